This is an optimization exercise on Yosys and OpenROAD, whose aim is small area, a short achievable clock period and few clock cycles, not a production implementation.
Function was checked by simulation only, so behaviour that the tests miss may differ from the original.
Order is by start time. A run may have started before the one above it ended, and the first run may already hold edits.
Some runs may be left out. An edit can pass the tests and still lose a function that they never use.

==> design.v <==
module bod_framer #(
    parameter FB_CAP    = 64,       
    parameter MAX_FRAME = 80,       
    parameter [7:0] DATA_TERM = 8'h03
) (
    input  wire       clk,
    input  wire       rst,
    input  wire       cp_req_valid,
    output wire       cp_req_ready,
    input  wire [7:0] cp_req_data,
    output wire       cp_rsp_valid,
    input  wire       cp_rsp_ready,
    output reg  [7:0] cp_rsp_data
);
    localparam AW = $clog2(FB_CAP);
    localparam [7:0] OP_ENC = 8'h20, OP_DEC = 8'h21, OP_FBPUSH = 8'h30,
                     OP_VALIDATE = 8'h31, OP_FBCLEAR = 8'h32, OP_BVAL = 8'h40,
                     OP_BDATA = 8'h41, OP_STAT = 8'h60;
    localparam [7:0] ST_OK = 8'h00, ST_NEED = 8'h01, ST_CSUM = 8'h02,
                     ST_FULL = 8'h05, ST_TOO_LONG = 8'h06, ST_BAD_DIGIT = 8'h07,
                     ST_NONCANON = 8'h08, ST_ILLEGAL = 8'h0F;
    localparam [7:0] STX = 8'h02, ETX = 8'h03;
    localparam [2:0] S_OPC = 3'd0, S_OPND = 3'd1, S_LEN = 3'd2, S_DATA = 3'd3,
                     S_EXEC = 3'd4, S_SCAN = 3'd5, S_RESP = 3'd6,
                     S_CHECK = 3'd7;
    reg [2:0]  state;
    reg [7:0]  opc;
    reg [7:0]  opnd [0:4];       
    reg [2:0]  opnd_cnt;         
    reg [7:0]  dlen;             
    reg [7:0]  dcnt;             
    reg [7:0]  acc;              
    reg [7:0]    fbuf [0:FB_CAP-1];
    reg [AW-1:0] fb_head;
    reg [AW:0]   fb_len;
    reg [15:0]   csum_err_cnt;
    reg [7:0] dbuf [0:MAX_FRAME-2];
    reg [AW:0]   scan_i;         
    reg          scan_stx;       
    reg [AW:0]   scan_s;         
    reg [7:0]    scan_x;         
    reg [7:0]    scan_prev;      
    reg [7:0]    rsp_st;
    reg [7:0]    rsp_len;        
    reg [7:0]    rsp_idx;        
    reg [7:0]    kc, kr;         
    reg [AW-1:0] span_start;     
    reg [7:0]    span_len;
    wire [31:0] w_val = {opnd[0], opnd[1], opnd[2], opnd[3]};
    wire [34:0] w_raw = {{3{w_val[31]}}, w_val};
    wire [7:0]  enc0 = {1'b0, w_raw[34:28]} + 8'd32;
    wire [7:0]  enc1 = {1'b0, w_raw[27:21]} + 8'd32;
    wire [7:0]  enc2 = {1'b0, w_raw[20:14]} + 8'd32;
    wire [7:0]  enc3 = {1'b0, w_raw[13:7]}  + 8'd32;
    wire [7:0]  enc4 = {1'b0, w_raw[6:0]}   + 8'd32;
    wire [7:0]  bval_k = (enc0 ^ enc1 ^ enc2 ^ enc3 ^ enc4) | 8'h80;
    function digit_ok(input [7:0] d);
        digit_ok = (d >= 8'd32) && (d <= 8'd159);
    endfunction
    wire [7:0] g0 = opnd[0] - 8'd32;
    wire [7:0] g1 = opnd[1] - 8'd32;
    wire [7:0] g2 = opnd[2] - 8'd32;
    wire [7:0] g3 = opnd[3] - 8'd32;
    wire [7:0] g4 = opnd[4] - 8'd32;
    wire [34:0] dec_raw = {g0[6:0], g1[6:0], g2[6:0], g3[6:0], g4[6:0]};
    wire dec_valid = digit_ok(opnd[0]) && digit_ok(opnd[1]) && digit_ok(opnd[2]) &&
                     digit_ok(opnd[3]) && digit_ok(opnd[4]);
    wire dec_canon = (dec_raw[34:31] == 4'b0000) || (dec_raw[34:31] == 4'b1111);
    wire [31:0] dec_val = dec_valid ? dec_raw[31:0] : 32'd0;
    assign cp_req_ready = !rst && (state == S_OPC || state == S_OPND ||
                                   state == S_LEN || state == S_DATA);
    wire req_fire = cp_req_valid && cp_req_ready;
    assign cp_rsp_valid = !rst && (state == S_RESP);
    wire rsp_fire = cp_rsp_valid && cp_rsp_ready;
    wire [AW-1:0] fb_tail = fb_head + fb_len[AW-1:0];
    wire [AW-1:0] scan_addr = fb_head + scan_i[AW-1:0];
    wire [7:0]    scan_b = fbuf[scan_addr];
    always @(posedge clk) begin
        if (rst) begin
            state        <= S_OPC;
            fb_head      <= {AW{1'b0}};
            fb_len       <= {(AW+1){1'b0}};
            csum_err_cnt <= 16'd0;
            opnd_cnt     <= 3'd0;
            dlen         <= 8'd0;
            dcnt         <= 8'd0;
            acc          <= 8'd0;
            rsp_idx      <= 8'd0;
            rsp_len      <= 8'd0;
            rsp_st       <= 8'd0;
        end else begin
            case (state)
            S_OPC: if (req_fire) begin
                opc <= cp_req_data;
                dcnt <= 8'd0;
                acc <= 8'd0;
                case (cp_req_data)
                OP_ENC, OP_BVAL: begin opnd_cnt <= 3'd4; state <= S_OPND; end
                OP_DEC:          begin opnd_cnt <= 3'd5; state <= S_OPND; end
                OP_FBPUSH, OP_BDATA: state <= S_LEN;
                default:         state <= S_EXEC;
                endcase
            end
            S_OPND: if (req_fire) begin
                opnd[0] <= opnd[1];
                opnd[1] <= opnd[2];
                opnd[2] <= opnd[3];
                opnd[3] <= opnd[4];
                opnd[4] <= cp_req_data;
                if (opnd_cnt == 3'd1) begin
                    if (opc != OP_DEC) begin
                        opnd[0] <= opnd[2];
                        opnd[1] <= opnd[3];
                        opnd[2] <= opnd[4];
                        opnd[3] <= cp_req_data;
                    end
                    state <= S_EXEC;
                end
                opnd_cnt <= opnd_cnt - 3'd1;
            end
            S_LEN: if (req_fire) begin
                dlen <= cp_req_data;
                state <= (cp_req_data == 8'd0) ? S_EXEC : S_DATA;
            end
            S_DATA: if (req_fire) begin
                if (opc == OP_FBPUSH) begin
                    if (fb_len != FB_CAP) begin
                        fbuf[fb_tail] <= cp_req_data;
                        fb_len <= fb_len + 1'b1;
                        acc <= acc + 8'd1;
                    end
                end else if (dcnt < MAX_FRAME - 1) begin
                    dbuf[dcnt] <= cp_req_data;
                end
                dcnt <= dcnt + 8'd1;
                if (dcnt + 8'd1 == dlen) state <= S_EXEC;
            end
            S_EXEC: begin
                rsp_idx <= 8'd0;
                state <= S_RESP;
                case (opc)
                OP_ENC: begin rsp_st <= ST_OK; rsp_len <= 8'd6; end
                OP_DEC: begin
                    rsp_st <= !dec_valid ? ST_BAD_DIGIT : (dec_canon ? ST_OK : ST_NONCANON);
                    rsp_len <= 8'd5;
                end
                OP_FBPUSH: begin
                    rsp_st <= (acc == dlen) ? ST_OK : ST_FULL;
                    rsp_len <= 8'd2;
                end
                OP_VALIDATE: begin
                    scan_i <= {(AW+1){1'b0}};
                    scan_stx <= 1'b0;
                    scan_s <= {(AW+1){1'b0}};
                    scan_x <= 8'd0;
                    scan_prev <= 8'd0;
                    state <= S_SCAN;
                end
                OP_FBCLEAR: begin
                    fb_len <= {(AW+1){1'b0}};
                    rsp_st <= ST_OK;
                    rsp_len <= 8'd1;
                end
                OP_BVAL: begin rsp_st <= ST_OK; rsp_len <= 8'd10; end
                OP_BDATA: begin
                    if ({1'b0, dlen} + 9'd1 > MAX_FRAME) begin
                        rsp_st <= ST_TOO_LONG;
                        rsp_len <= 8'd1;
                    end else begin
                        rsp_st <= ST_OK;
                        rsp_len <= dlen + 8'd3;
                    end
                end
                OP_STAT: begin rsp_st <= ST_OK; rsp_len <= 8'd6; end
                default: begin rsp_st <= ST_ILLEGAL; rsp_len <= 8'd1; end
                endcase
            end
            S_SCAN: begin
                if (scan_i == fb_len) begin
                    rsp_st <= ST_NEED;
                    rsp_len <= 8'd1;
                    state <= S_RESP;
                end else if (scan_b == ETX && scan_stx) begin
                    kr <= scan_prev;
                    kc <= ((scan_i == scan_s + 1'b1) ? 8'h00 : (scan_x ^ scan_prev)) | 8'h80;
                    span_start <= fb_head + scan_s[AW-1:0];
                    span_len <= scan_i - scan_s + 1'b1;
                    fb_head <= fb_head + scan_i[AW-1:0] + 1'b1;
                    fb_len <= fb_len - scan_i - 1'b1;
                    state <= S_CHECK;
                end else begin
                    if (scan_b == STX) begin
                        scan_stx <= 1'b1;
                        scan_s <= scan_i;
                        scan_x <= 8'd0;
                    end else begin
                        scan_x <= scan_x ^ scan_b;
                    end
                    scan_prev <= scan_b;
                    scan_i <= scan_i + 1'b1;
                end
            end
            S_CHECK: begin  
                rsp_idx <= 8'd0;
                if (kc == kr) begin
                    rsp_st <= ST_OK;
                    rsp_len <= span_len + 8'd5;
                end else begin
                    rsp_st <= ST_CSUM;
                    rsp_len <= 8'd3;
                    if (csum_err_cnt != 16'hFFFF) csum_err_cnt <= csum_err_cnt + 16'd1;
                end
                state <= S_RESP;
            end
            S_RESP: if (rsp_fire) begin
                rsp_idx <= rsp_idx + 8'd1;
                if (rsp_idx + 8'd1 == rsp_len) state <= S_OPC;
            end
            default: state <= S_OPC;
            endcase
        end
    end
    wire [7:0] v_addr = fbuf[span_start + {{(AW-1){1'b0}}, 1'b1}];
    wire [7:0] v_node = v_addr - 8'd10;
    wire [7:0] v_span = fbuf[span_start + rsp_idx[AW-1:0] - 3'd5];
    wire [7:0] d_idx  = rsp_idx - 8'd2;
    always @(*) begin
        cp_rsp_data = 8'h00;
        if (rsp_idx == 8'd0) begin
            cp_rsp_data = rsp_st;
        end else begin
            case (opc)
            OP_ENC: case (rsp_idx)
                8'd1: cp_rsp_data = enc0;
                8'd2: cp_rsp_data = enc1;
                8'd3: cp_rsp_data = enc2;
                8'd4: cp_rsp_data = enc3;
                default: cp_rsp_data = enc4;
                endcase
            OP_DEC: case (rsp_idx)
                8'd1: cp_rsp_data = dec_val[31:24];
                8'd2: cp_rsp_data = dec_val[23:16];
                8'd3: cp_rsp_data = dec_val[15:8];
                default: cp_rsp_data = dec_val[7:0];
                endcase
            OP_FBPUSH: cp_rsp_data = acc;
            OP_VALIDATE:
                if (rsp_st == ST_CSUM)
                    cp_rsp_data = (rsp_idx == 8'd1) ? kc : kr;
                else case (rsp_idx)
                    8'd1: cp_rsp_data = v_addr;
                    8'd2: cp_rsp_data = (v_addr < 8'd10) ? 8'hFF : 8'h00;
                    8'd3: cp_rsp_data = v_node;
                    8'd4: cp_rsp_data = span_len;
                    default: cp_rsp_data = v_span;
                    endcase
            OP_BVAL: case (rsp_idx)
                8'd1: cp_rsp_data = 8'd8;
                8'd2: cp_rsp_data = STX;
                8'd3: cp_rsp_data = enc0;
                8'd4: cp_rsp_data = enc1;
                8'd5: cp_rsp_data = enc2;
                8'd6: cp_rsp_data = enc3;
                8'd7: cp_rsp_data = enc4;
                8'd8: cp_rsp_data = bval_k;
                default: cp_rsp_data = ETX;
                endcase
            OP_BDATA:
                if (rsp_idx == 8'd1) cp_rsp_data = dlen + 8'd1;
                else if (d_idx == dlen) cp_rsp_data = DATA_TERM;
                else cp_rsp_data = dbuf[d_idx];
            OP_STAT: case (rsp_idx)
                8'd1: cp_rsp_data = {{(7-AW){1'b0}}, fb_len};
                8'd2: cp_rsp_data = csum_err_cnt[15:8];
                8'd3: cp_rsp_data = csum_err_cnt[7:0];
                default: cp_rsp_data = 8'h00;    
                endcase
            default: cp_rsp_data = 8'h00;
            endcase
        end
    end
endmodule
==> run.sh <==
#!/bin/bash
# synth_recipe.tcl (not shown) runs the flow's synth.tcl, then flattens the netlist and writes it again
# the make line also repeats each setting of config.mk as NAME=value (left out here)
make -C /OpenROAD-flow-scripts/flow DESIGN_CONFIG=/design/flow/config.mk WORK_HOME=/design/flow/orfs CLKGATE_MAP_FILE= SYNTH_SCRIPT=/design/flow/synth_recipe.tcl finish
==> config.mk <==
export PLATFORM = sky130hd
export DESIGN_NAME = bod_framer
export DESIGN_NICKNAME = bod_framer
export VERILOG_FILES = /design/flow/design.v
export SDC_FILE = /design/flow/constraint.sdc
export NUM_CORES = 4
export LEC_CHECK = 0
export CAP_MARGIN = 20
export CORE_MARGIN = 2
export CORE_UTILIZATION = 40
export SLEW_MARGIN = 20
==> constraint.sdc <==
create_clock -name core_clock -period 10.0 [get_ports {clk}]
set_input_delay 2.0000 -clock core_clock [delete_from_list [all_inputs] [get_ports {clk}]]
set_output_delay 2.0000 -clock core_clock [all_outputs]
set_load 0.01 [all_outputs]
==> results of run 1 <==
-- cell families after synthesis --
kind of cell	count (synthesis)	synth area share
compound gates	479	0.04957
xor+xnor	196	0.02643
fa+ha+maj	78	0.01541
buf+inv	324	0.02237
flops	1330	0.5910
mux	739	0.2316
simple gates	887	0.06357
-- final cells by class --
| cell class | instances | area share |
|---|---|---|
| well taps | 2189 | 0.03717 |
| clock buffers | 178 | 0.05304 |
| multi-input cells | 2379 | 0.3510 |
| inverters | 73 | 0.003718 |
| flip-flops and latches | 1330 | 0.5313 |
| repair buffers | 111 | 0.01375 |
| clock inverters | 89 | 0.009830 |
| diodes | 4 | 0.0001358 |
-- flip-flops by register name, summed over array words and instances (netlist names), 7 cells and up --
name and count:
acc 8, rsp_idx 8, fb_len 7, opnd 40, scan_i 7, kr 8, scan_x 7, dcnt 8
scan_prev 8, dlen 8, dbuf 632, kc 7, fbuf 512, span_len 8, opc 8, csum_err_cnt 16
scan_s 7, rsp_len 8
-- synth_stat cells, types with 14 or more instances --
cell          n
nor3_1       47
o22ai_1      25
a2111oi_0    15
nand2b_1     15
buf_2        62
nand4_1      42
a211oi_1     28
nand3_1      75
buf_4        28
mux2_2       39
nor2_1      346
and3_1       43
ha_1         72
clkbuf_1    119
inv_1        71
a22oi_1      25
a221oi_1     15
nor2b_1      27
and2_1       24
a222oi_1     14
buf_1        31
a21oi_1     113
xor2_1       71
a31oi_1      16
xnor2_1     122
nand2_1     184
mux2i_1      69
a21o_1       17
o21ai_0      86
dfxtp_1      79
edfxtp_1   1251
mux4_2      631
-- per-layer routing --
layer  up-vias  track usage  share of wire
met5         -            0              0
met4         0      0.09914          0.046
met3       449      0.05027          0.091
met2      2142       0.3668           0.47
met1     21230       0.3235           0.40
li1      16570            -              -
-- worst max-delay path by stage --
stage                     slack, ns  depth (start not counted)              to        from
after floorplan                2.54                         18  cp_rsp_data[5]  rsp_idx[1]
after global placement         1.95                         15  cp_rsp_data[4]  rsp_idx[1]
after detailed placement       2.14                         11  cp_rsp_data[7]  rsp_idx[1]
after CTS                      1.28                         11  cp_rsp_data[7]  rsp_idx[2]
after global routing           1.10                         11  cp_rsp_data[7]  rsp_idx[2]
final                          1.26                         15  cp_rsp_data[0]  rsp_idx[1]
-- through the flow --
stage	hold slack (ns)	setup slack (ns)	std cells	utilization	cell area, um2
6_report	0.4311	1.260	6353	0.4477	73690
5_1_grt	0.4383	1.099	6349	0.4476	73680
4_1_cts	0.4413	1.282	6347	0.4472	73620
3_5_place_dp	0.4130	2.136	6080	0.4191	68990
3_3_place_gp	0.4178	1.955	6077	0.4188	68940
2_1_floorplan	0.4003	2.541	4033	-	66230
-- worst max-delay path, delay by kind of cell (launching register included) --
family	cells	cell delay (ns)
xor+xnor	1	0.16
fa+ha+maj	3	0.96
flops	1	0.80
compound gates	5	1.35
mux	2	1.16
buf+inv	4	1.49
==> impl_metrics.toml, run 1 <==
[cells_and_area]
n_fill_cell = 14220
regArea_mm2 = 0.03916
final_cell_mix = "1251 x edfxtp_1, 631 x mux4_2, 334 x nor2_1, 183 x nand2_1, 150 x clkbuf_16"
drive_gt1_frac = 0.2529
fin_nets = 4131
final_common_cell = "edfxtp_1"
multi_input_area_mm2 = 0.02587
syn2layout_area_growth_pct = 11.26

[timing]
worst_pin_slew_ns = 1.248
fin_crit_sh = 0.8740
finalSetupViolations = 0
rsz0062_at_grt = "false"
skew_ns = 0.04335
maxSlewHeadroom = 0.1462
fmax_mhz = 114.4
drv_slew = 0
setup_tns_ns = 0
finalHoldViolations = 0
finalCriticalPeriod_ns = 8.740

[synth]
synthArstFlopShare = 0
synth.largest_area_cell = "edfxtp_1"
ys_warn_count = 2
syn_area_mm2 = 0.06623
synth_seq_area_share = 0.5910
synth-main-ff-cell = "edfxtp_1"
synth_top_cell_area_share = 0.5672
synthCells = 4033
synth_area_leaders = "edfxtp_1 57%, mux4_2 21%, dfxtp_1 2.4%, nor2_1 2.0%, xnor2_1 1.6%"
synth_cell_types = 96
syn_area_per_cell_um2 = 16.42
ys_ff_latch = 1330
synth_edf_count = 1251

[worst_setup_path]
cp.arrival_ns = 6.74
critPathRequiredTime_ns = 8.00
startpoint_type = "register"
path_cells = "inv_1 > ha_1 > inv_1 > ha_4 > fa_2 > a21o_1 > a21oi_1 > xnor2_2 > buf_4 > mux4_2 > mux2i_1 > a21oi_1 > o21ai_0 > o221ai_1 > clkdlybuf4s50_1"
crit_path_top_delay_cell = "dfxtp_4"
ff2ff_path_depth = 13
r2r_end = "kc[2]"
r2r_slack_ns = 2.91
worst-path-max-fanout = 42
path_class = "register to output port"
slowest_delay_ns = 0.80
cp-end-kind = "output port"
r2r-start = "scan_i[2]"

[clock_tree]
cts_made_buffers = 146
post-cts-setup-buffers = 0
cts.htree.levels = 4
cts_tree = "built"
cts_hold_buf = 0
root_buffer = "clkbuf_16"
ctsResizeCount = 0
cts.sinks = 1330
clkTransAtPathRegs_ns = 0.06
cts.path.max_buffers = 3
clock_latency_ns = 0.80

[global_routing]
grt_max_degree = 108
first_global_vias = 39520
antenna_found_initial = 4
overflow = 0
grt_usage = 0.2362
grt_pass1_wl_um = 288900

[drt]
ant_nets = 0
drc = 0
drt_iter0_drc = 5726
wl_per_cell_um = 31.41
firstDrtPassIters = 8
num_vias = 40400
totalWireLength_um = 199500
via_per_inst = 6.359

[floorplanning]
num_rows = 149
io_pins = 22
fp.coreArea_mm2 = 0.1646
start_util = 0.4024
fp.dieW_um = 410.9
dieArea_mm2 = 0.1689
fp.dieH_um = 410.9

[placed_design]
place_hpwl_um = 131800
routabilityCongestion = 0.9657
port_buffers = 21

[min_path]
hold_end = "kr[7]"
hold_path_startpoint = "scan_prev[7]"
worst_hold_path_type = "register to register"
holdPathStages = 0

[job]
cap_viol_max_count = 0

[run_status]
status = "no timing/DRC/antenna violations"
Testbench counts, summed over its fixed seeds: cycles 258,616.
Power of run 1 is not shown: the default activity estimate is doubtful for this run.
==> run 2: changes to the inputs <==
==> design.v (replaced) <==
module bod_framer #(
    parameter FB_CAP    = 64,       
    parameter MAX_FRAME = 80,       
    parameter [7:0] DATA_TERM = 8'h03
) (
    input  wire       clk,
    input  wire       rst,
    input  wire       cp_req_valid,
    output wire       cp_req_ready,
    input  wire [7:0] cp_req_data,
    output wire       cp_rsp_valid,
    input  wire       cp_rsp_ready,
    output wire [7:0] cp_rsp_data
);
    localparam AW = $clog2(FB_CAP);
    localparam DB = MAX_FRAME - 1;       
    localparam [7:0] OP_ENC = 8'h20, OP_DEC = 8'h21, OP_FBPUSH = 8'h30,
                     OP_VALIDATE = 8'h31, OP_FBCLEAR = 8'h32, OP_BVAL = 8'h40,
                     OP_BDATA = 8'h41, OP_STAT = 8'h60;
    localparam [7:0] ST_OK = 8'h00, ST_NEED = 8'h01, ST_CSUM = 8'h02,
                     ST_FULL = 8'h05, ST_TOO_LONG = 8'h06, ST_BAD_DIGIT = 8'h07,
                     ST_NONCANON = 8'h08, ST_ILLEGAL = 8'h0F;
    localparam [7:0] STX = 8'h02, ETX = 8'h03;
    localparam [2:0] S_OPC = 3'd0, S_OPND = 3'd1, S_LEN = 3'd2, S_DATA = 3'd3,
                     S_WAITV = 3'd4, S_RESP = 3'd5;
    localparam [2:0] C_ENC = 3'd0, C_DEC = 3'd1, C_PUSH = 3'd2, C_VAL = 3'd3,
                     C_BVAL = 3'd4, C_BDATA = 3'd5, C_STAT = 3'd6, C_ONE = 3'd7;
    reg [2:0]  state;
    reg [2:0]  cls;
    reg        ready_r, valid_r;
    reg [7:0]  out_q;            
    reg [7:0]  cnt;              
    reg [6:0]  ptr;              
    reg [3:0]  idx;              
    reg        err;              
    reg [7:0]  r1, r2;           
    reg [7:0]    fbuf [0:FB_CAP-1];
    reg [AW-1:0] fb_head;
    reg [AW:0]   fb_len;
    reg [15:0]   cerr;
    reg [7:0] dbuf [0:DB-1];
    reg          sc_found;       
    reg          sc_stx;         
    reg          sc_apend;       
    reg [AW:0]   sc_off;         
    reg [AW-1:0] sc_ptr;         
    reg [AW-1:0] sc_s;           
    reg [6:0]    sc_flen;        
    reg [7:0]    sc_x;           
    reg [7:0]    sc_prev;        
    reg [7:0]    sc_a;           
    assign cp_req_ready = ready_r & ~rst;
    assign cp_rsp_valid = valid_r & ~rst;
    assign cp_rsp_data  = out_q;
    wire req_fire = cp_req_valid & ready_r;
    wire rsp_fire = cp_rsp_ready & valid_r;
    wire [7:0] din = cp_req_data;
    wire [7:0] w3 = dbuf[0], w2 = dbuf[1], w1 = dbuf[2], w0 = dbuf[3];
    wire [7:0] enc0 = {1'b0, {3{w3[7]}}, w3[7:4]} + 8'd32;
    wire [7:0] enc1 = {1'b0, w3[3:0], w2[7:5]} + 8'd32;
    wire [7:0] enc2 = {1'b0, w2[4:0], w1[7:6]} + 8'd32;
    wire [7:0] enc3 = {1'b0, w1[5:0], w0[7]} + 8'd32;
    wire [7:0] enc4 = {1'b0, w0[6:0]} + 8'd32;
    wire [7:0] bval_k = (enc0 ^ enc1 ^ enc2 ^ enc3 ^ enc4) | 8'h80;
    function digit_ok(input [7:0] d);
        digit_ok = (d >= 8'd32) && (d <= 8'd159);
    endfunction
    wire [6:0] g0 = dbuf[0][6:0] - 7'd32;
    wire [6:0] g1 = dbuf[1][6:0] - 7'd32;
    wire [6:0] g2 = dbuf[2][6:0] - 7'd32;
    wire [6:0] g3 = dbuf[3][6:0] - 7'd32;
    wire [6:0] g4 = dbuf[4][6:0] - 7'd32;
    wire [31:0] dec_val = {g0[3:0], g1, g2, g3, g4};
    wire dec_bad = !(digit_ok(dbuf[0]) && digit_ok(dbuf[1]) && digit_ok(dbuf[2]) &&
                     digit_ok(dbuf[3]) && digit_ok(din));
    wire [6:0] dg0 = dbuf[0][6:0] - 7'd32;
    wire dec_canon = (dg0[6:3] == 4'b0000) || (dg0[6:3] == 4'b1111);
    wire rd_rsp = (state == S_RESP) && (cls == C_VAL) && !err && (idx >= 4'd4);
    wire [AW-1:0] rd_addr = rd_rsp ? ptr[AW-1:0] : sc_ptr;
    wire [7:0] rd_b = fbuf[rd_addr];
    wire sc_idle = sc_found || (sc_off == fb_len);
    wire val_go = sc_idle && ((state == S_OPC && req_fire && din == OP_VALIDATE) ||
                              state == S_WAITV);
    wire sc_step = !sc_found && (sc_off != fb_len) && !rd_rsp;
    wire [7:0] sc_kc = sc_apend ? 8'h80 : ((sc_x ^ sc_prev) | 8'h80);
    wire sc_ok = (sc_kc == sc_prev);
    wire [AW-1:0] fb_tail = fb_head + fb_len[AW-1:0];
    wire fb_full = fb_len[AW];
    reg [7:0] nxt;
    always @(*) begin
        nxt = 8'h00;
        case (cls)
        C_ENC: case (idx)
            4'd0: nxt = enc0;
            4'd1: nxt = enc1;
            4'd2: nxt = enc2;
            4'd3: nxt = enc3;
            default: nxt = enc4;
            endcase
        C_DEC: if (!err) case (idx)
            4'd0: nxt = dec_val[31:24];
            4'd1: nxt = dec_val[23:16];
            4'd2: nxt = dec_val[15:8];
            default: nxt = dec_val[7:0];
            endcase
        C_PUSH: nxt = {1'b0, ptr};
        C_VAL: if (idx >= 4'd4) nxt = rd_b;
            else case (idx)
            4'd0: nxt = r1;
            4'd1: nxt = err ? r2 : ((r1 < 8'd10) ? 8'hFF : 8'h00);
            4'd2: nxt = r1 - 8'd10;
            default: nxt = r2;
            endcase
        C_BVAL: case (idx)
            4'd0: nxt = 8'h08;
            4'd1: nxt = STX;
            4'd2: nxt = enc0;
            4'd3: nxt = enc1;
            4'd4: nxt = enc2;
            4'd5: nxt = enc3;
            4'd6: nxt = enc4;
            4'd7: nxt = bval_k;
            default: nxt = ETX;
            endcase
        C_BDATA: if (idx == 4'd0) nxt = {1'b0, ptr} + 8'd1;
            else if (cnt == 8'd1) nxt = DATA_TERM;
            else nxt = dbuf[ptr];
        C_STAT: case (idx)
            4'd0: nxt = {1'b0, fb_len};
            4'd1: nxt = cerr[15:8];
            4'd2: nxt = cerr[7:0];
            default: nxt = 8'h00;
            endcase
        default: nxt = 8'h00;
        endcase
    end
    always @(posedge clk) begin
        if (req_fire && state == S_DATA && cls == C_PUSH && !fb_full)
            fbuf[fb_tail] <= din;
        if (req_fire && (state == S_OPND || (state == S_DATA && cls == C_BDATA && !err)))
            dbuf[ptr] <= din;
    end
    always @(posedge clk) begin
        if (rst) begin
            state    <= S_OPC;
            ready_r  <= 1'b1;
            valid_r  <= 1'b0;
            fb_head  <= {AW{1'b0}};
            fb_len   <= {(AW+1){1'b0}};
            cerr     <= 16'd0;
            sc_found <= 1'b0;
            sc_stx   <= 1'b0;
            sc_apend <= 1'b0;
            sc_off   <= {(AW+1){1'b0}};
            sc_ptr   <= {AW{1'b0}};
        end else begin
            if (sc_step) begin
                sc_off <= sc_off + 1'b1;
                sc_ptr <= sc_ptr + 1'b1;
                sc_flen <= sc_flen + 7'd1;
                if (!(rd_b == ETX && sc_stx)) sc_prev <= rd_b;
                if (rd_b == STX) begin
                    sc_stx <= 1'b1;
                    sc_apend <= 1'b1;
                    sc_s <= sc_ptr;
                    sc_flen <= 7'd1;
                    sc_x <= 8'd0;
                end else if (rd_b == ETX && sc_stx) begin
                    sc_found <= 1'b1;
                end else begin
                    sc_x <= sc_x ^ rd_b;
                    if (sc_apend) begin
                        sc_a <= rd_b;
                        sc_apend <= 1'b0;
                    end
                end
            end
            case (state)
            S_OPC: if (req_fire) begin
                ptr <= 7'd0;
                idx <= 4'd0;
                case (din)
                OP_ENC, OP_BVAL: begin
                    cls <= (din == OP_ENC) ? C_ENC : C_BVAL;
                    cnt <= 8'd4;
                    state <= S_OPND;
                end
                OP_DEC: begin
                    cls <= C_DEC;
                    cnt <= 8'd5;
                    state <= S_OPND;
                end
                OP_FBPUSH, OP_BDATA: begin
                    cls <= (din == OP_FBPUSH) ? C_PUSH : C_BDATA;
                    state <= S_LEN;
                end
                OP_VALIDATE: begin
                    cls <= C_VAL;
                    ready_r <= 1'b0;
                    state <= S_WAITV;
                end
                OP_STAT: begin
                    cls <= C_STAT;
                    ready_r <= 1'b0;
                    valid_r <= 1'b1;
                    out_q <= ST_OK;
                    cnt <= 8'd5;
                    state <= S_RESP;
                end
                default: begin   
                    cls <= C_ONE;
                    ready_r <= 1'b0;
                    valid_r <= 1'b1;
                    out_q <= (din == OP_FBCLEAR) ? ST_OK : ST_ILLEGAL;
                    cnt <= 8'd0;
                    state <= S_RESP;
                    if (din == OP_FBCLEAR) begin
                        fb_len <= {(AW+1){1'b0}};
                        sc_found <= 1'b0;
                        sc_stx <= 1'b0;
                        sc_apend <= 1'b0;
                        sc_off <= {(AW+1){1'b0}};
                        sc_ptr <= fb_head;
                    end
                end
                endcase
            end
            S_OPND: if (req_fire) begin
                ptr <= ptr + 7'd1;
                cnt <= cnt - 8'd1;
                if (cnt == 8'd1) begin
                    ready_r <= 1'b0;
                    valid_r <= 1'b1;
                    state <= S_RESP;
                    case (cls)
                    C_DEC: begin
                        err <= dec_bad;
                        out_q <= dec_bad ? ST_BAD_DIGIT : (dec_canon ? ST_OK : ST_NONCANON);
                        cnt <= 8'd4;
                    end
                    C_ENC: begin out_q <= ST_OK; cnt <= 8'd5; end
                    default: begin out_q <= ST_OK; cnt <= 8'd9; end
                    endcase
                end
            end
            S_LEN: if (req_fire) begin
                cnt <= din;
                err <= (cls == C_BDATA) && (din >= MAX_FRAME);
                if (din == 8'd0) begin
                    ready_r <= 1'b0;
                    valid_r <= 1'b1;
                    out_q <= ST_OK;
                    cnt <= (cls == C_PUSH) ? 8'd1 : 8'd2;
                    state <= S_RESP;
                end else
                    state <= S_DATA;
            end
            S_DATA: if (req_fire) begin
                cnt <= cnt - 8'd1;
                if (cls == C_PUSH) begin
                    if (fb_full) err <= 1'b1;
                    else begin
                        fb_len <= fb_len + 1'b1;
                        ptr <= ptr + 7'd1;
                    end
                end else if (!err)
                    ptr <= ptr + 7'd1;
                if (cnt == 8'd1) begin
                    ready_r <= 1'b0;
                    valid_r <= 1'b1;
                    state <= S_RESP;
                    if (cls == C_PUSH) begin
                        out_q <= (err || fb_full) ? ST_FULL : ST_OK;
                        cnt <= 8'd1;
                    end else begin
                        out_q <= err ? ST_TOO_LONG : ST_OK;
                        cnt <= err ? 8'd0 : {1'b0, ptr} + 8'd3;
                    end
                end
            end
            S_RESP: if (rsp_fire) begin
                if (cnt == 8'd0) begin
                    valid_r <= 1'b0;
                    ready_r <= 1'b1;
                    state <= S_OPC;
                end else begin
                    out_q <= nxt;
                    cnt <= cnt - 8'd1;
                    if (idx != 4'd15) idx <= idx + 4'd1;
                    if ((cls == C_VAL && idx >= 4'd4) || (cls == C_BDATA && idx != 4'd0))
                        ptr <= ptr + 7'd1;
                    else if (cls == C_BDATA)
                        ptr <= 7'd0;
                end
            end
            S_WAITV: ;
            default: state <= S_OPC;
            endcase
            if (val_go) begin
                valid_r <= 1'b1;
                state <= S_RESP;
                if (sc_found) begin
                    fb_head <= sc_ptr;
                    fb_len <= fb_len - sc_off;
                    sc_found <= 1'b0;
                    sc_stx <= 1'b0;
                    sc_apend <= 1'b0;
                    sc_off <= {(AW+1){1'b0}};
                    ptr <= {1'b0, sc_s};
                    err <= !sc_ok;
                    if (sc_ok) begin
                        out_q <= ST_OK;
                        cnt <= {1'b0, sc_flen} + 8'd4;
                        r1 <= sc_a;
                        r2 <= {1'b0, sc_flen};
                    end else begin
                        out_q <= ST_CSUM;
                        cnt <= 8'd2;
                        r1 <= sc_kc;
                        r2 <= sc_prev;
                        if (cerr != 16'hFFFF) cerr <= cerr + 16'd1;
                    end
                end else begin
                    out_q <= ST_NEED;
                    cnt <= 8'd0;
                end
            end
        end
    end
endmodule
==> run 2 against run 1 <==
  * Highest routed layer is now met5
  * Area after synthesis fell by 15%
  * Synthesized cell count fell by 8.0%
  * Clock skew fell by 0.023 ns
  * Die area fell by 15%
  * Register-to-register slack improved by 0.10 ns
  * Cell count fell by 10%
  * Critical path depth fell by 2
  * Non-clock buffer count rose by 6
==> impl_metrics.toml, run 2 <==
[worst_setup_path]
crit_path_top_delay_cell = "edfxtp_1"
path_class = "register to register"
r2r_slack_ns = 3.01
cp.arrival_ns = 7.43
crit_start = "idx[2]"
worst-path-max-fanout = 35
slowest_delay_ns = 0.95
r2r_end = "sc_prev[2]"
path_cells = "o21bai_2 > o31a_1 > buf_4 > nor2_4 > buf_4 > buf_4 > mux2i_1 > a211oi_1 > a2111oi_0 > nand4_1 > or3_1 > nor3b_1 > a21oi_1"
critical_path.top_delay_family = "simple AND/OR/NAND/NOR gates"
r2r-start = "idx[2]"
critPathRequiredTime_ns = 10.45
cp-end-kind = "register"
cp_num_buf_inv = 3
ff2ff_path_depth = 13
startpoint_type = "register"
crit_top_cell = "buf_4"

[synth]
synthArstFlopShare = 0
syn_area_per_cell_um2 = 15.19
synthCells = 3712
synth_cell_types = 97
synth_commonest_cells = "1235 x edfxtp_1, 284 x nor2_1, 269 x nand2_1, 208 x mux4_2, 136 x clkbuf_1"
yosysMostFrequentCell = "edfxtp_1"
synth.largest_area_cell = "edfxtp_1"
ys_warn_count = 1
syn_area_mm2 = 0.05637
synth_area_leaders = "edfxtp_1 66%, mux4_2 8.3%, dfxtp_1 2.0%, nor2_1 1.9%, nand2_1 1.8%"
synth_edf_count = 1235
synth_seq_area_share = 0.6781
synth_top_cell_area_share = 0.6579
synth-main-ff-cell = "edfxtp_1"
ys_ff_latch = 1292

[drt]
drc = 0
ant_nets = 0
num_vias = 34850
totalWireLength_um = 167500
firstDrtPassIters = 7
via_per_inst = 6.114
wl_per_cell_um = 29.39
drt_iter0_drc = 4408

[clock_tree]
post-cts-setup-buffers = 0
clkTransAtPathRegs_ns = 0.06
ctsResizeCount = 0
cts.sinks = 1292
cts.path.max_buffers = 3
clock_latency_ns = 0.78
cts.htree.levels = 4
cts_hold_buf = 0
cts_made_buffers = 132
cts_tree = "built"
root_buffer = "clkbuf_16"

[timing]
skew_ns = 0.01985
finalHoldViolations = 0
rsz0062_at_grt = "false"
worst_pin_slew_ns = 1.132
finalSetupViolations = 0
fin_crit_sh = 0.6985
setup_tns_ns = 0
fmax_mhz = 143.2
maxSlewHeadroom = 0.2423
holdWs_ns = 0.4777
finalCriticalPeriod_ns = 6.985
drv_slew = 0

[global_routing]
grt_max_degree = 146
antenna_found_initial = 1
grt_pass1_wl_um = 242100
grt_usage = 0.2322
first_global_vias = 33300
overflow = 0

[floorplanning]
num_rows = 137
dieArea_mm2 = 0.1439
fp.coreArea_mm2 = 0.1397
fp.dieH_um = 379.4
start_util = 0.4035
fp.dieW_um = 379.4
io_pins = 22

[run_status]
status = "no timing/DRC/antenna violations"

[min_path]
worst_hold_path_type = "register to register"
hold_end = "fb_head[4]"
hold_path_startpoint = "fb_head[4]"
holdPathStages = 2

[placed_design]
port_buffers = 21
routabilityCongestion = 0.9665
place_hpwl_um = 108200
place_area_mm2 = 0.05861

[cells_and_area]
final_cell_mix = "1235 x edfxtp_1, 284 x nor2_1, 269 x nand2_1, 208 x mux4_2, 134 x a211oi_1"
n_fill_cell = 12210
drive_gt1_frac = 0.1498
final_common_cell = "edfxtp_1"
top_regs = "dbuf (640), fbuf (512), cerr (16)"
fin_nets = 3769
finalInstanceArea_mm2 = 0.06292
syn2layout_area_growth_pct = 11.62
regMostFlops = "dbuf"
diodes = 0
largest_reg_flops = 640
multi_input_area_mm2 = 0.01691
regArea_mm2 = 0.03824

[job]
cap_viol_max_count = 0
## run 2: changes by cell type after synthesis, moves of 57 or more
cell / previous run / this run
mux4_2: 631 / 208
nor2_1: 346 / 284
and3_1: 43 / 127
a211oi_1: 28 / 134
nand2_1: 184 / 269
xnor2_1: 122 / 65
## run 2: per-layer routing
layer	GRT usage	vias up	wire length [um]
met3	0.03652	319	13540
met4	0.09314	2	6620
met5	0	-	7
li1	-	14810	-
met2	0.3587	1711	77720
met1	0.3292	18000	69640
## run 2: cell type report
class,count,area share
Clock inverter,68,0.01320
Sequential cell,1292,0.6077
Tap cell,1876,0.03730
Inverter,44,0.002625
Timing Repair Buffer,117,0.01511
Multi-Input combinational cell,2133,0.2687
Clock buffer,170,0.05542
## run 2: logic make-up (layout without fill, tap and decap cells)
group | after synthesis | in the layout | synth area share
flip-flops | 1292 | 1292 | 0.6781
adder cells (fa/ha/maj) | 37 | 37 | 0.008479
AO/OA/AOI/OAI | 704 | 704 | 0.08725
AND/OR/NAND/NOR | 985 | 985 | 0.08634
XOR/XNOR | 110 | 110 | 0.01709
buffers and inverters | 287 | 399 | 0.02315
multiplexers | 297 | 297 | 0.09957
## run 2: worst max path at each step
| stage | to | cells after the start |
|---|---|---|
| global placement | sc_flen[4] | 13 |
| CTS | sc_x[3] | 13 |
| floorplan | cnt[0] | 8 |
| detailed placement | sc_x[3] | 13 |
| global route | sc_prev[3] | 13 |
| finish | sc_prev[2] | 13 |
## run 2: worst reg2reg max path: cells and delay by family (launching register included)
kind | cells | cell delay [ns]
mux | 1 | 0.23
buf+inv | 3 | 1.31
flops | 1 | 0.95
compound gates | 5 | 1.90
simple gates | 4 | 2.27
## run 2: through the flow
| stage | setup WS, ns | instances | utilization |
|---|---|---|---|
| after global placement | 3.259 | 5462 | 0.4195 |
| after CTS | 3.156 | 5700 | 0.4504 |
| final | 3.015 | 5700 | 0.4504 |
| after detailed placement | 3.188 | 5462 | 0.4195 |
| after floorplan | 4.643 | 3712 | - |
| after global routing | 2.657 | 5700 | 0.4504 |
Testbench counts for the RTL of run 2, summed over its fixed seeds: cycles 183,195.
Power of run 2 is not shown: the default activity estimate is doubtful for this run.
==> run 3: changes to the inputs <==
--- a/design.v
+++ b/design.v
@@ -35,3 +35,3 @@
     reg        err;              
-    reg [7:0]  r1, r2;           
+    reg [7:0]  r1, r2, r3;       
     reg [7:0]    fbuf [0:FB_CAP-1];
@@ -77,5 +77,12 @@
     wire dec_canon = (dg0[6:3] == 4'b0000) || (dg0[6:3] == 4'b1111);
-    wire rd_rsp = (state == S_RESP) && (cls == C_VAL) && !err && (idx >= 4'd4);
+    reg rd_rsp;
     wire [AW-1:0] rd_addr = rd_rsp ? ptr[AW-1:0] : sc_ptr;
     wire [7:0] rd_b = fbuf[rd_addr];
+    reg [7:0] rd_d;
+    integer di;
+    always @(*) begin
+        rd_d = 8'h00;
+        for (di = 0; di < DB; di = di + 1)
+            rd_d = rd_d | (dbuf[di] & {8{ptr == di}});
+    end
     wire sc_idle = sc_found || (sc_off == fb_len);
@@ -106,4 +113,9 @@
         C_PUSH: nxt = {1'b0, ptr};
-        C_VAL: if (idx >= 4'd4) nxt = rd_b;
-            else case (idx)
+        C_VAL: if (idx >= 4'd4) begin
+                if (cnt == 8'd1) nxt = ETX;
+                else if (cnt == 8'd2) nxt = r3;
+                else if (idx == 4'd4) nxt = STX;
+                else if (idx == 4'd5) nxt = r1;
+                else nxt = rd_b;
+            end else case (idx)
             4'd0: nxt = r1;
@@ -126,3 +138,3 @@
             else if (cnt == 8'd1) nxt = DATA_TERM;
-            else nxt = dbuf[ptr];
+            else nxt = rd_d;
         C_STAT: case (idx)
@@ -137,5 +149,5 @@
     always @(posedge clk) begin
-        if (req_fire && state == S_DATA && cls == C_PUSH && !fb_full)
+        if (state == S_DATA && cls == C_PUSH && !fb_full)
             fbuf[fb_tail] <= din;
-        if (req_fire && (state == S_OPND || (state == S_DATA && cls == C_BDATA && !err)))
+        if (state == S_OPND || (state == S_DATA && cls == C_BDATA && !err))
             dbuf[ptr] <= din;
@@ -145,2 +157,3 @@
             state    <= S_OPC;
+            rd_rsp   <= 1'b0;
             ready_r  <= 1'b1;
@@ -282,2 +295,3 @@
                 if (cnt == 8'd0) begin
+                    rd_rsp <= 1'b0;
                     valid_r <= 1'b0;
@@ -288,4 +302,5 @@
                     cnt <= cnt - 8'd1;
+                    rd_rsp <= (cls == C_VAL) && !err && (idx >= 4'd5) && (cnt > 8'd3);
                     if (idx != 4'd15) idx <= idx + 4'd1;
-                    if ((cls == C_VAL && idx >= 4'd4) || (cls == C_BDATA && idx != 4'd0))
+                    if (rd_rsp || (cls == C_BDATA && idx != 4'd0))
                         ptr <= ptr + 7'd1;
@@ -308,3 +323,4 @@
                     sc_off <= {(AW+1){1'b0}};
-                    ptr <= {1'b0, sc_s};
+                    ptr <= {1'b0, sc_s + 2'd2};
+                    r3 <= sc_prev;
                     err <= !sc_ok;
==> run 3 against run 2 <==
  * Still clean on timing, DRC and antenna
  * Routed wire length grew 20%
  * Sequential share of layout area shrank 1.1 points
  * Via count grew 19%
  * Area after synthesis grew 0.43%
  * Global-route usage grew 3.8 points
  * Non-clock buffer count grew 71
  * Count of clock-buffer cells in the layout shrank 2
  * First-iteration DRC count grew 52%
  * Flip-flop and latch count shrank 6
  * Cell count grew 13%
  * Critical endpoint is now sc_prev[4]
  * Largest cell class unchanged
==> impl_metrics.toml, run 3 <==
[run_status]
status = "no timing/DRC/antenna violations"

[clock_tree]
root_buffer = "clkbuf_16"
ctsResizeCount = 0
clock_latency_ns = 0.78
cts_hold_buf = 0
clkTransAtPathRegs_ns = 0.07
cts_tree = "built"
post-cts-setup-buffers = 0
cts.path.max_buffers = 3
cts.sinks = 1286
cts.htree.levels = 4
cts_made_buffers = 135

[synth]
synth_commonest_cells = "1235 x edfxtp_1, 471 x nor2_1, 372 x a22oi_1, 293 x nand2_1, 264 x a21oi_1"
synthCells = 4338
synth_adder_area_share = 0.009768
synth_seq_area_share = 0.6731
synthArstFlopShare = 0
synthXorXnorAreaFrac = 0.01717
synth-main-ff-cell = "edfxtp_1"
synth-simple-area-share = 0.1059
synth_compound_area_frac = 0.1593
synth_area_leaders = "edfxtp_1 66%, a22oi_1 4.9%, nor2_1 3.1%, a21oi_1 2.3%, nand2_1 1.9%"
syn_area_mm2 = 0.05661
synth_top_cell_area_share = 0.6551
ys_ff_latch = 1286
synth.largest_area_cell = "edfxtp_1"
syn_area_per_cell_um2 = 13.05
synth_comb_area_leader = "compound AO/OA/AOI/OAI gates"
synth_mux_area_frac = 0.01295
yosysMostFrequentCell = "edfxtp_1"
synth_edf_count = 1235
ys_warn_count = 1
synth_cell_types = 89

[placed_design]
routabilityCongestion = 1.025
port_buffers = 21
place_hpwl_um = 133300

[worst_setup_path]
crit_cells = 11
cp_num_buf_inv = 2
critical_path.top_delay_family = "compound AO/OA/AOI/OAI gates"
cp.arrival_ns = 6.43
ff2ff_path_depth = 11
critPathRequiredTime_ns = 10.40
path_cells = "buf_4 > mux2i_4 > buf_4 > or3_1 > a31oi_1 > a41oi_1 > nand4_1 > nor4_1 > o211a_1 > nor3b_1 > a31oi_1"
cp-end-kind = "register"
startpoint_type = "register"
slowest_delay_ns = 0.84
worst-path-max-fanout = 45
crit_path_top_delay_cell = "a31oi_1"
path_class = "register to register"
r2r_slack_ns = 3.97

[timing]
maxSlewHeadroom = 0.1785
drv_slew = 0
worst_pin_slew_ns = 1.228
finalCriticalPeriod_ns = 6.029
finalSetupViolations = 0
finalHoldViolations = 0
setup_tns_ns = 0
skew_ns = 0.03135
fmax_mhz = 165.9
rsz0062_at_grt = "false"
fin_crit_sh = 0.6029

[drt]
drc = 0
dr.max_layer_used = "met5"
ant_nets = 0
firstDrtPassIters = 6
wl_met2_um = 85940
dr_wl_met3_um = 27110
via_per_inst = 6.462
wl_per_cell_um = 31.15
totalWireLength_um = 200800
met1_length_um = 80340
num_vias = 41640
drt_iter0_drc = 6686

[global_routing]
antenna_found_initial = 6
grt_max_degree = 88
first_global_vias = 38670
grt_usage = 0.2705
overflow = 0
grt_pass1_wl_um = 284000

[cells_and_area]
regMostFlops = "dbuf"
n_fill_cell = 12580
final_common_cell = "edfxtp_1"
final_cell_mix = "1235 x edfxtp_1, 440 x nor2_1, 372 x a22oi_1, 293 x nand2_1, 264 x a21oi_1"
syn2layout_area_growth_pct = 12.89
drive_gt1_frac = 0.1033
top_regs = "dbuf (632), fbuf (512), cerr (16)"
largest_reg_flops = 632
fin_nets = 4495

[floorplanning]
num_rows = 138
fp.coreArea_mm2 = 0.1411
fp.dieH_um = 380.2
dieArea_mm2 = 0.1446
start_util = 0.4013
io_pins = 22
fp.dieW_um = 380.2

[job]
cap_viol_max_count = 0

[min_path]
holdPathStages = 2
worst_hold_path_type = "register to register"
-- run 3: cell types whose count changed after synthesis, sizes merged, moves of 67 or more --
cell,change
a21oi,+159
a22oi,+355
and3,-110
mux4,-196
nand2b,+67
nor2,+186
-- run 3: kinds of logic after synthesis --
kind of cell | after synthesis
XOR/XNOR | 111
AND/OR/NAND/NOR | 1259
flip-flops | 1286
buffers and inverters | 278
multiplexers | 56
AO/OA/AOI/OAI | 1305
adder cells (fa/ha/maj) | 43
-- run 3: metrics by stage --
stage	utilization	worst slack [ns]	hold slack (ns)	cell area (um2)	std cells
6_report	0.4531	3.971	0.4829	63910	6444
5_1_grt	0.4530	3.711	0.5173	63910	6441
3_3_place_gp	0.4214	3.416	0.4676	59450	6185
3_5_place_dp	0.4219	3.946	0.4738	59520	6188
2_1_floorplan	-	5.156	0.4029	56610	4338
4_1_cts	0.4526	3.951	0.4836	63850	6436
-- run 3: area by class of cell --
type                    count  area (um2)  share of cell area
diodes                      3       7.507           0.0001175
clock buffers             168        3608             0.05646
clock inverters            80       724.4             0.01133
inverters                  55       211.5            0.003308
multi-input cells        2774       17400              0.2723
flip-flops and latches   1286       38110              0.5963
well taps                1890        2365             0.03700
repair buffers            188        1479             0.02314
-- run 3: path summary, 6_finish.rpt --
path	start	end
max	rd_rsp	sc_prev[4]
min	fb_head[4]	fb_head[4]
max reg2reg	rd_rsp	sc_prev[4]
min reg2reg	fb_head[4]	fb_head[4]
-- run 3: routing by layer --
metal / vias to the layer above / track usage
met2: 2994 / 0.3917
met4: 6 / 0.09223
met5: - / 0
met1: 20750 / 0.3841
met3: 506 / 0.08411
li1: 17380 / -
-- run 3: tightest hold or removal path, cell delays in order, from the launching register on --
cell	delay, ns
dfxtp_1	0.32
nand2_1	0.06
a21oi_1	0.06
Testbench counts for the RTL of run 3, summed over its fixed seeds: cycles 178,481.
Power of run 3 is not shown: the default activity estimate is doubtful for this run.
==> run 4: changes to the inputs <==
--- a/config.mk
+++ b/config.mk
@@ -10,2 +10,3 @@
 export CORE_UTILIZATION = 40
+export SETUP_SLACK_MARGIN = 5
 export SLEW_MARGIN = 20
==> run 4 against run 3 <==
  * Still clean
  * Clock skew is essentially flat
  * Critical path depth grew 1
  * Fmax grew 21%
  * Die area is the same
  * Global-route usage is essentially flat
  * Cell count is essentially flat
  * Via count is essentially flat
  * Largest cell class unchanged
==> impl_metrics.toml, run 4 <==
[timing]
finalCriticalPeriod_ns = 5.001
holdWs_ns = 0.4798
rsz0062_at_grt = "false"
drv_slew = 0
skew_ns = 0.03120
worst_pin_slew_ns = 1.203
setup_tns_ns = 0
finalSetupViolations = 0
maxSlewHeadroom = 0.1953
fin_crit_sh = 0.5001
fmax_mhz = 200.0
finalHoldViolations = 0

[synth]
syn_area_per_cell_um2 = 13.05
yosysMostFrequentCell = "edfxtp_1"
synth_area_leaders = "edfxtp_1 66%, a22oi_1 4.9%, nor2_1 3.1%, a21oi_1 2.3%, nand2_1 1.9%"
synth.largest_area_cell = "edfxtp_1"
synth_edf_count = 1235
synthArstFlopShare = 0
synth_seq_area_share = 0.6731
synth_commonest_cells = "1235 x edfxtp_1, 471 x nor2_1, 372 x a22oi_1, 293 x nand2_1, 264 x a21oi_1"
synth_cell_types = 89
synth_top_cell_area_share = 0.6551
syn_area_mm2 = 0.05661
ys_ff_latch = 1286
synth-main-ff-cell = "edfxtp_1"
synthCells = 4338
ys_warn_count = 1

[worst_setup_path]
path_cells = "buf_6 > inv_4 > ha_1 > or4b_2 > nor2_2 > a22oi_1 > nand4_1 > nor3_1 > nand3_1 > o221a_2 > nor3_1 > a21oi_1"
path_class = "register to register"
slowest_delay_ns = 0.74
worst-path-max-fanout = 39
critPathRequiredTime_ns = 10.52
cp.arrival_ns = 5.52
crit_path_top_delay_cell = "a22oi_1"
cp-end-kind = "register"
crit_top_cell = "nor3_1"
startpoint_type = "register"

[clock_tree]
cts_tree = "built"
cts.sinks = 1286
cts_made_buffers = 135
cts.path.max_buffers = 3
clkTransAtPathRegs_ns = 0.07
root_buffer = "clkbuf_16"
clock_latency_ns = 0.79
cts.htree.levels = 4

[cells_and_area]
fin_util = 0.4544
largest_reg_flops = 632
fin_nets = 4496
syn2layout_area_growth_pct = 13.22
drive_gt1_frac = 0.1065
final_cell_mix = "1235 x edfxtp_1, 438 x nor2_1, 371 x a22oi_1, 292 x nand2_1, 264 x a21oi_1"
final_common_cell = "edfxtp_1"
regMostFlops = "dbuf"
top_regs = "dbuf (632), fbuf (512), cerr (16)"

[drt]
drt_iter0_drc = 7196
wl_per_cell_um = 31.25
drc = 0
num_vias = 41650
via_per_inst = 6.462
firstDrtPassIters = 9
totalWireLength_um = 201400
ant_nets = 0

[global_routing]
first_global_vias = 38730
grt_max_degree = 88
grt_pass1_wl_um = 284300
antenna_found_initial = 7
overflow = 0
grt_usage = 0.2708

[floorplanning]
num_rows = 138
fp.dieW_um = 380.2
fp.coreArea_mm2 = 0.1411
dieArea_mm2 = 0.1446
fp.dieH_um = 380.2
start_util = 0.4013
io_pins = 22

[placed_design]
routabilityCongestion = 1.025
place_hpwl_um = 133300
port_buffers = 21

[job]
cap_viol_max_count = 0

[run_status]
status = "no timing/DRC/antenna violations"

[min_path]
worst_hold_path_type = "register to register"
## run 4: changes by cell type in the layout (fill, tap and decap cells not counted), sizes merged
cell	before	now
dlymetal6s2s	0	1
dlygate4sd2	0	1
clkdlybuf4s50	12	10
diode	3	4
buf	176	177
## run 4: kinds of logic (layout without fill, tap and decap cells)
kind of cell	after synthesis	in the layout	synth area share
flops	1286	1286	0.6731
buf+inv	278	492	0.02179
compound gates	1305	1305	0.1593
mux	56	56	0.01295
simple gates	1259	1259	0.1059
fa+ha+maj	43	43	0.009768
other cells	0	4	0
xor+xnor	111	111	0.01717
## run 4: routing by layer
layer / up-vias / share of wire / global-route usage
li1: 17370 / - / -
met1: 20740 / 0.40 / 0.3851
met2: 3018 / 0.43 / 0.3915
met3: 515 / 0.13 / 0.08376
met4: 8 / 0.036 / 0.09347
met5: - / 0.00028 / 0
## run 4: path summary, 6_finish.rpt
| check | startpoint | endpoint | slack [ns] | depth (start not counted) |
|---|---|---|---|---|
| max | ptr[0] | out_q[1] | 5.00 | 12 |
| min | fb_head[4] | fb_head[4] | 0.48 | 2 |
| max reg2reg | ptr[0] | out_q[1] | 5.00 | 12 |
| min reg2reg | fb_head[4] | fb_head[4] | 0.48 | 2 |
## run 4: worst max-delay path, delay by kind of cell, from the launching register on
family	cells	cell delay, ns
adder cells (fa/ha/maj)	1	0.41
buffers and inverters	2	0.59
AO/OA/AOI/OAI	3	1.27
AND/OR/NAND/NOR	6	1.95
flip-flops	1	0.45
## run 4: final cells by class
class	instances	area [um2]
Multi-Input combinational cell	2774	17510
Antenna cell	4	10.01
Sequential cell	1286	38120
Fill cell	12560	76970
Clock inverter	80	724.4
Tap cell	1890	2365
Inverter	55	211.5
Clock buffer	168	3608
Timing Repair Buffer	189	1559
## run 4: repair_timing
action | CTS | global route
setup buffers | 2 | 1
pin swaps | 1 | 1
hold buffers | 0 | 0
setup endpoints to repair | 56 | 48
gates resized for setup | 25 | 13
## run 4: through the flow
| step | cells | cell area [um2] | worst slack (ns) |
|---|---|---|---|
| 2_1_floorplan | 4338 | 56610 | 5.156 |
| 3_3_place_gp | 6185 | 59450 | 3.416 |
| 3_5_place_dp | 6188 | 59520 | 3.946 |
| 4_1_cts | 6438 | 63980 | 5.009 |
| 5_1_grt | 6442 | 64090 | 5.033 |
| 6_report | 6446 | 64100 | 4.999 |
Power of run 4 is not shown: the default activity estimate is doubtful for this run.
==> run 5: changes to the inputs <==
--- a/design.v
+++ b/design.v
@@ -79,10 +79,22 @@
     wire [AW-1:0] rd_addr = rd_rsp ? ptr[AW-1:0] : sc_ptr;
-    wire [7:0] rd_b = fbuf[rd_addr];
-    reg [7:0] rd_d;
-    integer di;
-    always @(*) begin
-        rd_d = 8'h00;
-        for (di = 0; di < DB; di = di + 1)
-            rd_d = rd_d | (dbuf[di] & {8{ptr == di}});
-    end
+    wire [8*FB_CAP-1:0] fb_flat;
+    genvar gi;
+    generate for (gi = 0; gi < FB_CAP; gi = gi + 1) begin : g_fb
+        assign fb_flat[8*gi +: 8] = fbuf[gi];
+    end endgenerate
+    wire [7:0] rd_b;
+    wire [8*DB-1:0] db_flat;
+    generate for (gi = 0; gi < DB; gi = gi + 1) begin : g_db
+        assign db_flat[8*gi +: 8] = dbuf[gi];
+    end endgenerate
+    wire [7:0] rd_d;
+    reg [DB-1:0] dsel;                   
+    always @(*)
+        for (si = 0; si < DB; si = si + 1) dsel[si] = (ptr == si);
+    bod_framer_rdport #(.N(DB)) u_db_rd (.mem(db_flat), .sel(dsel), .q(rd_d));
+    reg [FB_CAP-1:0] fsel;               
+    integer si;
+    always @(*)
+        for (si = 0; si < FB_CAP; si = si + 1) fsel[si] = (rd_addr == si);
+    bod_framer_rdport #(.N(FB_CAP)) u_fb_rd (.mem(fb_flat), .sel(fsel), .q(rd_b));
     wire sc_idle = sc_found || (sc_off == fb_len);
@@ -148,2 +160,3 @@
     end
+    integer wi;
     always @(posedge clk) begin
@@ -151,4 +164,5 @@
             fbuf[fb_tail] <= din;
-        if (state == S_OPND || (state == S_DATA && cls == C_BDATA && !err))
-            dbuf[ptr] <= din;
+        for (wi = 0; wi < DB; wi = wi + 1)
+            if (dsel[wi] && (state == S_OPND || (state == S_DATA && cls == C_BDATA && !err)))
+                dbuf[wi] <= din;
     end
@@ -345,2 +359,38 @@
     end
+endmodule
+module bod_framer_rdport #(parameter N = 64) (
+    input  wire [8*N-1:0] mem,
+    input  wire [N-1:0]   sel,           
+    output wire [7:0]     q
+);
+    localparam NT = (N + 2) / 3;         
+    wire [3*NT-1:0] selp = {{(3*NT-N){1'b0}}, sel};
+    wire [8*3*NT-1:0] memp = {{(8*(3*NT-N)){1'b0}}, mem};
+    wire [8*NT-1:0] t_n;                 
+    genvar t, b;
+    generate for (t = 0; t < NT; t = t + 1) begin : g_t
+        for (b = 0; b < 8; b = b + 1) begin : g_b
+            bod_framer_ao222n u_ao (.a(memp[24*t+b]), .b(memp[24*t+8+b]), .c(memp[24*t+16+b]),
+                                    .sa(selp[3*t]), .sb(selp[3*t+1]), .sc(selp[3*t+2]),
+                                    .y_n(t_n[8*t+b]));
+        end
+    end endgenerate
+    bod_framer_nandtree #(.NP(NT)) u_or (.t_n(t_n), .q(q));
+endmodule
+module bod_framer_ao222n (
+    input  wire a, b, c, sa, sb, sc,
+    output wire y_n
+);
+    assign y_n = ~((a & sa) | (b & sb) | (c & sc));
+endmodule
+module bod_framer_nandtree #(parameter NP = 32) (
+    input  wire [8*NP-1:0] t_n,
+    output reg  [7:0]      q
+);
+    integer i;
+    always @(*) begin
+        q = 8'h00;
+        for (i = 0; i < NP; i = i + 1)
+            q = q | ~t_n[8*i +: 8];
+    end
 endmodule
--- a/config.mk
+++ b/config.mk
@@ -12 +12,3 @@
 export SLEW_MARGIN = 20
+export SYNTH_HIERARCHICAL = 1
+export SYNTH_MINIMUM_KEEP_SIZE = 0
==> run 5 against run 4 <==
  * Count of clock-buffer cells in the layout shrank 11
  * Cell count shrank 18%
  * Via count shrank 18%
  * Highest routed layer is now met4
  * Setup slack gained 0.11 ns
  * Synthesized cell count shrank 23%
  * Critical path type unchanged
  * Still clean on timing, DRC and antenna
  * Area after synthesis shrank 8.9%
==> impl_metrics.toml, run 5 <==
[run_status]
status = "no timing/DRC/antenna violations"

[cells_and_area]
top_regs = "dbuf (632), fbuf (512), cerr (16)"
syn2layout_area_growth_pct = 14.01
final_cell_mix = "1235 x edfxtp_1, 407 x a222oi_1, 397 x nor2_1, 162 x nand2_1, 137 x clkbuf_16"
largest_reg_flops = 632
final_common_cell = "edfxtp_1"
regArea_mm2 = 0.03811
n_fill_cell = 10940
regMostFlops = "dbuf"
diodes = 0
fin_nets = 3590
drive_gt1_frac = 0.09456
multi_input_area_mm2 = 0.01323

[worst_setup_path]
ff2ff_path_depth = 10
cp.arrival_ns = 5.39
r2r_slack_ns = 5.11
path_class = "register to register"
cp-end-kind = "register"
slowest_delay_ns = 0.72
r2r_end = "out_q[6]"
r2r-start = "ptr[5]"
critPathRequiredTime_ns = 10.50
crit_path_top_delay_cell = "a221oi_1"
startpoint_type = "register"
worst-path-max-fanout = 15
path_cells = "nor2_1 > nand2_1 > nor2_1 > a222oi_1 > nand4_1 > nor4_1 > nand2_1 > a221oi_1 > nand4_1 > a32o_1"

[clock_tree]
cts.path.max_buffers = 3
cts_made_buffers = 132
cts.htree.levels = 4
cts.sinks = 1286
clkTransAtPathRegs_ns = 0.07
root_buffer = "clkbuf_16"
clock_latency_ns = 0.77
cts_tree = "built"

[timing]
drv_slew = 0
finalHoldViolations = 0
rsz0062_at_grt = "true"
setup_tns_ns = 0
worst_pin_slew_ns = 1.033
maxSlewHeadroom = 0.3062
finalSetupViolations = 0
skew_ns = 0.03169
fmax_mhz = 204.5
fin_crit_sh = 0.4891
finalCriticalPeriod_ns = 4.891

[drt]
wl_per_cell_um = 28.59
drc = 0
num_vias = 33950
ant_nets = 0
drt_iter0_drc = 6167
via_per_inst = 6.406
firstDrtPassIters = 14
totalWireLength_um = 151500

[synth]
syn_area_per_cell_um2 = 15.40
syn_area_mm2 = 0.05158
synth_commonest_cells = "1235 x edfxtp_1, 407 x a222oi_1, 400 x nor2_1, 171 x nand2_1, 114 x nand4_1"
synth-main-ff-cell = "edfxtp_1"
synth_area_leaders = "edfxtp_1 72%, a222oi_1 7.9%, nor2_1 2.9%, dfxtp_1 2.0%, nand4_1 1.4%"
synth_top_cell_area_share = 0.7191
synth.largest_area_cell = "edfxtp_1"
synth_edf_count = 1235
synth_cell_types = 85
yosysMostFrequentCell = "edfxtp_1"
synth_seq_area_share = 0.7388
synthArstFlopShare = 0
synthCells = 3349
ys_warn_count = 10
ys_ff_latch = 1286

[min_path]
holdPathStages = 0
hold_end = "r3[7]"
worst_hold_path_type = "register to register"
hold_path_startpoint = "sc_prev[7]"

[placed_design]
place_hpwl_um = 99340
port_buffers = 21
routabilityCongestion = 0.9405

[job]
cap_viol_max_count = 0

[global_routing]
grt_usage = 0.2263
antenna_found_initial = 1
grt_max_degree = 93
overflow = 0
first_global_vias = 32060
grt_pass1_wl_um = 220900

[floorplanning]
fp.coreArea_mm2 = 0.1277
fp.dieH_um = 363.1
start_util = 0.4039
io_pins = 22
num_rows = 131
dieArea_mm2 = 0.1318
fp.dieW_um = 363.1
-- run 5: changes by cell type after synthesis, sizes merged, moves of 90 or more --
| cell | change |
|---|---|
| a222oi | +395 |
| nand2 | -123 |
| a211oi | -124 |
| a22oi | -348 |
| a21oi | -195 |
| buf | -90 |
-- run 5: worst max-delay path by stage --
stage / endpoint / startpoint / slack (ns)
after floorplan: cp_req_ready / rst / 5.34
after global placement: sc_apend / ptr[0] / 4.31
after detailed placement: sc_flen[6] / ptr[0] / 4.20
after CTS: cp_req_ready / rst / 5.02
after global routing: sc_a[3] / sc_ptr[0] / 5.00
final: out_q[6] / ptr[5] / 5.11
-- run 5: cells by family (layout without fill, tap and decap cells) --
kind of cell / Yosys count / after routing / synth area share
muxes: 22 / 22 / 0.004512
other: 2 / 64 / 0.0001456
DFF: 1286 / 1286 / 0.7388
buffers and inverters: 164 / 391 / 0.01215
AOI/OAI and AO/OA: 768 / 768 / 0.1265
adders and majority gates: 43 / 43 / 0.01072
and+or+nand+nor: 968 / 968 / 0.09025
xor gates and xnor gates: 96 / 96 / 0.01684
-- run 5: cell type report --
| type | instances | area share |
|---|---|---|
| Multi-Input combinational cell | 1961 | 0.2249 |
| Timing Repair Buffer | 106 | 0.01536 |
| Clock buffer | 157 | 0.05958 |
| Sequential cell | 1286 | 0.6481 |
| Tap cell | 1662 | 0.03537 |
| Inverter | 48 | 0.003064 |
| Clock inverter | 80 | 0.01362 |
-- run 5: per-stage QoR --
| step | std cells | area, um2 | util | setup WS (ns) | hold slack [ns] |
|---|---|---|---|---|---|
| 2_1_floorplan | 3411 | 51810 | - | 5.341 | 0.4064 |
| 3_3_place_gp | 5036 | 54100 | 0.4237 | 4.313 | 0.4557 |
| 3_5_place_dp | 5036 | 54110 | 0.4238 | 4.198 | 0.4609 |
| 4_1_cts | 5292 | 58630 | 0.4592 | 5.020 | 0.4709 |
| 5_1_grt | 5300 | 58800 | 0.4605 | 4.998 | 0.4854 |
| 6_report | 5300 | 58800 | 0.4605 | 5.109 | 0.4744 |
-- run 5: Yosys stat by module, one instance, submodules excluded, excerpt --
module,flops+latches,times used
bod_framer,1286,1
bod_framer_ao222n,0,392
-- run 5: per-layer routing --
metal	up-vias	wire length [um]	share of wire	track usage
met5	-	0	0	0
li1	14500	-	-	-
met3	238	15410	0.10	0.04389
met2	2045	69360	0.46	0.3445
met1	17170	63240	0.42	0.3319
met4	0	3521	0.023	0.06029
-- run 5: repair_timing --
action                                  in CTS  in global routing
endpoints found under the setup margin      54                 42
hold buffers                                 0                  0
setup buffers                               19                  7
resized for setup                           12                 22
pin swaps                                    9                  7
-- run 5: critical path: cells and delay by family, from the launching register on --
kind	cells	cell delay, ns
compound gates	3	1.64
simple gates	7	2.33
flops	1	0.65
Testbench counts for the RTL of run 5, summed over its fixed seeds: cycles 178,481.
Power of run 5 is not shown: the default activity estimate is doubtful for this run.
==> run 6: changes to the inputs <==
--- a/design.v
+++ b/design.v
@@ -365,5 +365,3 @@
 );
-    localparam NT = (N + 2) / 3;         
-    wire [3*NT-1:0] selp = {{(3*NT-N){1'b0}}, sel};
-    wire [8*3*NT-1:0] memp = {{(8*(3*NT-N)){1'b0}}, mem};
+    localparam NT = (N - 1) / 3;         
     wire [8*NT-1:0] t_n;                 
@@ -372,4 +370,4 @@
         for (b = 0; b < 8; b = b + 1) begin : g_b
-            bod_framer_ao222n u_ao (.a(memp[24*t+b]), .b(memp[24*t+8+b]), .c(memp[24*t+16+b]),
-                                    .sa(selp[3*t]), .sb(selp[3*t+1]), .sc(selp[3*t+2]),
+            bod_framer_ao222n u_ao (.a(mem[24*t+b]), .b(mem[24*t+8+b]), .c(mem[24*t+16+b]),
+                                    .sa(sel[3*t]), .sb(sel[3*t+1]), .sc(sel[3*t+2]),
                                     .y_n(t_n[8*t+b]));
@@ -377,3 +375,3 @@
     end endgenerate
-    bod_framer_nandtree #(.NP(NT)) u_or (.t_n(t_n), .q(q));
+    bod_framer_nandtree #(.NP(NT)) u_or (.t_n(t_n), .m(mem[8*N-1 -: 8]), .s(sel[N-1]), .q(q));
 endmodule
@@ -385,4 +383,6 @@
 endmodule
-module bod_framer_nandtree #(parameter NP = 32) (
+module bod_framer_nandtree #(parameter NP = 21) (
     input  wire [8*NP-1:0] t_n,
+    input  wire [7:0]      m,
+    input  wire            s,
     output reg  [7:0]      q
@@ -391,3 +391,3 @@
     always @(*) begin
-        q = 8'h00;
+        q = m & {8{s}};
         for (i = 0; i < NP; i = i + 1)
--- a/config.mk
+++ b/config.mk
@@ -9,3 +9,6 @@
 export CORE_MARGIN = 2
-export CORE_UTILIZATION = 40
+export CORE_UTILIZATION = 50
+export CTS_BUF_LIST = sky130_fd_sc_hd__clkbuf_8
+export CTS_CLUSTER_DIAMETER = 60
+export CTS_CLUSTER_SIZE = 14
 export SETUP_SLACK_MARGIN = 5
==> run 6 against run 5 <==
  * Via count down 2.1%
  * Fmax down 1.4%
  * Register-to-register slack worse by 0.07 ns
  * Still clean on timing, DRC and antenna
  * Global-route usage up 4.6 points
  * Critical endpoint is now out_q[2]
  * Utilization up 8.4 points
  * First-iteration DRC count down 6.9%
  * Critical path depth up 1
  * Non-clock buffer count down 19
  * Clock skew up 0.026 ns
  * Routed wire length down 2.7%
  * Critical path type unchanged
==> impl_metrics.toml, run 6 <==
[timing]
fin_ws_ns = 5.039
skew_ns = 0.05747
fmax_mhz = 201.6
rsz0062_at_grt = "false"
setup_tns_ns = 0
fin_crit_sh = 0.4961
finalSetupViolations = 0
finalHoldViolations = 0
drv_slew = 0
finalCriticalPeriod_ns = 4.961
maxSlewHeadroom = 0.2902
worst_pin_slew_ns = 1.065

[cells_and_area]
post_layout_nonfiller_instances = 4848
final_cell_mix = "1235 x edfxtp_1, 393 x nor2_1, 391 x a222oi_1, 173 x nand2_1, 115 x clkbuf_8"
drive_gt1_frac = 0.08307
syn2layout_area_growth_pct = 7.763
largest_reg_flops = 632
fin_util = 0.5444
top_regs = "dbuf (632), fbuf (512), cerr (16)"
regMostFlops = "dbuf"
fin_nets = 3494
final_common_cell = "edfxtp_1"

[worst_setup_path]
path_class = "register to register"
startpoint_type = "register"
r2r_end = "out_q[2]"
r2r_slack_ns = 5.04
cp_num_buf_inv = 1
critical_path.top_delay_family = "simple AND/OR/NAND/NOR gates"
slowest_delay_ns = 0.69
crit_path_top_delay_cell = "nor3_1"
r2r-start = "ptr[0]"
path_cells = "buf_4 > ha_1 > nand2_1 > nor2_1 > a222oi_1 > nand4_1 > nor3_1 > nand3_1 > a221oi_1 > a31oi_1 > or4b_2"
cp-end-kind = "register"
crit_start = "ptr[0]"
cp.arrival_ns = 5.48
worst-path-max-fanout = 10
ff2ff_path_depth = 11
critPathRequiredTime_ns = 10.52

[drt]
totalWireLength_um = 147400
drt_iter0_drc = 5743
via_per_inst = 6.857
drc = 0
num_vias = 33240
ant_nets = 0
wl_per_cell_um = 30.41
firstDrtPassIters = 11

[clock_tree]
root_buffer = "clkbuf_8"
cts_made_buffers = 111
cts_tree = "built"
cts.htree.levels = 3
cts_hold_buf = 0
clock_latency_ns = 0.81
cts.path.max_buffers = 3
clkTransAtPathRegs_ns = 0.09
cts.sinks = 1286

[synth]
synth_edf_count = 1235
synth_area_leaders = "edfxtp_1 72%, a222oi_1 7.6%, nor2_1 3.0%, dfxtp_1 2.0%, nand2_1 1.4%"
synth_seq_area_share = 0.7393
syn_area_mm2 = 0.05154
synth_commonest_cells = "1235 x edfxtp_1, 408 x nor2_1, 391 x a222oi_1, 187 x nand2_1, 106 x nand4_1"
ys_ff_latch = 1286
yosysMostFrequentCell = "edfxtp_1"
synth-main-ff-cell = "edfxtp_1"
syn_area_per_cell_um2 = 15.35
synthArstFlopShare = 0
ys_warn_count = 10
synth_cell_types = 85
synthCells = 3357
synth.largest_area_cell = "edfxtp_1"
synth_top_cell_area_share = 0.7195

[min_path]
holdPathStages = 2
hold_path_startpoint = "fb_head[2]"
hold_end = "fb_head[2]"
worst_hold_path_type = "register to register"

[global_routing]
grt_usage = 0.2727
first_global_vias = 32070
grt_max_degree = 123
overflow = 0
grt_pass1_wl_um = 215200
antenna_found_initial = 5

[floorplanning]
start_util = 0.5052
dieArea_mm2 = 0.1057
fp.dieH_um = 325.1
num_rows = 117
io_pins = 22
fp.dieW_um = 325.1
fp.coreArea_mm2 = 0.1020

[placed_design]
dp.cells = 4680
place_hpwl_um = 98240
port_buffers = 21
place_ws_ns = 4.342
routabilityCongestion = 0.9851

[job]
cap_viol_max_count = 0

[run_status]
status = "no timing/DRC/antenna violations"
==> run 6: Yosys stat by module (local to each module, per instance), excerpt <==
module	times used	cell area [um2]	cells	flip-flops and latches
bod_framer	1	46810	2819	1286
bod_framer_ao222n	376	10.01	1	0
==> run 6: cell type report <==
class                           instances  area, um2
Antenna cell                            1      2.502
Clock buffer                          115       1583
Clock inverter                         38      304.0
Fill cell                            8131      46490
Inverter                               48      180.2
Multi-Input combinational cell       1905      12950
Sequential cell                      1286      38110
Tap cell                             1368       1712
Timing Repair Buffer                   87      705.7
==> run 6: metal layers <==
metal,vias to the layer above,track usage,routed length (um)
met2,1943,0.4306,69170
met4,2,0.07005,3650
met1,16860,0.3977,60740
met3,232,0.04256,13870
li1,14210,-,-
met5,-,0,12
==> run 6: worst max path at each step <==
| stage | endpoint | cells after the start |
|---|---|---|
| 2_1_floorplan | cp_req_ready | 3 |
| 3_3_place_gp | sc_apend | 14 |
| 3_5_place_dp | sc_x[5] | 13 |
| 4_1_cts | out_q[2] | 14 |
| 5_1_grt | sc_a[4] | 12 |
| 6_report | out_q[2] | 11 |
==> run 6: cells by family after synthesis <==
| kind of cell | Yosys count | synth area share |
|---|---|---|
| AO/OA/AOI/OAI | 768 | 0.1266 |
| XOR/XNOR | 96 | 0.01685 |
| adder cells (fa/ha/maj) | 43 | 0.01073 |
| buffers and inverters | 166 | 0.01248 |
| flip-flops | 1286 | 0.7393 |
| multiplexers | 22 | 0.004515 |
| AND/OR/NAND/NOR | 976 | 0.08952 |
==> run 6: worst reg2reg max path, cell delays in order, from the launching register on <==
cell and delay (ns):
edfxtp_1 0.45, buf_4 0.18, ha_1 0.26, nand2_1 0.56
nor2_1 0.35, a222oi_1 0.55, nand4_1 0.15, nor3_1 0.69
nand3_1 0.36, a221oi_1 0.36, a31oi_1 0.17, or4b_2 0.62
==> run 6: through the flow <==
step | instance area (um2) | hold WS, ns
after detailed placement | 53400 | 0.4676
after floorplan | 51540 | 0.4064
final | 55550 | 0.4797
after CTS | 55420 | 0.4805
after global routing | 55550 | 0.5139
after global placement | 53400 | 0.4638
==> run 6: repair_timing <==
item                                    4_1_cts  5_1_grt
pin swaps                                     1        7
resized for setup                            23       24
setup buffers                                 8        6
cloned                                        0        0
endpoints found under the setup margin       49       35
Testbench counts for the RTL of run 6, summed over its fixed seeds: cycles 178,481.
Power of run 6 is not shown: the default activity estimate is doubtful for this run.
==> run 7: changes to the inputs <==
--- a/config.mk
+++ b/config.mk
@@ -10,5 +10,5 @@
 export CORE_UTILIZATION = 50
-export CTS_BUF_LIST = sky130_fd_sc_hd__clkbuf_8
-export CTS_CLUSTER_DIAMETER = 60
-export CTS_CLUSTER_SIZE = 14
+export CTS_BUF_LIST = sky130_fd_sc_hd__clkbuf_16
+export CTS_CLUSTER_DIAMETER = 70
+export CTS_CLUSTER_SIZE = 22
 export SETUP_SLACK_MARGIN = 5
==> run 7 against run 6 <==
  * Non-clock buffer count up 1
  * Hold slack about the same
  * Cell count decreased by 0.78%
  * First-iteration DRC count down 0.35%
  * Global-route usage shrank 0.057 points
  * Still clean on timing, DRC and antenna
  * Setup slack improved by 0.015 ns
  * Die area is the same
  * Fmax increased by 0.29%
  * Count of clock-buffer cells in the layout down 32
  * Largest cell class unchanged
  * Flip-flop and latch count stayed put
==> impl_metrics.toml, run 7 <==
[run_status]
status = "no timing/DRC/antenna violations"

[worst_setup_path]
path_class = "register to register"
path_cells = "buf_4 > nor2_1 > a32o_1 > nand2_1 > nor2_1 > a222oi_1 > nand4_1 > nor4_4 > nand2_4 > nor2b_1 > o21ai_0 > a22oi_1 > a311oi_1 > nor4_1 > or4b_2"
startpoint_type = "register"
crit_top_cell = "nor2_1"
critPathRequiredTime_ns = 10.41
cp_num_buf_inv = 1
worst-path-max-fanout = 30
cp-end-kind = "register"
cp.arrival_ns = 5.35
critical_path.top_delay_family = "simple AND/OR/NAND/NOR gates"
crit_path_top_delay_cell = "or4b_2"
slowest_delay_ns = 0.66

[placed_design]
place_hpwl_um = 98240
routabilityCongestion = 0.9851
port_buffers = 21

[synth]
synth_edf_count = 1235
synth_comb_area_leader = "compound AO/OA/AOI/OAI gates"
syn_area_per_cell_um2 = 15.35
synthCells = 3357
synth_seq_area_share = 0.7393
synth_area_leaders = "edfxtp_1 72%, a222oi_1 7.6%, nor2_1 3.0%, dfxtp_1 2.0%, nand2_1 1.4%"
syn_area_mm2 = 0.05154
synth-simple-area-share = 0.08952
synthXorXnorAreaFrac = 0.01685
yosysMostFrequentCell = "edfxtp_1"
synth_adder_area_share = 0.01073
synth_cell_types = 85
synth-main-ff-cell = "edfxtp_1"
synth_mux_area_frac = 0.004515
ys_warn_count = 10
synth_top_cell_area_share = 0.7195
ys_ff_latch = 1286
synth.largest_area_cell = "edfxtp_1"
synth_commonest_cells = "1235 x edfxtp_1, 408 x nor2_1, 391 x a222oi_1, 187 x nand2_1, 106 x nand4_1"
synthArstFlopShare = 0
synth_compound_area_frac = 0.1266

[cells_and_area]
drive_gt1_frac = 0.07873
regMostFlops = "dbuf"
diodes = 0
fin_nets = 3462
largest_reg_flops = 632
n_fill_cell = 8086
final_common_cell = "edfxtp_1"
syn2layout_area_growth_pct = 8.770
final_cell_mix = "1235 x edfxtp_1, 391 x a222oi_1, 388 x nor2_1, 174 x nand2_1, 106 x nand4_1"
top_regs = "dbuf (632), fbuf (512), cerr (16)"

[drt]
totalWireLength_um = 147400
drc = 0
num_vias = 33220
ant_nets = 0
firstDrtPassIters = 13
via_per_inst = 6.905
wl_per_cell_um = 30.65
drt_iter0_drc = 5723

[timing]
finalHoldViolations = 0
finalSetupViolations = 0
worst_pin_slew_ns = 1.070
skew_ns = 0.04257
rsz0062_at_grt = "false"
fmax_mhz = 202.2
drv_slew = 0
maxSlewHeadroom = 0.2865
finalCriticalPeriod_ns = 4.946
fin_crit_sh = 0.4946
setup_tns_ns = 0

[global_routing]
grt_max_degree = 123
grt_usage = 0.2721
first_global_vias = 31860
overflow = 0
antenna_found_initial = 3
grt_pass1_wl_um = 214800

[clock_tree]
cts.htree.levels = 3
clock_latency_ns = 0.70
cts_hold_buf = 0
cts_tree = "built"
root_buffer = "clkbuf_16"
cts.path.max_buffers = 3
cts.sinks = 1286
clkTransAtPathRegs_ns = 0.09
cts_made_buffers = 78

[floorplanning]
start_util = 0.5052
io_pins = 22
fp.dieH_um = 325.1
fp.coreArea_mm2 = 0.1020
num_rows = 117
fp.dieW_um = 325.1
dieArea_mm2 = 0.1057

[job]
cap_viol_max_count = 0

[min_path]
worst_hold_path_type = "register to register"
[run 7: cell counts after synthesis]
No cell type changed its count.
[run 7: timing repair]
item / CTS / global route
setup buffers: 3 / 12
gates resized for setup: 23 / 33
setup endpoints to repair: 50 / 39
pin swaps: 1 / 7
[run 7: layout make-up]
type | count | area [um2] | area share
clock buffers | 83 | 2077 | 0.03705
clock inverters | 32 | 294.0 | 0.005244
inverters | 48 | 180.2 | 0.003214
multi-input cells | 1905 | 12980 | 0.2316
repair buffers | 88 | 713.2 | 0.01272
flip-flops and latches | 1286 | 38110 | 0.6797
well taps | 1368 | 1712 | 0.03053
[run 7: kinds of logic (layout without fill, tap and decap cells)]
logic type | count (synthesis) | in the layout
and+or+nand+nor | 976 | 976
AOI/OAI and AO/OA | 768 | 768
muxes | 22 | 22
buffers and inverters | 166 | 251
DFF | 1286 | 1286
xor gates and xnor gates | 96 | 96
adders and majority gates | 43 | 43
[run 7: path summary, 6_finish.rpt]
check	slack [ns]	cells past startpoint	endpoint	start
setup / recovery	5.05	15	out_q[2]	rd_rsp
hold / removal	0.48	2	fb_head[2]	fb_head[2]
setup reg to reg	5.05	15	out_q[2]	rd_rsp
hold reg to reg	0.48	2	fb_head[2]	fb_head[2]
[run 7: worst reg2reg max path: stages (launching register included)]
cell	delay, ns
dfxtp_1	0.32
buf_4	0.31
nor2_1	0.11
a32o_1	0.31
nand2_1	0.32
nor2_1	0.23
a222oi_1	0.63
nand4_1	0.27
nor4_4	0.51
nand2_4	0.21
nor2b_1	0.19
o21ai_0	0.16
a22oi_1	0.09
a311oi_1	0.25
nor4_1	0.10
or4b_2	0.66
[run 7: routing by layer]
layer / share of wire / global-route usage / vias up / wire length [um]
met4: 0.023 / 0.06995 / 0 / 3335
met1: 0.41 / 0.3964 / 16930 / 60900
met2: 0.47 / 0.4329 / 1910 / 69530
met3: 0.093 / 0.03903 / 210 / 13640
li1: - / - / 14160 / -
met5: 0 / 0 / - / 0
[run 7: modules after synthesis, one instance, submodules excluded, excerpt]
| module | flops+latches | cells inside |
|---|---|---|
| bod_framer_ao222n | 0 | 1 |
| bod_framer | 1286 | 2819 |
[run 7: metrics by stage]
stage	instances	worst slack (ns)	utilization	instance area (um2)	hold WS, ns
finish	4810	5.054	0.5495	56070	0.4796
global route	4810	4.994	0.5495	56070	0.5118
CTS	4798	4.915	0.5475	55870	0.4789
detailed placement	4680	4.342	0.5234	53400	0.4676
global placement	4680	4.364	0.5233	53400	0.4638
floorplan	3357	5.341	-	51540	0.4064
Power of run 7 is not shown: the default activity estimate is doubtful for this run.
==> run 8: changes to the inputs <==
==> flow/run.sh (new file) <==
#!/bin/bash
set -euo pipefail
bash standard.sh SETUP_SLACK_MARGIN=6.5 finish > flow_make.log 2>&1
==> standard.sh (new file) <==
#!/bin/bash
# synth_recipe.tcl (not shown) runs the flow's synth.tcl, then flattens the netlist and writes it again
# the make line also repeats each setting of config.mk as NAME=value (left out here)
make -C /OpenROAD-flow-scripts/flow DESIGN_CONFIG=/design/flow/config.mk WORK_HOME=/design/flow/orfs CLKGATE_MAP_FILE= SYNTH_SCRIPT=/design/flow/synth_recipe.tcl "${@:-finish}"
--- a/config.mk
+++ b/config.mk
@@ -10,5 +10,5 @@
 export CORE_UTILIZATION = 50
-export CTS_BUF_LIST = sky130_fd_sc_hd__clkbuf_16
-export CTS_CLUSTER_DIAMETER = 70
-export CTS_CLUSTER_SIZE = 22
+export CTS_BUF_LIST = sky130_fd_sc_hd__clkbuf_8
+export CTS_CLUSTER_DIAMETER = 60
+export CTS_CLUSTER_SIZE = 14
 export SETUP_SLACK_MARGIN = 5
removed: run.sh
==> run 8 against run 7 <==
  * Highest routed layer unchanged
  * Sequential share of layout area is 3.4 points lower
  * Cell count is 3.8% higher
  * Via count is 3.4% higher
  * Largest cell class unchanged
  * Area after synthesis stayed put
==> impl_metrics.toml, run 8 <==
[worst_setup_path]
worst-path-max-fanout = 3
startpoint_type = "primary input"
crit_path_top_delay_cell = "buf_12"
cp_num_buf_inv = 3
cp-end-kind = "output port"
r2r_slack_ns = 5.67
slowest_delay_ns = 0.12
path_class = "primary input to output port"
cp.arrival_ns = 2.42
r2r_end = "out_q[2]"
critical_path.top_delay_family = "buffers and inverters"
r2r-start = "ptr[0]"
ff2ff_path_depth = 16
critPathRequiredTime_ns = 8.00
path_cells = "buf_8 > buf_12 > nor2b_4 > buf_6"

[floorplanning]
io_pins = 22
num_rows = 117
fp.dieW_um = 325.1
fp.dieH_um = 325.1
fp.coreArea_mm2 = 0.1020
dieArea_mm2 = 0.1057
start_util = 0.5052

[timing]
maxSlewHeadroom = 0.3355
fin_crit_sh = 0.4417
finalSetupViolations = 0
worst_pin_slew_ns = 0.9833
finalHoldViolations = 0
finalCriticalPeriod_ns = 4.417
rsz0062_at_grt = "true"
fmax_mhz = 226.4
skew_ns = 0.05946
drv_slew = 0
setup_tns_ns = 0

[job]
cap_viol_max_count = 0

[drt]
drt_iter0_drc = 6026
wl_per_cell_um = 30.76
ant_nets = 0
via_per_inst = 6.876
num_vias = 34350
totalWireLength_um = 153700
firstDrtPassIters = 13
drc = 0

[clock_tree]
cts.path.max_buffers = 3
clock_latency_ns = 0.84
root_buffer = "clkbuf_8"
cts_made_buffers = 110
cts.sinks = 1286
cts_hold_buf = 0
cts.htree.levels = 3
cts_tree = "built"
clkTransAtPathRegs_ns = 0.09

[cells_and_area]
final_cell_mix = "1235 x edfxtp_1, 391 x a222oi_1, 229 x nor2_1, 142 x buf_4, 141 x nand2_1"
top_regs = "dbuf (632), fbuf (512), cerr (16)"
drive_gt1_frac = 0.2068
n_fill_cell = 7843
fin_nets = 3634
regMostFlops = "dbuf"
final_common_cell = "edfxtp_1"
largest_reg_flops = 632
syn2layout_area_growth_pct = 14.59

[min_path]
hold_end = "fb_head[2]"
holdPathStages = 2
hold_path_startpoint = "fb_head[2]"
worst_hold_path_type = "register to register"

[global_routing]
antenna_found_initial = 2
grt_max_degree = 141
grt_usage = 0.2819
overflow = 0
grt_pass1_wl_um = 221100
first_global_vias = 32650

[placed_design]
routabilityCongestion = 0.9181
place_hpwl_um = 99460
port_buffers = 21

[synth]
synth_area_leaders = "edfxtp_1 72%, a222oi_1 7.6%, nor2_1 3.0%, dfxtp_1 2.0%, nand2_1 1.4%"
synth_seq_area_share = 0.7393
synth_cell_types = 85
synthArstFlopShare = 0
ys_warn_count = 10
syn_area_mm2 = 0.05154
synth-main-ff-cell = "edfxtp_1"
synth.largest_area_cell = "edfxtp_1"
synth_top_cell_area_share = 0.7195
synthCells = 3357
synth_commonest_cells = "1235 x edfxtp_1, 408 x nor2_1, 391 x a222oi_1, 187 x nand2_1, 106 x nand4_1"
syn_area_per_cell_um2 = 15.35
yosysMostFrequentCell = "edfxtp_1"
synth_edf_count = 1235
ys_ff_latch = 1286

[run_status]
status = "no timing/DRC/antenna violations"
run 8: cell count changes in the layout (fill, tap and decap cells not counted), moves of 24 or more:
cell,previous run,this run
buf_12,1,31
buf_4,71,142
buf_6,2,34
clkbuf_16,83,2
clkbuf_8,0,114
nand2_1,174,141
nand2_4,1,25
nor2_1,388,229
nor2_2,18,134
nor2_4,2,45
run 8: worst max-delay path by stage:
| stage | start | to | slack, ns | cells past startpoint |
|---|---|---|---|---|
| 2_1_floorplan | rst | cp_req_ready | 5.59 | 3 |
| 3_3_place_gp | ptr[4] | sc_a[5] | 4.18 | 10 |
| 3_5_place_dp | ptr[4] | sc_a[4] | 4.19 | 10 |
| 4_1_cts | rst | cp_req_ready | 5.58 | 4 |
| 5_1_grt | rst | cp_rsp_valid | 5.57 | 4 |
| 6_report | rst | cp_req_ready | 5.58 | 4 |
run 8: repair_timing:
action	4_1_cts	5_1_grt
setup buffers	112	41
pin swaps	162	95
setup endpoints to repair	1286	924
resized for setup	461	120
gates cloned	5	2
run 8: routing by layer:
layer | vias up | global-route usage | wire length (um)
met5 | - | 0 | 0
met4 | 0 | 0.08213 | 4481
met3 | 253 | 0.05287 | 16480
met2 | 2206 | 0.4399 | 71170
met1 | 17340 | 0.4060 | 61530
li1 | 14550 | - | -
run 8: per-module statistics from Yosys, one instance, submodules excluded, a selection:
module,flip-flops and latches,copies in the design
bod_framer,1286,1
bod_framer_ao222n,0,376
run 8: cell type report:
class | instances | area (um2) | area share
tap | 1368 | 1712 | 0.02898
inverter | 48 | 186.4 | 0.003156
multi-input combinational | 1907 | 14810 | 0.2508
sequential | 1286 | 38120 | 0.6453
timing repair buffer | 226 | 2337 | 0.03957
clock buffer | 114 | 1569 | 0.02656
clock inverter | 45 | 327.8 | 0.005550
antenna | 1 | 2.502 | 0.00004237
run 8: worst register-to-register path, cell delays in order (launching register included):
cell and delay (ns):
edfxtp_1 0.49, buf_6 0.16, inv_6 0.04, a32o_2 0.36
nand2_4 0.18, nor2_4 0.06, a222oi_1 0.50, nand4_1 0.32
nor4_4 0.50, nand2_4 0.19, buf_6 0.17, buf_6 0.12
nand2_2 0.06, a22oi_2 0.08, a311oi_2 0.27, nor4_2 0.08
or4b_4 0.49
run 8: cells by family (layout without fill, tap and decap cells):
group                      count (synthesis)  after routing  share of synthesized area
and+or+nand+nor                          976            978                    0.08952
DFF                                     1286           1286                     0.7393
AOI/OAI and AO/OA                        768            768                     0.1266
buffers and inverters                    166            433                    0.01248
other                                      0              1                          0
xor gates and xnor gates                  96             96                    0.01685
muxes                                     22             22                   0.004515
adders and majority gates                 43             43                    0.01073
run 8: stage by stage:
stage                     setup WS (ns)  utilization  instances  cell area [um2]  hold WS [ns]
after global routing              5.568       0.5789       4995            59060        0.5117
after global placement            4.178       0.5254       4675            53610        0.4579
final                             5.583       0.5789       4995            59060        0.4833
after CTS                         5.583       0.5702       4951            58180        0.4822
after detailed placement          4.192       0.5254       4675            53610        0.4683
after floorplan                   5.589            -       3357            51860        0.4064
Power of run 8 is not shown: the default activity estimate is doubtful for this run.
==> run 9: changes to the inputs <==
==> flow/run.sh (replaced) <==
#!/bin/bash
set -euo pipefail
bash standard.sh SETUP_SLACK_MARGIN=5.5 finish > flow_make.log 2>&1
==> run 9 against run 8 <==
  * Design area decreased by 4.8%
  * Flip-flop and latch count did not move
  * Setup slack worse by 0.10 ns
  * Utilization is 2.8 points lower
  * Register-to-register slack lost 0.19 ns
==> impl_metrics.toml, run 9 <==
[worst_setup_path]
cp.arrival_ns = 5.02
r2r_end = "sc_a[4]"
r2r-start = "ptr[2]"
path_class = "register to register"
ff2ff_path_depth = 13
r2r_slack_ns = 5.48
startpoint_type = "register"
cp-end-kind = "register"
worst-path-max-fanout = 8
critical_path.top_delay_family = "simple AND/OR/NAND/NOR gates"
cp_num_buf_inv = 1
crit_path_top_delay_cell = "nor2_2"
crit_cells = 13
path_cells = "buf_4 > nor2b_1 > a22o_1 > nand2_2 > nor2_2 > a222oi_1 > nand4_1 > nor4_4 > nand2_2 > nor2_1 > and3_2 > a31oi_2 > and3_2"
slowest_delay_ns = 0.56
critPathRequiredTime_ns = 10.50

[synth]
synthArstFlopShare = 0
synth_commonest_cells = "1235 x edfxtp_1, 408 x nor2_1, 391 x a222oi_1, 187 x nand2_1, 106 x nand4_1"
ys_ff_latch = 1286
synth.largest_area_cell = "edfxtp_1"
syn_area_mm2 = 0.05154
yosysMostFrequentCell = "edfxtp_1"
synth_edf_count = 1235
syn_area_per_cell_um2 = 15.35
synth_seq_area_share = 0.7393
synthCells = 3357
synth_top_cell_area_share = 0.7195
synth-main-ff-cell = "edfxtp_1"
synth_area_leaders = "edfxtp_1 72%, a222oi_1 7.6%, nor2_1 3.0%, dfxtp_1 2.0%, nand2_1 1.4%"
synth_cell_types = 85
ys_warn_count = 10

[cells_and_area]
multi_input_area_mm2 = 0.01320
syn2layout_area_growth_pct = 9.088
regMostFlops = "dbuf"
fin_nets = 3530
final_common_cell = "edfxtp_1"
top_regs = "dbuf (632), fbuf (512), cerr (16)"
largest_reg_flops = 632
n_fill_cell = 8123
regArea_mm2 = 0.03811
drive_gt1_frac = 0.1078
final_cell_mix = "1235 x edfxtp_1, 391 x a222oi_1, 375 x nor2_1, 160 x nand2_1, 111 x clkbuf_8"

[timing]
skew_ns = 0.07559
rsz0062_at_grt = "true"
finalSetupViolations = 0
worst_pin_slew_ns = 1.103
setup_tns_ns = 0
finalCriticalPeriod_ns = 4.521
drv_slew = 0
fmax_mhz = 221.2
finalHoldViolations = 0
fin_crit_sh = 0.4521
maxSlewHeadroom = 0.2647

[drt]
drc = 0
totalWireLength_um = 148500
via_per_inst = 6.865
wl_per_cell_um = 30.39
num_vias = 33540
ant_nets = 0
firstDrtPassIters = 13
drt_iter0_drc = 5869

[global_routing]
antenna_found_initial = 5
grt_usage = 0.2748
grt_pass1_wl_um = 215900
grt_max_degree = 92
first_global_vias = 32130
overflow = 0

[clock_tree]
clock_latency_ns = 0.81
cts.path.max_buffers = 3
cts_made_buffers = 109
cts_hold_buf = 0
cts_tree = "built"
cts.htree.levels = 3
clkTransAtPathRegs_ns = 0.10
cts.sinks = 1286
root_buffer = "clkbuf_8"

[floorplanning]
fp.coreArea_mm2 = 0.1020
io_pins = 22
dieArea_mm2 = 0.1057
fp.dieH_um = 325.1
fp.dieW_um = 325.1
num_rows = 117
start_util = 0.5052

[min_path]
worst_hold_path_type = "register to register"
holdPathStages = 2
hold_end = "fb_head[3]"
hold_path_startpoint = "fb_head[3]"

[job]
cap_viol_max_count = 0

[placed_design]
port_buffers = 21
place_hpwl_um = 99450
routabilityCongestion = 0.9324

[run_status]
status = "no timing/DRC/antenna violations"
[run 9: worst max-delay path by stage]
stage | from | to | slack, ns
3_5_place_dp | ptr[2] | sc_a[7] | 4.06
3_3_place_gp | ptr[2] | sc_a[0] | 4.18
2_1_floorplan | rst | cp_req_ready | 5.48
6_report | ptr[2] | sc_a[4] | 5.48
5_1_grt | rd_rsp | sc_a[4] | 5.36
4_1_cts | ptr[1] | out_q[2] | 5.50
[run 9: logic make-up after synthesis]
group,after synthesis,share of synthesized area
mux,22,0.004515
buf+inv,166,0.01248
simple gates,976,0.08952
xor+xnor,96,0.01685
flops,1286,0.7393
compound gates,768,0.1266
fa+ha+maj,43,0.01073
[run 9: worst register-to-register path: stages, from the launching register on]
cell and delay (ns):
edfxtp_1 0.47, buf_4 0.18, nor2b_1 0.37, a22o_1 0.36
nand2_2 0.18, nor2_2 0.56, a222oi_1 0.29, nand4_1 0.29
nor4_4 0.12, nand2_2 0.21, nor2_1 0.08, and3_2 0.27
a31oi_2 0.45, and3_2 0.39
[run 9: what timing repair did]
item	CTS	global route
setup buffers	29	18
pin swaps	22	27
cloned	3	0
gates resized for setup	101	40
endpoints found under the setup margin	56	39
[run 9: Yosys stat by module, one instance, submodules excluded, a selection]
module	times used	cell area, um2	cells
bod_framer	1	46810	2819
bod_framer_ao222n	376	10.01	1
[run 9: cell type report]
type / count / area share
Sequential cell: 1286 / 0.6778
Multi-Input combinational cell: 1905 / 0.2348
Tap cell: 1368 / 0.03044
Clock buffer: 111 / 0.02717
Timing Repair Buffer: 125 / 0.02029
Clock inverter: 41 / 0.006253
Inverter: 48 / 0.003204
Antenna cell: 2 / 0.00008901
[run 9: layer usage]
layer	track usage	share of wire
met1	0.3979	0.41
met5	0	0
met3	0.04464	0.099
met4	0.08182	0.029
met2	0.4308	0.46
[run 9: metrics by stage]
step	util	setup WS (ns)	instances	instance area (um2)	hold WS, ns
final	0.5511	5.479	4886	56230	0.4982
after global placement	0.5234	4.179	4682	53400	0.4800
after CTS	0.5484	5.501	4866	55960	0.4985
after floorplan	-	5.480	3357	51550	0.4064
after global routing	0.5511	5.364	4886	56230	0.5108
after detailed placement	0.5234	4.064	4682	53400	0.4825
Power of run 9 is not shown: the default activity estimate is doubtful for this run.
==> run 10: changes to the inputs <==
==> flow/run.sh (replaced) <==
#!/bin/bash
set -euo pipefail
bash standard.sh SETUP_SLACK_MARGIN=6.0 finish > flow_make.log 2>&1
==> run 10 against run 9 <==
  * Via count increased by 3.2%
  * Fmax grew 1.5%
  * Critical endpoint is now cp_req_ready
  * Synthesized cell count stayed put
  * Still clean on timing, DRC and antenna
  * Global-route usage increased by 0.83 points
  * Flip-flop and latch count is the same
==> impl_metrics.toml, run 10 <==
[synth]
ys_warn_count = 10
syn_area_mm2 = 0.05154
synth_cell_types = 85
synth_edf_count = 1235
synthArstFlopShare = 0
synth_commonest_cells = "1235 x edfxtp_1, 408 x nor2_1, 391 x a222oi_1, 187 x nand2_1, 106 x nand4_1"
synth_seq_area_share = 0.7393
yosysMostFrequentCell = "edfxtp_1"
synth_top_cell_area_share = 0.7195
syn_area_per_cell_um2 = 15.35
synth-main-ff-cell = "edfxtp_1"
ys_ff_latch = 1286
synthCells = 3357
synth_area_leaders = "edfxtp_1 72%, a222oi_1 7.6%, nor2_1 3.0%, dfxtp_1 2.0%, nand2_1 1.4%"
synth.largest_area_cell = "edfxtp_1"

[worst_setup_path]
path_cells = "buf_12 > buf_12 > nor2b_4 > buf_6"
ff2ff_path_depth = 12
crit_path_top_delay_cell = "buf_12"
r2r-start = "ptr[2]"
cp.arrival_ns = 2.45
slowest_delay_ns = 0.14
path_class = "primary input to output port"
r2r_slack_ns = 5.77
critPathRequiredTime_ns = 8.00
crit_top_cell = "buf_12"
cp-end-kind = "output port"
cp_num_buf_inv = 3
crit_start = "rst"
startpoint_type = "primary input"
critical_path.top_delay_family = "buffers and inverters"
r2r_end = "out_q[2]"
worst-path-max-fanout = 3

[job]
cap_viol_max_count = 0

[floorplanning]
num_rows = 117
fp.dieH_um = 325.1
start_util = 0.5052
fp.coreArea_mm2 = 0.1020
io_pins = 22
fp.dieW_um = 325.1
dieArea_mm2 = 0.1057

[cells_and_area]
fin_nets = 3623
n_fill_cell = 7940
syn2layout_area_growth_pct = 12.65
final_cell_mix = "1235 x edfxtp_1, 391 x a222oi_1, 312 x nor2_1, 148 x nand2_1, 145 x buf_4"
largest_reg_flops = 632
fin_util = 0.5691
top_regs = "dbuf (632), fbuf (512), cerr (16)"
drive_gt1_frac = 0.1681
multi_input_area_mm2 = 0.01404
regArea_mm2 = 0.03812
final_common_cell = "edfxtp_1"
finalInstanceArea_mm2 = 0.05807
regMostFlops = "dbuf"

[placed_design]
place_area_mm2 = 0.05337
place_ws_ns = 4.023
routabilityCongestion = 0.9442
place_hpwl_um = 99380
port_buffers = 21

[min_path]
holdPathStages = 2
worst_hold_path_type = "register to register"
hold_end = "fb_head[2]"
hold_path_startpoint = "fb_head[2]"

[timing]
maxSlewHeadroom = 0.1798
fin_ws_ns = 5.547
finalSetupViolations = 0
finalCriticalPeriod_ns = 4.453
fin_crit_sh = 0.4453
drv_slew = 0
worst_pin_slew_ns = 1.221
fmax_mhz = 224.6
skew_ns = 0.05854
setup_tns_ns = 0
rsz0062_at_grt = "true"
finalHoldViolations = 0

[clock_tree]
cts.sinks = 1286
cts.htree.levels = 3
cts.path.max_buffers = 3
root_buffer = "clkbuf_8"
cts_hold_buf = 0
cts_made_buffers = 111
clock_latency_ns = 0.84
cts_tree = "built"
clkTransAtPathRegs_ns = 0.09

[drt]
drc = 0
drt_iter0_drc = 6723
wl_per_cell_um = 31.12
ant_nets = 0
num_vias = 34610
firstDrtPassIters = 14
totalWireLength_um = 155000
via_per_inst = 6.949

[global_routing]
grt_usage = 0.2831
overflow = 0
first_global_vias = 32660
grt_pass1_wl_um = 222100
grt_max_degree = 101
antenna_found_initial = 2

[run_status]
status = "no timing/DRC/antenna violations"
run 10: changes by cell type in the layout (fill, tap and decap cells not counted), moves of 10 or more:
cell / previous run / this run
nor2_1: 375 / 312
buf_4: 95 / 145
nor2_2: 30 / 73
buf_6: 8 / 37
nand2_4: 2 / 24
nor2_4: 3 / 23
buf_12: 5 / 21
nand2_1: 160 / 148
nand2_2: 25 / 13
nand3_1: 62 / 51
nand3_2: 0 / 10
run 10: kinds of logic after synthesis:
family                     Yosys count  synth area share
and+or+nand+nor                    976           0.08952
xor gates and xnor gates            96           0.01685
AOI/OAI and AO/OA                  768            0.1266
DFF                               1286            0.7393
muxes                               22          0.004515
buffers and inverters              166           0.01248
adders and majority gates           43           0.01073
run 10: worst max-delay path by stage:
| stage | cells past startpoint | slack, ns | end |
|---|---|---|---|
| after floorplan | 3 | 5.59 | cp_req_ready |
| final | 4 | 5.55 | cp_req_ready |
| after detailed placement | 11 | 4.02 | sc_x[2] |
| after CTS | 4 | 5.55 | cp_rsp_valid |
| after global routing | 4 | 5.54 | cp_rsp_valid |
| after global placement | 12 | 4.27 | sc_apend |
run 10: layer usage:
metal,global-route usage,vias up,share of wire
li1,-,14480,-
met1,0.4058,17450,0.40
met2,0.4412,2347,0.46
met3,0.05641,327,0.11
met4,0.08263,0,0.030
met5,0,-,0
run 10: modules after synthesis (local to each module, per instance), a selection:
module	flops+latches	copies in the design	cells inside	cell area [um2]
bod_framer	1286	1	2819	46810
bod_framer_ao222n	0	376	1	10.01
run 10: area by class of cell:
type	count	share of cell area
Clock inverter	40	0.005689
Inverter	48	0.003232
Multi-Input combinational cell	1905	0.2417
Clock buffer	115	0.02726
Timing Repair Buffer	216	0.03609
Antenna cell	2	0.00008619
Tap cell	1368	0.02948
Sequential cell	1286	0.6564
run 10: repair_timing:
action | 4_1_cts | 5_1_grt
setup buffers | 89 | 54
pin swaps | 87 | 69
endpoints found under the setup margin | 311 | 570
gates cloned | 3 | 1
resized for setup | 262 | 130
run 10: tightest hold or removal path: stages (launching register included):
cell     delay (ns)
dfxtp_1        0.33
nand2_1        0.05
a21oi_1        0.05
run 10: through the flow:
step                instances  hold slack (ns)
floorplan                3357           0.4064
global placement         4676           0.4631
detailed placement       4676           0.4693
CTS                      4923           0.4792
global route             4980           0.4958
finish                   4980           0.4754
Power of run 10 is not shown: the default activity estimate is doubtful for this run.
==> run 11: changes to the inputs <==
==> flow/run.sh (replaced) <==
#!/bin/bash
set -euo pipefail
bash standard.sh SETUP_SLACK_MARGIN=5.75 finish > flow_make.log 2>&1
==> run 11 against run 10 <==
  * Cell count fell by 1.8%
  * Synthesized cell count did not move
  * First-iteration DRC count fell by 9.5%
  * Die area did not move
  * Register-to-register slack got worse by 0.12 ns
  * Critical endpoint unchanged
  * Non-clock buffer count fell by 87
  * Design area fell by 2.4%
  * Still clean
  * Sequential share of layout area rose by 1.6 points
  * Flip-flop and latch count did not move
  * Via count fell by 2.8%
==> impl_metrics.toml, run 11 <==
[worst_setup_path]
r2r_end = "dbuf[33][1]"
r2r_slack_ns = 5.65
path_class = "primary input to output port"
startpoint_type = "primary input"
r2r-start = "state[1]"
cp.arrival_ns = 2.43
critPathRequiredTime_ns = 8.00
worst-path-max-fanout = 3
cp-end-kind = "output port"
ff2ff_path_depth = 5

[global_routing]
overflow = 0
antenna_found_initial = 1
grt_usage = 0.2812
first_global_vias = 32430
grt_pass1_wl_um = 220300
grt_max_degree = 115

[clock_tree]
cts.htree.levels = 3
cts.sinks = 1286
cts.path.max_buffers = 3
clock_latency_ns = 0.84
root_buffer = "clkbuf_8"
cts_made_buffers = 108
clkTransAtPathRegs_ns = 0.09
cts_tree = "built"

[run_status]
status = "no timing/DRC/antenna violations"

[placed_design]
dp.cells = 4677
place_hpwl_um = 99670
routabilityCongestion = 0.9499
port_buffers = 21

[synth]
synth_seq_area_share = 0.7393
yosysMostFrequentCell = "edfxtp_1"
synthCells = 3357
syn_area_per_cell_um2 = 15.35
synth_area_leaders = "edfxtp_1 72%, a222oi_1 7.6%, nor2_1 3.0%, dfxtp_1 2.0%, nand2_1 1.4%"
synth_edf_count = 1235
synth_top_cell_area_share = 0.7195
synth-main-ff-cell = "edfxtp_1"
synth_commonest_cells = "1235 x edfxtp_1, 408 x nor2_1, 391 x a222oi_1, 187 x nand2_1, 106 x nand4_1"
syn_area_mm2 = 0.05154
ys_ff_latch = 1286
synth.largest_area_cell = "edfxtp_1"
synth_cell_types = 85
synthArstFlopShare = 0
ys_warn_count = 10

[cells_and_area]
regMostFlops = "dbuf"
final_cell_mix = "1235 x edfxtp_1, 391 x a222oi_1, 345 x nor2_1, 156 x nand2_1, 109 x clkbuf_8"
top_regs = "dbuf (632), fbuf (512), cerr (16)"
final_common_cell = "edfxtp_1"
fin_nets = 3533
fin_util = 0.5554
post_layout_nonfiller_instances = 4889
n_fill_cell = 8009
syn2layout_area_growth_pct = 9.943
largest_reg_flops = 632
drive_gt1_frac = 0.1261

[timing]
fmax_mhz = 225.9
setup_tns_ns = 0
maxSlewHeadroom = 0.1450
rsz0062_at_grt = "true"
fin_crit_sh = 0.4428
skew_ns = 0.06443
finalCriticalPeriod_ns = 4.428
worst_pin_slew_ns = 1.282
drv_slew = 0
finalSetupViolations = 0
finalHoldViolations = 0

[min_path]
worst_hold_path_type = "register to register"
holdPathStages = 0
hold_path_startpoint = "sc_prev[7]"
hold_end = "r3[7]"

[drt]
drt_iter0_drc = 6087
totalWireLength_um = 151300
num_vias = 33630
wl_per_cell_um = 30.94
via_per_inst = 6.879
firstDrtPassIters = 13
ant_nets = 0
drc = 0

[floorplanning]
dieArea_mm2 = 0.1057
start_util = 0.5052
fp.coreArea_mm2 = 0.1020
num_rows = 117
fp.dieW_um = 325.1
io_pins = 22
fp.dieH_um = 325.1

[job]
cap_viol_max_count = 0
run 11: cell families after synthesis:
logic type                 Yosys count  synth area share
AOI/OAI and AO/OA                  768            0.1266
xor gates and xnor gates            96           0.01685
adders and majority gates           43           0.01073
buffers and inverters              166           0.01248
DFF                               1286            0.7393
muxes                               22          0.004515
and+or+nand+nor                    976           0.08952
run 11: worst max path at each step:
stage / startpoint / end / slack (ns)
after floorplan: rst / cp_req_ready / 5.57
after global placement: ptr[4] / sc_a[3] / 4.02
after detailed placement: ptr[4] / sc_flen[6] / 3.86
after CTS: rst / cp_req_ready / 5.57
after global routing: rst / cp_req_ready / 5.55
final: rst / cp_req_ready / 5.57
run 11: modules after synthesis, one instance, submodules excluded, excerpt:
module	flops+latches	times used	area [um2]	cells
bod_framer	1286	1	46810	2819
bod_framer_ao222n	0	376	10.01	1
run 11: per-stage QoR:
stage | hold WS, ns | area [um2] | worst slack, ns
2_1_floorplan | 0.4064 | 51600 | 5.565
3_3_place_gp | 0.4549 | 53390 | 4.023
3_5_place_dp | 0.4547 | 53400 | 3.863
4_1_cts | 0.4824 | 56260 | 5.566
5_1_grt | 0.5063 | 56670 | 5.554
6_report | 0.4831 | 56670 | 5.572
run 11: worst max-delay path, cell delays in order:
cell	delay, ns
buf_12	0.10
buf_12	0.12
nor2b_4	0.10
buf_6	0.10
run 11: cell type report:
type | count | area [um2] | area share
Sequential cell | 1286 | 38110 | 0.6725
Multi-Input combinational cell | 1905 | 13600 | 0.2400
Tap cell | 1368 | 1712 | 0.03020
Clock buffer | 109 | 1500 | 0.02647
Timing Repair Buffer | 129 | 1204 | 0.02124
Clock inverter | 43 | 357.8 | 0.006315
Inverter | 48 | 180.2 | 0.003179
Antenna cell | 1 | 2.502 | 0.00004416
run 11: layer usage:
metal	global-route usage	share of wire
met4	0.08414	0.033
met2	0.4426	0.46
met3	0.05177	0.11
met5	0	0
met1	0.4010	0.40
run 11: timing repair:
action,CTS,global route
setup buffers,37,18
hold buffers,0,0
pin swaps,54,41
endpoints found under the setup margin,131,494
gates cloned,4,0
gates resized for setup,166,73
Power of run 11 is not shown: the default activity estimate is doubtful for this run.
==> run 12: changes to the inputs <==
--- a/design.v
+++ b/design.v
@@ -90,2 +90,3 @@
     wire [7:0] rd_d;
+    integer si;
     reg [DB-1:0] dsel;                   
@@ -95,3 +96,2 @@
     reg [FB_CAP-1:0] fsel;               
-    integer si;
     always @(*)
==> flow/run.sh (replaced) <==
#!/bin/bash
set -euo pipefail
bash standard.sh SETUP_SLACK_MARGIN=6.0 finish > flow_make.log 2>&1
==> run 12 against run 11 <==
  * Design area up 2.5%
  * Utilization up 1.4 points
  * Cell count rose by 1.9%
  * Hold slack lost 0.0076 ns
  * Area after synthesis unchanged
  * Clock skew decreased by 0.0059 ns
==> impl_metrics.toml, run 12 <==
[timing]
setup_tns_ns = 0
maxSlewHeadroom = 0.1798
finalCriticalPeriod_ns = 4.453
finalSetupViolations = 0
worst_pin_slew_ns = 1.221
skew_ns = 0.05854
fin_crit_sh = 0.4453
fmax_mhz = 224.6
rsz0062_at_grt = "true"
drv_slew = 0
finalHoldViolations = 0
fin_ws_ns = 5.547

[clock_tree]
cts.sinks = 1286
cts_made_buffers = 111
cts.path.max_buffers = 3
cts_tree = "built"
root_buffer = "clkbuf_8"
clkTransAtPathRegs_ns = 0.09
cts.htree.levels = 3
clock_latency_ns = 0.84

[cells_and_area]
drive_gt1_frac = 0.1681
syn2layout_area_growth_pct = 12.65
fin_nets = 3623
multi_input_area_mm2 = 0.01404
final_common_cell = "edfxtp_1"
largest_reg_flops = 632
regArea_mm2 = 0.03812
top_regs = "dbuf (632), fbuf (512), cerr (16)"
regMostFlops = "dbuf"
final_cell_mix = "1235 x edfxtp_1, 391 x a222oi_1, 312 x nor2_1, 148 x nand2_1, 145 x buf_4"
n_fill_cell = 7940

[worst_setup_path]
ff2ff_path_depth = 12
cp.arrival_ns = 2.45
r2r-start = "ptr[2]"
cp-end-kind = "output port"
path_class = "primary input to output port"
r2r_slack_ns = 5.77
worst-path-max-fanout = 3
critPathRequiredTime_ns = 8.00
startpoint_type = "primary input"
r2r_end = "out_q[2]"

[min_path]
hold_path_startpoint = "fb_head[2]"
holdPathStages = 2
hold_end = "fb_head[2]"
worst_hold_path_type = "register to register"

[global_routing]
grt_usage = 0.2831
grt_max_degree = 101
first_global_vias = 32660
antenna_found_initial = 2
overflow = 0
grt_pass1_wl_um = 222100

[floorplanning]
start_util = 0.5052
fp.dieH_um = 325.1
num_rows = 117
fp.coreArea_mm2 = 0.1020
fp.dieW_um = 325.1
dieArea_mm2 = 0.1057
io_pins = 22

[job]
cap_viol_max_count = 0

[run_status]
status = "no timing/DRC/antenna violations"

[synth]
ys_warn_count = 10
synth-main-ff-cell = "edfxtp_1"
yosysMostFrequentCell = "edfxtp_1"
synth_area_leaders = "edfxtp_1 72%, a222oi_1 7.6%, nor2_1 3.0%, dfxtp_1 2.0%, nand2_1 1.4%"
ys_ff_latch = 1286
synth_seq_area_share = 0.7393
synthCells = 3357
synth_cell_types = 85
synth_commonest_cells = "1235 x edfxtp_1, 408 x nor2_1, 391 x a222oi_1, 187 x nand2_1, 106 x nand4_1"
synth.largest_area_cell = "edfxtp_1"
synthArstFlopShare = 0
synth_top_cell_area_share = 0.7195
syn_area_mm2 = 0.05154
synth_edf_count = 1235
syn_area_per_cell_um2 = 15.35

[drt]
wl_per_cell_um = 31.12
ant_nets = 0
drc = 0
via_per_inst = 6.949
drt_iter0_drc = 6723
num_vias = 34610
firstDrtPassIters = 14
totalWireLength_um = 155000

[placed_design]
routabilityCongestion = 0.9442
place_hpwl_um = 99380
place_ws_ns = 4.023
port_buffers = 21
## run 12: metal layers
layer | vias up | GRT usage | routed length, um
li1 | 14480 | - | -
met1 | 17450 | 0.4058 | 61590
met2 | 2347 | 0.4412 | 71730
met3 | 327 | 0.05641 | 17040
met4 | 0 | 0.08263 | 4619
met5 | - | 0 | 0
## run 12: worst max-delay path, cell delays in order
cell and delay [ns]:
buf_12 0.10, buf_12 0.14, nor2b_4 0.10, buf_6 0.10
## run 12: what timing repair did
item | CTS | global route
hold buffers | 0 | 0
setup buffers | 89 | 54
gates resized for setup | 262 | 130
pin swaps | 87 | 69
cloned | 3 | 1
setup endpoints to repair | 311 | 570
## run 12: through the flow
stage / cell area, um2 / instances / util / hold slack, ns
2_1_floorplan: 51600 / 3357 / - / 0.4064
3_5_place_dp: 53370 / 4676 / 0.5231 / 0.4693
3_3_place_gp: 53370 / 4676 / 0.5230 / 0.4631
6_report: 58070 / 4980 / 0.5691 / 0.4754
5_1_grt: 58070 / 4980 / 0.5691 / 0.4958
4_1_cts: 57160 / 4923 / 0.5603 / 0.4792
## run 12: cell type report
cell class | instances | area share
clock buffer | 115 | 0.02726
antenna | 2 | 0.00008619
clock inverter | 40 | 0.005689
multi-input combinational | 1905 | 0.2417
tap | 1368 | 0.02948
inverter | 48 | 0.003232
sequential | 1286 | 0.6564
timing repair buffer | 216 | 0.03609
## run 12: cells by family (layout without fill, tap and decap cells)
kind of cell	after synthesis	in the layout	synth area share
flops	1286	1286	0.7393
fa+ha+maj	43	43	0.01073
mux	22	22	0.004515
compound gates	768	768	0.1266
simple gates	976	976	0.08952
buf+inv	166	419	0.01248
xor+xnor	96	96	0.01685
other cells	0	2	0
## run 12: per-module statistics from Yosys (local to each module, per instance), a selection
module,cells inside,times used,flip-flops and latches,area (um2)
bod_framer,2819,1,1286,46810
bod_framer_ao222n,1,376,0,10.01
## run 12: worst max-delay path by stage
| stage | slack (ns) | end | start |
|---|---|---|---|
| CTS | 5.55 | cp_rsp_valid | rst |
| floorplan | 5.59 | cp_req_ready | rst |
| global route | 5.54 | cp_rsp_valid | rst |
| finish | 5.55 | cp_req_ready | rst |
| global placement | 4.27 | sc_apend | rd_rsp |
| detailed placement | 4.02 | sc_x[2] | rd_rsp |
Testbench counts for the RTL of run 12, summed over its fixed seeds: cycles 178,481.
Power of run 12 is not shown: the default activity estimate is doubtful for this run.
==> run 13: changes to the inputs <==
==> flow/run.sh (replaced) <==
#!/bin/bash
set -euo pipefail
bash standard.sh SETUP_SLACK_MARGIN=5.75 finish > flow_make.log 2>&1
==> run 13 against run 12 <==
  * Synthesized cell count stayed put
  * Still clean
  * Sequential share of layout area grew 1.6 points
  * Largest cell class unchanged
  * Highest routed layer unchanged
  * Fmax up 0.56%
  * Utilization fell by 1.4 points
  * Non-clock buffer count shrank 87
  * Clock skew increased by 0.0059 ns
  * Via count shrank 2.8%
  * Flip-flop and latch count unchanged
==> impl_metrics.toml, run 13 <==
[run_status]
status = "no timing/DRC/antenna violations"

[floorplanning]
fp.dieH_um = 325.1
dieArea_mm2 = 0.1057
io_pins = 22
fp.coreArea_mm2 = 0.1020
start_util = 0.5052
num_rows = 117
fp.dieW_um = 325.1

[min_path]
hold_end = "r3[7]"
worst_hold_path_type = "register to register"
holdPathStages = 0
hold_path_startpoint = "sc_prev[7]"

[worst_setup_path]
cp_num_buf_inv = 3
critPathRequiredTime_ns = 8.00
ff2ff_path_depth = 5
r2r_end = "dbuf[33][1]"
r2r_slack_ns = 5.65
crit_top_cell = "buf_12"
worst-path-max-fanout = 3
crit_path_top_delay_cell = "buf_12"
critical_path.top_delay_family = "buffers and inverters"
path_class = "primary input to output port"
r2r-start = "state[1]"
path_cells = "buf_12 > buf_12 > nor2b_4 > buf_6"
cp-end-kind = "output port"
startpoint_type = "primary input"
slowest_delay_ns = 0.12
cp.arrival_ns = 2.43

[synth]
ys_warn_count = 10
synth_area_leaders = "edfxtp_1 72%, a222oi_1 7.6%, nor2_1 3.0%, dfxtp_1 2.0%, nand2_1 1.4%"
synthCells = 3357
synth_mux_area_frac = 0.004515
synth_seq_area_share = 0.7393
synth_edf_count = 1235
synth.largest_area_cell = "edfxtp_1"
synthXorXnorAreaFrac = 0.01685
synth_top_cell_area_share = 0.7195
ys_ff_latch = 1286
synth_commonest_cells = "1235 x edfxtp_1, 408 x nor2_1, 391 x a222oi_1, 187 x nand2_1, 106 x nand4_1"
synth_adder_area_share = 0.01073
synth_cell_types = 85
syn_area_mm2 = 0.05154
synth_compound_area_frac = 0.1266
yosysMostFrequentCell = "edfxtp_1"
synth-main-ff-cell = "edfxtp_1"
synthArstFlopShare = 0
synth_comb_area_leader = "compound AO/OA/AOI/OAI gates"
synth-simple-area-share = 0.08952
syn_area_per_cell_um2 = 15.35

[clock_tree]
cts_tree = "built"
cts.sinks = 1286
cts.htree.levels = 3
clkTransAtPathRegs_ns = 0.09
cts_hold_buf = 0
clock_latency_ns = 0.84
root_buffer = "clkbuf_8"
cts.path.max_buffers = 3
cts_made_buffers = 108

[cells_and_area]
regMostFlops = "dbuf"
largest_reg_flops = 632
multi_input_area_mm2 = 0.01360
drive_gt1_frac = 0.1261
top_regs = "dbuf (632), fbuf (512), cerr (16)"
final_common_cell = "edfxtp_1"
final_cell_mix = "1235 x edfxtp_1, 391 x a222oi_1, 345 x nor2_1, 156 x nand2_1, 109 x clkbuf_8"
regArea_mm2 = 0.03811
fin_nets = 3533
n_fill_cell = 8009
syn2layout_area_growth_pct = 9.943
finalInstanceArea_mm2 = 0.05667

[placed_design]
place_hpwl_um = 99670
port_buffers = 21
routabilityCongestion = 0.9499
place_area_mm2 = 0.05340

[global_routing]
grt_usage = 0.2812
overflow = 0
antenna_found_initial = 1
grt_pass1_wl_um = 220300
grt_max_degree = 115
first_global_vias = 32430

[job]
cap_viol_max_count = 0

[drt]
totalWireLength_um = 151300
wl_per_cell_um = 30.94
via_per_inst = 6.879
num_vias = 33630
drt_iter0_drc = 6087
firstDrtPassIters = 13
drc = 0
ant_nets = 0

[timing]
worst_pin_slew_ns = 1.282
fin_crit_sh = 0.4428
fmax_mhz = 225.9
holdWs_ns = 0.4831
skew_ns = 0.06443
maxSlewHeadroom = 0.1450
finalSetupViolations = 0
rsz0062_at_grt = "true"
finalCriticalPeriod_ns = 4.428
drv_slew = 0
finalHoldViolations = 0
setup_tns_ns = 0
==> run 13: worst max-delay path by stage <==
stage          startpoint      endpoint  cells after the start
6_report              rst  cp_req_ready                      4
3_5_place_dp       ptr[4]    sc_flen[6]                     11
4_1_cts               rst  cp_req_ready                      4
5_1_grt               rst  cp_req_ready                      4
3_3_place_gp       ptr[4]       sc_a[3]                     10
2_1_floorplan         rst  cp_req_ready                      3
==> run 13: layout make-up <==
class	instances	area share
Tap cell	1368	0.03020
Sequential cell	1286	0.6725
Clock inverter	43	0.006315
Antenna cell	1	0.00004416
Multi-Input combinational cell	1905	0.2400
Timing Repair Buffer	129	0.02124
Clock buffer	109	0.02647
Inverter	48	0.003179
==> run 13: worst register-to-register path, delay by kind of cell (launching register included) <==
kind                   cells  cell delay [ns]
and+or+nand+nor            3             2.28
AOI/OAI and AO/OA          1             0.55
DFF                        1             0.83
buffers and inverters      1             0.28
==> run 13: cells by family (layout without fill, tap and decap cells) <==
kind of cell,count (synthesis),in the layout
and+or+nand+nor,976,976
muxes,22,22
adders and majority gates,43,43
AOI/OAI and AO/OA,768,768
other,0,1
DFF,1286,1286
xor gates and xnor gates,96,96
buffers and inverters,166,329
==> run 13: through the flow <==
stage | setup WS [ns] | utilization | instances
after floorplan | 5.565 | - | 3357
after global placement | 4.023 | 0.5233 | 4677
after detailed placement | 3.863 | 0.5233 | 4677
after CTS | 5.566 | 0.5514 | 4870
after global routing | 5.554 | 0.5554 | 4889
final | 5.572 | 0.5554 | 4889
==> run 13: per-module statistics from Yosys (local to each module, per instance), excerpt <==
| module | cells inside | flip-flops and latches | cell area (um2) | copies in the design |
|---|---|---|---|---|
| bod_framer_ao222n | 1 | 0 | 10.01 | 376 |
| bod_framer | 2819 | 1286 | 46810 | 1 |
==> run 13: per-layer routing <==
metal / GRT usage / share of wire / vias up
met1: 0.4010 / 0.40 / 17010
met4: 0.08414 / 0.033 / 0
met2: 0.4426 / 0.46 / 2041
met5: 0 / 0 / -
li1: - / - / 14290
met3: 0.05177 / 0.11 / 290
==> run 13: repair_timing <==
item | 4_1_cts | 5_1_grt
cloned | 4 | 0
gates resized for setup | 166 | 73
pin swaps | 54 | 41
setup buffers | 37 | 18
setup endpoints to repair | 131 | 494
endpoints found under the hold margin | 0 | 0
Power of run 13 is not shown: the default activity estimate is doubtful for this run.
==> run 14: changes to the inputs <==
--- a/config.mk
+++ b/config.mk
@@ -9,3 +9,3 @@
 export CORE_MARGIN = 2
-export CORE_UTILIZATION = 50
+export CORE_UTILIZATION = 55
 export CTS_BUF_LIST = sky130_fd_sc_hd__clkbuf_8
==> run 14 against run 13 <==
  * First-iteration DRC count up 2.3%
  * Register-to-register slack lost 0.07 ns
  * Area after synthesis unchanged
  * Design area hardly changed
  * Cell count down 1.9%
  * Flip-flop and latch count unchanged
  * Sequential share of layout area about the same
  * Via count is 1.0% higher
  * Hold slack improved by 0.0068 ns
  * Largest cell class unchanged
  * Highest routed layer unchanged
==> impl_metrics.toml, run 14 <==
[run_status]
status = "no timing/DRC/antenna violations"

[synth]
syn_area_mm2 = 0.05154
synth.largest_area_cell = "edfxtp_1"
synth_commonest_cells = "1235 x edfxtp_1, 408 x nor2_1, 391 x a222oi_1, 187 x nand2_1, 106 x nand4_1"
synth_top_cell_area_share = 0.7195
yosysMostFrequentCell = "edfxtp_1"
ys_ff_latch = 1286
synth-main-ff-cell = "edfxtp_1"
synth_area_leaders = "edfxtp_1 72%, a222oi_1 7.6%, nor2_1 3.0%, dfxtp_1 2.0%, nand2_1 1.4%"
synth_cell_types = 85
synthArstFlopShare = 0
synth_edf_count = 1235
synth_seq_area_share = 0.7393
ys_warn_count = 10
synthCells = 3357
syn_area_per_cell_um2 = 15.35

[timing]
fin_crit_sh = 0.4456
maxSlewHeadroom = 0.2200
finalSetupViolations = 0
rsz0062_at_grt = "true"
skew_ns = 0.03720
setup_tns_ns = 0
finalHoldViolations = 0
worst_pin_slew_ns = 1.170
finalCriticalPeriod_ns = 4.456
fmax_mhz = 224.4
drv_slew = 0

[cells_and_area]
fin_util = 0.6093
largest_reg_flops = 632
post_layout_nonfiller_instances = 4796
regMostFlops = "dbuf"
syn2layout_area_growth_pct = 9.989
top_regs = "dbuf (632), fbuf (512), cerr (16)"
final_cell_mix = "1235 x edfxtp_1, 391 x a222oi_1, 349 x nor2_1, 158 x nand2_1, 113 x buf_4"
final_common_cell = "edfxtp_1"
drive_gt1_frac = 0.1282
fin_nets = 3555
finalInstanceArea_mm2 = 0.05669

[global_routing]
antenna_found_initial = 1
grt_usage = 0.3109
grt_pass1_wl_um = 217000
grt_max_degree = 92
first_global_vias = 31900
overflow = 0

[drt]
ant_nets = 0
wl_per_cell_um = 31.78
dr_wl_met3_um = 16450
totalWireLength_um = 152400
wl_met2_um = 69270
drc = 0
dr.max_layer_used = "met4"
num_vias = 33970
met1_length_um = 62230
drt_iter0_drc = 6228
via_per_inst = 7.083
firstDrtPassIters = 13

[worst_setup_path]
startpoint_type = "primary input"
r2r_slack_ns = 5.58
path_class = "primary input to output port"
cp.arrival_ns = 2.46
cp-end-kind = "output port"
r2r_end = "out_q[2]"
r2r-start = "ptr[0]"
worst-path-max-fanout = 4
critPathRequiredTime_ns = 8.00
crit_start = "rst"
ff2ff_path_depth = 16

[floorplanning]
fp.dieH_um = 310.1
num_rows = 112
io_pins = 22
dieArea_mm2 = 0.09618
fp.coreArea_mm2 = 0.09305
fp.dieW_um = 310.1
start_util = 0.5539

[clock_tree]
clock_latency_ns = 0.83
cts_tree = "built"
cts_hold_buf = 0
root_buffer = "clkbuf_8"
cts_made_buffers = 107
cts.htree.levels = 3
cts.sinks = 1286
clkTransAtPathRegs_ns = 0.08
cts.path.max_buffers = 3

[placed_design]
routabilityCongestion = 0.9427
place_area_mm2 = 0.05328
place_hpwl_um = 99580
dp.cells = 4570
port_buffers = 21

[min_path]
hold_end = "fb_head[0]"
hold_path_startpoint = "fb_head[0]"
worst_hold_path_type = "register to register"
holdPathStages = 2

[job]
cap_viol_max_count = 0
[run 14: cell count changes in the layout (fill, tap and decap cells not counted), sizes merged]
cell,previous run,this run
buf,117,136
clkbuf,109,111
clkinv,11,9
clkinvlp,5,6
diode,1,2
inv,71,70
or2,4,5
[run 14: through the flow]
| stage | hold WS [ns] | setup WS, ns |
|---|---|---|
| after floorplan | 0.4064 | 5.565 |
| after global routing | 0.5057 | 5.502 |
| after CTS | 0.4885 | 5.547 |
| after detailed placement | 0.4578 | 4.557 |
| final | 0.4899 | 5.544 |
| after global placement | 0.4660 | 4.576 |
[run 14: modules after synthesis (local to each module, per instance), excerpt]
module             cells inside  times used  area [um2]
bod_framer                 2819           1       46810
bod_framer_ao222n             1         376       10.01
[run 14: layout make-up]
type                    count  area [um2]
diodes                      2       5.005
clock buffers             108        1486
clock inverters            41       331.6
fillers                  7063       36360
inverters                  48       180.2
multi-input cells        1906       13540
flip-flops and latches   1286       38110
well taps                1254        1569
repair buffers            151        1465
[run 14: cell families after synthesis]
| kind of cell | after synthesis | synth area share |
|---|---|---|
| DFF | 1286 | 0.7393 |
| and+or+nand+nor | 976 | 0.08952 |
| adders and majority gates | 43 | 0.01073 |
| AOI/OAI and AO/OA | 768 | 0.1266 |
| muxes | 22 | 0.004515 |
| buffers and inverters | 166 | 0.01248 |
| xor gates and xnor gates | 96 | 0.01685 |
[run 14: worst max-delay path by stage]
| stage | to | slack [ns] | depth (start not counted) |
|---|---|---|---|
| global placement | out_q[2] | 4.58 | 14 |
| global route | out_q[2] | 5.50 | 16 |
| CTS | cp_rsp_valid | 5.55 | 4 |
| detailed placement | out_q[2] | 4.56 | 14 |
| finish | cp_rsp_valid | 5.54 | 4 |
| floorplan | cp_req_ready | 5.57 | 3 |
[run 14: layer usage]
metal	GRT usage	vias to the layer above
met2	0.4727	2127
met4	0.08752	0
li1	-	14330
met5	0	-
met3	0.05803	264
met1	0.4632	17250
[run 14: worst max-delay path, cell delays in order]
cell     delay [ns]
buf_12         0.10
buf_12         0.13
nor2b_4        0.11
buf_6          0.10
[run 14: timing repair]
action,in CTS,in global routing
pin swaps,39,65
setup endpoints to repair,59,109
hold endpoints to repair,0,0
setup buffers,25,44
gates resized for setup,145,99
gates cloned,2,3
Power of run 14 is not shown: the default activity estimate is doubtful for this run.

==> what the ideal ports hide <==
Ports are ideal in the flow. The routed layouts listed here were re-timed in OpenROAD.
Step 1 (the two cells are an assumption about what drives the block):
set clk [get_ports {clk}]
set_driving_cell -lib_cell sky130_fd_sc_hd__clkbuf_16 $clk
set_driving_cell -lib_cell sky130_fd_sc_hd__buf_2 [delete_from_list [all_inputs] $clk]
Step 2 adds t to the input delays and takes it off the output delays; t is the mean of the earliest and latest rising clock arrival at the registers after step 1. Input paths then give back, and output paths get back, about the clock's delay inside the block.
Slacks: ideal ports / drivers / drivers and shift; pairs: ideal ports / drivers.
| run | t (ns) | setup WS [ns] | hold slack, ns | worst setup path at the end | latest minus earliest clock arrival (ns) |
|---|---|---|---|---|---|
| run 1 | 0.853 | 1.260 / 1.188 / 2.040 | 0.431 / 0.431 / 0.431 | register to output | 0.044 / 0.043 |
| run 2 | 0.849 | 3.015 / 3.015 / 3.015 | 0.478 / 0.478 / 0.478 | register to register | 0.023 / 0.024 |
| run 3 | 0.845 | 3.971 / 3.971 / 3.971 | 0.483 / 0.483 / 0.483 | register to register | 0.032 / 0.033 |
| run 4 | 0.847 | 4.999 / 4.999 / 4.408 | 0.480 / 0.480 / 0.480 | input to register | 0.033 / 0.033 |
| run 5 | 0.829 | 5.109 / 5.109 / 4.587 | 0.474 / 0.474 / 0.474 | input to register | 0.037 / 0.036 |
| run 6 | 0.848 | 5.039 / 5.039 / 4.611 | 0.480 / 0.480 / 0.480 | input to register | 0.060 / 0.060 |
| run 7 | 0.758 | 5.054 / 5.054 / 4.566 | 0.480 / 0.480 / 0.480 | input to register | 0.045 / 0.045 |
| run 8 | 0.877 | 5.583 / 5.542 / 5.542 | 0.483 / 0.483 / 0.483 | input to output | 0.062 / 0.061 |
| run 9 | 0.841 | 5.479 / 5.466 / 4.911 | 0.498 / 0.498 / 0.498 | input to register | 0.081 / 0.081 |
| run 10 | 0.869 | 5.547 / 5.493 / 5.177 | 0.475 / 0.475 / 0.475 | input to register | 0.067 / 0.067 |
| run 11 | 0.872 | 5.572 / 5.524 / 4.985 | 0.483 / 0.483 / 0.483 | input to register | 0.070 / 0.070 |
| run 12 | 0.869 | 5.547 / 5.493 / 5.177 | 0.475 / 0.475 / 0.475 | input to register | 0.067 / 0.067 |
| run 13 | 0.872 | 5.572 / 5.524 / 4.985 | 0.483 / 0.483 / 0.483 | input to register | 0.070 / 0.070 |
| run 14 | 0.875 | 5.544 / 5.492 / 4.962 | 0.490 / 0.490 / 0.490 | input to register | 0.037 / 0.037 |
After both steps setup and hold are still met in every run listed. For run 4, which loses most, drivers alone change the setup slack by 0.000 ns; drivers and shift together by -0.591 ns.
